Background: an optimization exercise with open tools, aiming at small area, a short achievable clock period and few clock cycles per item. Do not read the settings as production practice. RTL that was checked went through simulation tests only; none was proved equivalent to the original. Runs are listed by start time; runs that overlapped did not see each other's results, and the first one shown may already differ from the original design. Some runs may be left out. An edit can pass the tests and still lose a function that they never use. Function not checked in runs 6 and 7: the RTL went through the layout flow alone. Power figures rest on the tool's default switching activity, not on a simulated workload.

File: design/flow/config.mk
export PLATFORM = sky130hd
export DESIGN_NAME = dsk_encoder
export DESIGN_NICKNAME = dsk_encoder
export VERILOG_FILES = /design/flow/design.v
export SDC_FILE = /design/flow/constraint.sdc
export NUM_CORES = 4
export LEC_CHECK = 0
export CAP_MARGIN = 20
export CORE_MARGIN = 2
export CORE_UTILIZATION = 40
export PLACE_DENSITY = 0.6
export SLEW_MARGIN = 20
File: design/flow/constraint.sdc
create_clock -name core_clock -period 16.0 [get_ports {clk}]
set_input_delay 3.2000 -clock core_clock [delete_from_list [all_inputs] [get_ports {clk}]]
set_output_delay 3.2000 -clock core_clock [all_outputs]
set_load 0.01 [all_outputs]
File: design/flow/design.v
module dsk_encoder (
    input  wire         clk,
    input  wire         rst,
    input  wire         in_valid,
    output wire         in_ready,
    input  wire         in_sign,       
    input  wire [1:0]   in_class,      
    input  wire [31:0]  in_exp,        
    input  wire [5:0]   in_dcnt,       
    input  wire [143:0] in_digits,     
    output reg          out_valid,
    input  wire         out_ready,
    output reg  [183:0] out_key,       
    output reg  [4:0]   out_klen,      
    output reg  [7:0]   out_cur,       
    output reg  [2:0]   out_status,    
    output reg  [4:0]   out_detail     
);
    localparam integer DMAX = 36;
    localparam integer NGRP = DMAX / 3;
    localparam [32:0]  ELIM = 33'd999999999;
    localparam [2:0] ST_OK  = 3'd0;
    localparam [2:0] ST_UNS = 3'd2;
    localparam [4:0] DT_NONE       = 5'd0;
    localparam [4:0] DT_BADCLASS   = 5'd16;
    localparam [4:0] DT_BADDCNT    = 5'd17;
    localparam [4:0] DT_BADDIGIT   = 5'd18;
    localparam [4:0] DT_LEADZERO   = 5'd19;
    localparam [4:0] DT_EXPRANGE   = 5'd20;
    localparam [4:0] DT_TRAILZERO  = 5'd21;
    reg [3:0] dig  [0:DMAX-1];
    reg [3:0] dm   [0:DMAX-1];    
    integer i;
    always @* begin
        for (i = 0; i < DMAX; i = i + 1) begin
            dig[i] = in_digits[4*i +: 4];
            dm[i]  = (i < in_dcnt) ? dig[i] : 4'd0;
        end
    end
    wire cls_finite = (in_class == 2'd0);
    wire cls_inf    = (in_class == 2'd1);
    wire cls_nan    = (in_class == 2'd2);
    wire cls_bad    = (in_class == 2'd3);
    wire bad_dcnt = (in_dcnt == 6'd0) || (in_dcnt > DMAX);
    reg bad_digit;
    reg all_zero;
    always @* begin
        bad_digit = 1'b0;
        all_zero  = 1'b1;
        for (i = 0; i < DMAX; i = i + 1) begin
            if (dm[i] > 4'd9)  bad_digit = 1'b1;
            if (dm[i] != 4'd0) all_zero  = 1'b0;
        end
    end
    wire lead_zero = (dig[0] == 4'd0);
    wire signed [32:0] adj_exp = $signed({in_exp[31], in_exp}) + $signed({27'd0, in_dcnt}) - 33'sd1;
    wire               adj_neg = adj_exp[32];
    wire        [32:0] emag    = adj_neg ? (~adj_exp + 33'd1) : adj_exp;
    wire               exp_oor = (emag > ELIM);
    wire [3:0] ngroups = (in_dcnt + 6'd2) / 6'd3;
    reg trail_zero;
    always @* begin
        trail_zero = 1'b0;
        for (i = 1; i <= NGRP; i = i + 1)
            if (ngroups == i)
                trail_zero = (dm[3*i-3] == 4'd0) && (dm[3*i-2] == 4'd0) && (dm[3*i-1] == 4'd0);
    end
    reg [3:0] cd [0:DMAX-1];
    reg       seen_nz;
    always @* begin
        seen_nz = 1'b0;
        for (i = DMAX - 1; i >= 0; i = i - 1) begin
            if (!in_sign)
                cd[i] = dm[i];
            else if (seen_nz)
                cd[i] = 4'd9 - dm[i];
            else if (dm[i] != 4'd0)
                cd[i] = 4'd10 - dm[i];
            else
                cd[i] = 4'd0;
            if (dm[i] != 4'd0) seen_nz = 1'b1;
        end
    end
    reg [119:0] sig_all;
    reg [9:0]   declet;
    always @* begin
        for (i = 0; i < NGRP; i = i + 1) begin
            declet = cd[3*i] * 10'd100 + cd[3*i+1] * 10'd10 + cd[3*i+2];
            sig_all[119 - 10*i -: 10] = declet;
        end
    end
    wire [119:0] sig_mask = ~({120{1'b1}} >> (10 * ngroups));
    wire [119:0] sig_bits = sig_all & sig_mask;
    wire tbit = in_sign ? adj_neg : ~adj_neg;
    wire [30:0] eprime = emag[30:0] + 31'd2;
    reg [4:0] nbits;    
    always @* begin
        nbits = 5'd0;
        for (i = 0; i < 31; i = i + 1)
            if (eprime[i]) nbits = i + 1;
    end
    reg [63:0] fval;
    reg [63:0] fwidth_mask;
    reg [63:0] f_left;      
    always @* begin
        fwidth_mask = ({64{1'b1}} << (2 * nbits - 1)) ^ {64{1'b1}};
        fval = (((64'd1 << (nbits - 1)) - 64'd1) << nbits)
             | ({33'd0, eprime} ^ (64'd1 << (nbits - 1)));
        if (!tbit)
            fval = fval ^ fwidth_mask;
        f_left = fval << (7'd65 - 2 * nbits);
    end
    wire [2:0]   header    = {~in_sign, 1'b0, 1'b0};
    wire [7:0]   sig_start = 8'd2 * nbits + 8'd2;
    wire [183:0] fin_key   = {header, 181'd0}
                           | ({f_left, 120'd0} >> 3)
                           | ({sig_bits, 64'd0} >> sig_start);
    wire [7:0]   fin_cur   = sig_start + 8'd10 * ngroups;
    wire [4:0]   fin_klen  = (fin_cur + 8'd7) >> 3;
    reg [7:0] spec_byte;
    always @* begin
        if (cls_nan)            spec_byte = 8'hE0;
        else if (cls_inf)       spec_byte = in_sign ? 8'h00 : 8'hC0;
        else                    spec_byte = in_sign ? 8'h40 : 8'h80;
    end
    reg [183:0] r_key;
    reg [4:0]   r_klen;
    reg [7:0]   r_cur;
    reg [2:0]   r_status;
    reg [4:0]   r_detail;
    always @* begin
        r_key    = 184'd0;
        r_klen   = 5'd0;
        r_cur    = 8'd0;
        r_status = ST_UNS;
        r_detail = DT_NONE;
        if (cls_bad)
            r_detail = DT_BADCLASS;
        else if (cls_nan || cls_inf) begin
            r_status = ST_OK;
        end
        else if (bad_dcnt)
            r_detail = DT_BADDCNT;
        else if (bad_digit)
            r_detail = DT_BADDIGIT;
        else if (all_zero)
            r_status = ST_OK;
        else if (lead_zero)
            r_detail = DT_LEADZERO;
        else if (exp_oor)
            r_detail = DT_EXPRANGE;
        else if (trail_zero)
            r_detail = DT_TRAILZERO;
        else begin
            r_status = ST_OK;
            r_key    = fin_key;
            r_klen   = fin_klen;
            r_cur    = fin_cur;
        end
        if (r_status == ST_OK && r_klen == 5'd0) begin
            r_key  = {spec_byte, 176'd0};
            r_klen = 5'd1;
            r_cur  = 8'd8;
        end
    end
    assign in_ready = !out_valid || out_ready;
    always @(posedge clk) begin
        if (rst) begin
            out_valid <= 1'b0;
        end else if (in_valid && in_ready) begin
            out_valid  <= 1'b1;
            out_key    <= r_key;
            out_klen   <= r_klen;
            out_cur    <= r_cur;
            out_status <= r_status;
            out_detail <= r_detail;
        end else if (out_ready) begin
            out_valid <= 1'b0;
        end
    end
endmodule
File: design/flow/run.sh
#!/bin/bash
# synth_recipe.tcl (not shown) runs the flow's synth.tcl, then flattens the netlist and writes it again
# the make line also repeats each setting of config.mk as NAME=value (left out here)
make -C /OpenROAD-flow-scripts/flow DESIGN_CONFIG=/design/flow/config.mk WORK_HOME=/design/flow/orfs CLKGATE_MAP_FILE= SYNTH_SCRIPT=/design/flow/synth_recipe.tcl finish
==> results.toml, run 1 <==
[clock_network]
cts_tree = "done"
cts_root_buf = "clkbuf_16"
clk_latency_ns = 0.56
cts.sinks = 202
cts_buffers = 23
cts_resized = 0
cts_hold_buf = 0
postCtsSetupBuffers = 0
ctsHtreeMaxLevel = 1
clk_pin_slew_ns = 0.06
cts.path.max_buffers = 3

[cells_and_area]
drive_gt1_share_pct = 7.69
nFillCells = 11800
syn_to_final_growth_pct = 15.9
layout.nets = 7604
design_area_mm2 = 0.0534
final_cells = 8423

[synthesis]
synth_top_cell_area_share_pct = 13.1
syn-cell-area_mm2 = 0.0461
yosys_warnings = 4
synthArstFlopShare_pct = 0
synthesis.instances = 6548
synth_edf_count = 201
ys.flop_type = "edfxtp_1"
synth_seq_area_share_pct = 13.1
syn_avg_cell_area_um2 = 7.04
yosys.area.top_type = "edfxtp_1"
synth_cell_types = 134
synth.most_common_cell = "nand2_1"
ys_top_cells_by_area = "edfxtp_1, ha_1, nand2_1"
synth_seq_cells = 202
synth_common_cells = "nand2_1, nor2_1, a21oi_1, ha_1, o21ai_0"

[outcome]
status = "complete, no violations"

[timing]
max-slew-margin-rel_pct = 20.3
post-route-period-util_pct = 95.7
finalClockSkew_ns = 0.0318
hold_slack_ns = 0.663
worst_slew_pin_slew_ns = 1.19
rsz0062_at_grt = "false"
hold_viol = 0
setup_violations = 0
drv_slew = 0
fmax_ghz = 0.0653
tns_ns = 0
post-route-min-period_ns = 15.32

[route]
routed-via-count = 54200
routed_wl_um = 243000
dr_wl_met2_um = 98400
drt_iter0_markers = 7309
viasPerCell = 6.44
drc_errors = 0
met3WireLength_um = 26800
avgRoutedWirePerCell_um = 28.9
met1_length_um = 106000
ant_nets = 0
firstDrtPassIters = 9
topRoutingLayerUsed = "met5"

[global_routing]
grt_pass1_wl_um = 346000
grt_pass1_vias = 49400
antenna_found_initial = 16
gr-total-overflow = 0
track_usage_pct = 39.5
grt_max_degree = 111

[setup_path]
crit_required_ns = 16.29
cp_slowest_cell = "a21oi_1"
critPathKind = "input port to register"
end_kind = "register"
path_max_fanout = 15
crit_path_max_incr_delay_ns = 0.66
cp.arrival_ns = 15.61
start_kind = "input port"
cpMostUsedCell = "a21oi_1"

[power_and_ir_drop]
clkPwrFrac_pct = 6.4
peakVddDrop_uv = 108
switchingPower_mw = 5.39
swShare_pct = 62.2
power_density_mw_per_mm2 = 162
power_frac_seq_pct = 7.1
power_frac_comb_pct = 86.5
p_int_mw = 3.27
p_leak_nw = 21.7

[floorplanning]
ios = 396
start_util_pct = 40.3
die-area_mm2 = 0.118
die_y_um = 343
num_rows = 124
core_mm2 = 0.114
die_x_um = 343

[place]
dp_hpwl_um = 200000
placed_area_mm2 = 0.0526
numPortBuffers = 391
gp_congestion = 1.06
placed_cells = 8373

[run]
cap_violations = 0

[hold_path]
hold_path_class = "register to register"
## stage by stage
step | power [mW] | setup slack, ns | util [%]
final | 8.66 | 0.682 | 46.7
after global routing | 9.04 | 0.0793 | 46.7
after CTS | 8.34 | 1.10 | 46.7
after detailed placement | 7.76 | 0.583 | 46.0
after global placement | 7.78 | 0.612 | 46.0
after floorplan | 4.95 | 0.0103 | -
## layer usage
layer / vias to the layer above / GRT usage (%)
met5: - / 0
li1: 24400 / -
met2: 3341 / 56.8
met1: 26000 / 56.3
met4: 4 / 16.7
met3: 549 / 8.76
## layout make-up
class	instances	area (um2)	share of cell area, %
antenna	8	20.0	0.0375
clock buffer	28	594	1.11
clock inverter	14	179	0.335
inverter	416	1570	2.94
multi-input combinational	5576	37100	69.5
sequential	202	6060	11.3
tap	1512	1890	3.54
timing repair buffer	667	6010	11.2
## critical path: cells and delay by family
| family | cells | cell delay [ns] |
|---|---|---|
| mux | 2 | 0.57 |
| compound gates | 12 | 3.35 |
| fa+ha+maj | 6 | 1.58 |
| buf+inv | 7 | 1.24 |
| xor+xnor | 1 | 0.30 |
| simple gates | 16 | 5.34 |
## path summary, 6_finish.rpt
check,start,end,slack [ns],cells after the start
worst max register to register,out_valid,out_key[157],13.28,4
worst min register to register,out_valid,out_valid,0.66,3
worst min-delay path,out_valid,out_valid,0.66,3
worst max-delay path,in_dcnt[2],out_key[119],0.68,44
## placed cells by master, fill, tap and decap left out, types with 40 or more instances in the layout
cell type,netlist,routed
or3_1,40,40
inv_1,409,406
nand4_1,56,56
nor2_1,766,765
a21oi_1,556,555
nand2_1,873,872
o211ai_1,61,61
and2_1,71,71
xor2_1,92,92
nand3_1,189,189
fa_1,63,63
ha_1,466,465
a31oi_1,96,96
mux2i_1,245,245
o21ai_0,446,445
xnor2_1,233,232
clkdlybuf4s50_1,0,390
edfxtp_1,201,201
a211oi_1,78,78
nor2b_1,47,47
and3_1,60,60
o21ai_1,40,41
o22ai_1,66,66
nor3_1,164,163
buf_4,8,275
nand2b_1,45,45
a21o_1,71,70
## logic make-up after synthesis
| family | synth area share [%] |
|---|---|
| xor+xnor | 6.23 |
| mux | 6.39 |
| compound gates | 27.7 |
| fa+ha+maj | 15.4 |
| other cells | 0.00814 |
| simple gates | 24.6 |
| flops | 13.1 |
| buf+inv | 6.54 |
## power groups by stage
stage / clock, mW / combinational [mW] / sequential, mW
4_1_cts: 0.560 / 7.16 / 0.615
5_1_grt: 0.579 / 7.84 / 0.617
3_3_place_gp: 0 / 7.16 / 0.626
2_1_floorplan: 0 / 4.31 / 0.641
6_report: 0.555 / 7.49 / 0.615
3_5_place_dp: 0 / 7.13 / 0.626
## sequential cells by signal, indices dropped and copies added (netlist names)
register and cells:
out_cur 7, out_detail 4, out_key 184, out_klen 5, out_status 1, out_valid 1
Testbench counts, summed over its fixed seeds: cycles 16,008, items 16,000.
==> run 2, diff against run 1 <==
==> design/flow/design.v (replaced) <==
module dsk_encoder (
    input  wire         clk,
    input  wire         rst,
    input  wire         in_valid,
    output wire         in_ready,
    input  wire         in_sign,       
    input  wire [1:0]   in_class,      
    input  wire [31:0]  in_exp,        
    input  wire [5:0]   in_dcnt,       
    input  wire [143:0] in_digits,     
    output reg          out_valid,
    input  wire         out_ready,
    output wire [183:0] out_key,       
    output wire [4:0]   out_klen,      
    output wire [7:0]   out_cur,       
    output wire [2:0]   out_status,    
    output wire [4:0]   out_detail     
);
    localparam integer DMAX = 36;
    localparam integer NGRP = DMAX / 3;
    integer i;
    wire [5:0] n = in_dcnt;
    reg  [3:0] dig [0:DMAX-1];
    reg  [3:0] dm  [0:DMAX-1];    
    reg [DMAX-1:0] nz;            
    reg        bad_digit;
    wire [DMAX-1:0] vm = ~({DMAX{1'b1}} << n);    
    always @* begin
        bad_digit = 1'b0;
        for (i = 0; i < DMAX; i = i + 1) begin
            dig[i] = in_digits[4*i +: 4];
            dm[i]  = vm[i] ? dig[i] : 4'd0;
            nz[i]  = |dm[i];
            if (dm[i][3] & (dm[i][2] | dm[i][1])) bad_digit = 1'b1;
        end
    end
    wire cls_finite = (in_class == 2'd0);
    wire cls_inf    = (in_class == 2'd1);
    wire cls_nan    = (in_class == 2'd2);
    wire cls_bad    = (in_class == 2'd3);
    wire bad_dcnt  = (n == 6'd0) || (n > DMAX);
    wire all_zero  = ~|nz;
    wire lead_zero = ~|in_digits[3:0];
    reg [3:0] ngroups;
    reg       trail_zero;
    reg       lastg;
    always @* begin
        ngroups    = 4'd0;
        trail_zero = 1'b0;
        for (i = 0; i < NGRP; i = i + 1) begin
            lastg = vm[3*i] & ((i == NGRP - 1) ? 1'b1 : ~vm[3*i+3]);
            if (lastg) begin
                ngroups    = ngroups | (i + 1);
                trail_zero = trail_zero | ~(nz[3*i] | nz[3*i+1] | nz[3*i+2]);
            end
        end
    end
    reg [3:0] cd [0:DMAX-1];
    reg [NGRP-1:0] gnz, gcomp, gcin;
    reg       seen;
    always @* begin
        seen = 1'b0;
        for (i = NGRP - 1; i >= 0; i = i - 1) begin
            gnz[i]   = nz[3*i] | nz[3*i+1] | nz[3*i+2];
            gcomp[i] = in_sign & (seen | gnz[i]);
            gcin[i]  = in_sign & ~seen & gnz[i];
            seen = seen | gnz[i];
        end
        for (i = 0; i < DMAX; i = i + 1)
            cd[i] = {gcomp[i/3] ? ~(dm[i][3] | dm[i][2] | dm[i][1]) : dm[i][3],
                     dm[i][2] ^ (gcomp[i/3] & dm[i][1]), dm[i][1], dm[i][0] ^ gcomp[i/3]};
    end
    function [1:0] fa(input x, input y, input z);
        fa = {(x & y) | (x & z) | (y & z), x ^ y ^ z};
    endfunction
    function [1:0] ha(input x, input y);
        ha = {x & y, x ^ y};
    endfunction
    function [9:0] declet(input [3:0] a, input [3:0] b, input [3:0] c, input ci);
        reg [6:0] t;
        reg [9:0] v;
        reg [1:0] r, q;
        reg       k, p;
        begin
            t[0] = b[0];
            r = ha(a[0], b[1]);           t[1] = r[0]; k = r[1];
            r = fa(a[1], b[2], k);        t[2] = r[0]; k = r[1];
            r = fa(a[0], a[2], b[3] | k); t[3] = r[0]; k = r[1];
            r = ha(a[1] | a[3], k);       t[4] = r[0]; k = r[1];
            r = ha(a[2], k);              t[5] = r[0]; k = r[1];
            t[6] = a[3] | k;
            r = ha(c[0], ci);             v[0] = r[0]; k = r[1];
            r = fa(t[0], c[1], k);        v[1] = r[0]; k = r[1];
            r = fa(t[1], c[2], k);        v[2] = r[0]; k = r[1];
            r = fa(t[0], t[2], c[3]);     p = r[1]; q = ha(r[0], k); v[3] = q[0]; k = q[1];
            r = fa(t[1], t[3], p);        p = r[1]; q = ha(r[0], k); v[4] = q[0]; k = q[1];
            r = fa(t[2], t[4], p);        p = r[1]; q = ha(r[0], k); v[5] = q[0]; k = q[1];
            r = fa(t[3], t[5], p);        p = r[1]; q = ha(r[0], k); v[6] = q[0]; k = q[1];
            r = fa(t[4], t[6], p);        p = r[1]; q = ha(r[0], k); v[7] = q[0]; k = q[1];
            r = fa(t[5], p, k);           v[8] = r[0]; k = r[1];
            v[9] = t[6] | k;
            declet = v;
        end
    endfunction
    reg [119:0] sig;
    always @*
        for (i = 0; i < NGRP; i = i + 1)
            sig[119 - 10*i -: 10] = declet(cd[3*i], cd[3*i+1], cd[3*i+2], gcin[i]);
    wire [33:0] adj = {{2{in_exp[31]}}, in_exp} + {28'd0, n - 6'd1};
    wire adj_neg = adj[33];
    wire [33:0] y = adj ^ {34{adj_neg}};
    wire [33:0] ep = y + {32'd0, 1'b1, adj_neg};
    localparam [33:0] C1 = 34'd999999998, C2 = 34'd999999999;
    reg g1, g2;
    always @* begin
        g1 = 1'b0; g2 = 1'b0;
        for (i = 0; i < 34; i = i + 1) begin
            g1 = C1[i] ? (y[i] & g1) : (y[i] | g1);
            g2 = C2[i] ? (y[i] & g2) : (y[i] | g2);
        end
    end
    wire exp_oor = adj_neg ? g1 : g2;
    wire tbit = in_sign ? adj_neg : ~adj_neg;
    reg [4:0] lz;
    reg [29:0] epx;               
    reg        above;
    always @* begin
        lz    = 5'd0;
        above = 1'b0;
        for (i = 29; i >= 0; i = i - 1) begin
            epx[i] = ep[i] ^ ~above;
            if (!above && ep[i]) lz = lz | (29 - i);
            above = above | ep[i];
        end
    end
    wire ok = cls_finite & ~bad_dcnt & ~bad_digit & ~all_zero & ~lead_zero
            & ~exp_oor & ~trail_zero;
    reg [2:0] hdr;
    reg [7:0] cur;
    reg       fault;
    reg [2:0] det;
    always @* begin
        hdr   = 3'b000;
        cur   = 8'd8;
        fault = 1'b0;
        det   = 3'd0;
        if (cls_bad) begin
            fault = 1'b1; det = 3'd0;
        end else if (cls_nan) begin
            hdr = 3'b111;
        end else if (cls_inf) begin
            hdr = {~in_sign, ~in_sign, 1'b0};
        end else if (bad_dcnt) begin
            fault = 1'b1; det = 3'd1;
        end else if (bad_digit) begin
            fault = 1'b1; det = 3'd2;
        end else if (all_zero) begin
            hdr = {~in_sign, in_sign, 1'b0};
        end else if (lead_zero) begin
            fault = 1'b1; det = 3'd3;
        end else if (exp_oor) begin
            fault = 1'b1; det = 3'd4;
        end else if (trail_zero) begin
            fault = 1'b1; det = 3'd5;
        end else begin
            hdr = {~in_sign, 2'b00};
            cur = 8'd62 - {2'd0, lz, 1'b0} + {ngroups, 3'd0} + {3'd0, ngroups, 1'b0};
        end
        if (fault) cur = 8'd0;
    end
    reg         r_t;
    reg [29:0]  r_ex;
    reg [119:0] r_sig;
    reg [4:0]   r_lz;
    reg [2:0]   r_hdr;
    reg [7:1]   r_cur;
    reg         r_fault;
    reg [2:0]   r_det;
    assign in_ready = out_ready;
    always @(posedge clk) begin
        if (rst)
            out_valid <= 1'b0;
        else if (out_ready)
            out_valid <= in_valid;
    end
    always @(posedge clk) begin
        if (out_ready) begin
            r_t     <= ok & tbit;
            r_ex    <= ok ? (epx ^ {30{~tbit}}) : 30'd0;
            r_sig   <= ok ? sig : 120'd0;
            r_lz    <= lz;
            r_hdr   <= hdr;
            r_cur   <= cur[7:1];
            r_fault <= fault;
            r_det   <= det;
        end
    end
    wire [181:0] fld = {{32{r_t}}, r_ex, r_sig};
    wire [181:0] fsh = fld << {r_lz, 1'b0};
    assign out_key    = {r_hdr, fsh[178:0], 2'b00};
    assign out_cur    = {r_cur, 1'b0};
    assign out_klen   = {1'b0, r_cur[7:3]} + {5'd0, |r_cur[2:1]};
    assign out_status = {1'b0, r_fault, 1'b0};
    assign out_detail = {r_fault, 1'b0, r_det};
endmodule
==> run 2 against run 1 <==
Still clean on timing, DRC and antenna; flip-flop and latch count down 31; highest routed layer unchanged; critical endpoint is now r_cur[7]; largest power group unchanged; via count down 53%; critical path depth up 13; clock power down 22%; clock-buffer cell count down 11; synthesized area down 39%; sequential share of layout area up 3.6 points.
==> results.toml, run 2 <==
[outcome]
status = "complete, no violations"

[setup_path]
reg2reg_slack_ns = 15.38
crit_required_ns = 16.21
path_buf_inv = 7
path_delay_family = "adder cells"
start_kind = "input port"
path_max_fanout = 4
reg2reg_to = "out_valid"
cp_slowest_cell = "fa_1"
r2r_cells = 2
critPathKind = "input port to register"
cp.arrival_ns = 15.61
reg2reg_from = "out_valid"
end_kind = "register"
cpMostUsedCell = "ha_1"
crit_path_max_incr_delay_ns = 0.56

[power_and_ir_drop]
switchingPower_mw = 1.21
clkPwrFrac_pct = 15.8
power_density_mw_per_mm2 = 80.2
power_frac_comb_pct = 64.4
swShare_pct = 44.0
peakVddDrop_uv = 85.7
p_leak_nw = 14.4
p_int_mw = 1.54
power_frac_seq_pct = 19.8

[route]
ant_nets = 0
routed_wl_um = 104000
drt_iter0_markers = 2694
firstDrtPassIters = 6
avgRoutedWirePerCell_um = 23.6
drc_errors = 0
routed-via-count = 25200
viasPerCell = 5.74

[hold_path]
min-delay-start = "out_valid"
hold-path-endpoint = "out_valid"
worstHoldPathCells = 2
hold_path_class = "register to register"

[timing]
hold_slack_ns = 0.550
tns_ns = 0
setup_violations = 0
finalClockSkew_ns = 0
worst_slew_pin_slew_ns = 1.03
fmax_ghz = 0.0649
worst_slack_ns = 0.601
hold_viol = 0
drv_slew = 0
max-slew-margin-rel_pct = 31.4
post-route-period-util_pct = 96.2
post-route-min-period_ns = 15.40

[cells_and_area]
layout.nets = 3947
syn_to_final_growth_pct = 21.9
drive_gt1_share_pct = 13.9
largest_reg_flops = 120
nFillCells = 6649
final_common_cell = "clkdlybuf4s50_1"
top_register = "r_sig"
final_cell_mix = "clkdlybuf4s50_1, inv_1, nand2_1"
top_regs = "r_sig (120), r_ex (30), r_cur (7)"
final_cells = 4401

[clock_network]
cts.sinks = 171
cts_buffers = 17
cts_tree = "done"
clk_latency_ns = 0.47
ctsHtreeMaxLevel = 4
clk_pin_slew_ns = 0.09
cts_root_buf = "clkbuf_16"
cts.path.max_buffers = 2
cts_hold_buf = 0

[global_routing]
grt_pass1_wl_um = 152000
antenna_found_initial = 5
grt_pass1_vias = 23400
grt_max_degree = 174
track_usage_pct = 28.1
gr-total-overflow = 0

[place]
placed_cells = 4361
dp_slack_ns = -0.339
gp_congestion = 1.02
dp_hpwl_um = 86200
numPortBuffers = 389

[floorplanning]
core_mm2 = 0.0698
die_x_um = 269
die-area_mm2 = 0.0723
num_rows = 97
start_util_pct = 40.2
ios = 396
die_y_um = 269

[synthesis]
synth.most_common_cell = "inv_1"
ys_top_cells_by_area = "edfxtp_1, mux4_2, mux2i_1"
syn-cell-area_mm2 = 0.0281
synth_common_cells = "inv_1, nand2_1, nor2_1, mux2i_1, ha_1"
syn_avg_cell_area_um2 = 9.11
synth_seq_cells = 171
yosys_warnings = 4
synthArstFlopShare_pct = 0
synth_top_cell_area_share_pct = 18.2
synth_edf_count = 170
synth_cell_types = 96
synth_seq_area_share_pct = 18.3
synthesis.instances = 3081
yosys.area.top_type = "edfxtp_1"
ys.flop_type = "edfxtp_1"

[run]
cap_violations = 0
[run 2: layer usage]
layer	vias up	share of wire (%)	global-route usage [%]
met5	-	0.019	0
met4	2	3.4	9.70
met3	148	8.9	4.64
met2	1316	41	39.5
met1	12000	47	43.0
li1	11800	-	-
[run 2: final cells by class]
class                      count  area (um2)  area share [%]
tap                          940        1180            3.44
sequential                   171        5120            15.0
multi-input combinational   2431       21100            61.8
clock inverter                15         179           0.523
inverter                     280        1050            3.07
timing repair buffer         545        5130            15.0
clock buffer                  17         425            1.24
antenna                        2        5.00          0.0146
[run 2: worst reg2reg max path, delay by kind of cell (launching register included)]
| kind | cells | cell delay, ns |
|---|---|---|
| DFF | 1 | 0.33 |
| muxes | 1 | 0.13 |
| and+or+nand+nor | 1 | 0.06 |
[run 2: per-stage QoR]
stage               power [mW]  util, %  instance area [um2]
floorplan                 1.56        -                28100
global placement          2.28     47.9                33400
detailed placement        2.27     47.9                33400
CTS                       2.72     48.7                34000
global route              2.93     49.0                34200
finish                    2.74     49.0                34200
[run 2: worst max path at each step]
stage	to	cells past startpoint	slack (ns)	startpoint
floorplan	r_cur[7]	60	0.02	in_dcnt[4]
global placement	r_cur[7]	56	-0.11	in_dcnt[0]
detailed placement	r_cur[7]	57	-0.34	in_dcnt[1]
CTS	r_cur[7]	57	0.15	in_dcnt[1]
global route	r_cur[7]	60	-0.04	in_dcnt[1]
finish	r_cur[7]	57	0.60	in_dcnt[1]
[run 2: power groups by stage]
stage               Sequential (mW)  Clock, mW  Combinational, mW
finish                        0.544      0.433               1.77
global route                  0.547      0.456               1.93
CTS                           0.544      0.441               1.74
detailed placement            0.553          0               1.72
global placement              0.553          0               1.72
floorplan                     0.540          0               1.02
[run 2: timing repair]
| item | 4_1_cts | 5_1_grt |
|---|---|---|
| setup endpoints to repair | 0 | 5 |
| setup buffers | 0 | 6 |
| gates resized for setup | 0 | 34 |
[run 2: kinds of logic (layout without fill, tap and decap cells)]
kind of cell / after synthesis / after routing / share of synthesized area, %
multiplexers: 479 / 479 / 23.2
AND/OR/NAND/NOR: 946 / 946 / 16.6
adder cells (fa/ha/maj): 312 / 312 / 17.2
other: 1 / 8 / 0.0134
buffers and inverters: 484 / 857 / 7.08
flip-flops: 171 / 171 / 18.3
AO/OA/AOI/OAI: 504 / 504 / 11.8
XOR/XNOR: 184 / 184 / 5.84
Testbench counts for the RTL of run 2, summed over its fixed seeds: cycles 16,008, items 16,000.
==> run 3, diff against run 2 <==
==> design/flow/design.v (replaced) <==
module dsk_encoder (
    input  wire         clk,
    input  wire         rst,
    input  wire         in_valid,
    output wire         in_ready,
    input  wire         in_sign,       
    input  wire [1:0]   in_class,      
    input  wire [31:0]  in_exp,        
    input  wire [5:0]   in_dcnt,       
    input  wire [143:0] in_digits,     
    output reg          out_valid,
    input  wire         out_ready,
    output wire [183:0] out_key,       
    output wire [4:0]   out_klen,      
    output wire [7:0]   out_cur,       
    output wire [2:0]   out_status,    
    output wire [4:0]   out_detail     
);
    localparam integer DMAX = 36;
    localparam integer NGRP = DMAX / 3;
    localparam [2:0] PC_FIN   = 3'd0;    
    localparam [2:0] PC_BADCL = 3'd1;
    localparam [2:0] PC_NAN   = 3'd2;
    localparam [2:0] PC_INF   = 3'd3;
    localparam [2:0] PC_BADN  = 3'd4;
    localparam [2:0] PC_BADD  = 3'd5;
    localparam [2:0] PC_ZERO  = 3'd6;
    localparam [2:0] PC_LEAD  = 3'd7;
    integer i;
    wire [5:0] n = in_dcnt;
    wire [DMAX-1:0] vm = ~({DMAX{1'b1}} << n);    
    reg  [3:0] dm [0:DMAX-1];     
    reg [DMAX-1:0] nz;            
    reg [DMAX-1:0] bd;            
    always @* begin
        for (i = 0; i < DMAX; i = i + 1) begin
            dm[i] = vm[i] ? in_digits[4*i +: 4] : 4'd0;
            nz[i] = |dm[i];
            bd[i] = dm[i][3] & (dm[i][2] | dm[i][1]);
        end
    end
    wire bad_dcnt  = (n == 6'd0) || (n > DMAX);
    wire bad_digit = |bd;
    wire all_zero  = ~|nz;
    wire lead_zero = ~|in_digits[3:0];
    reg [NGRP-1:0] gnz, low;
    reg [3:0]      ngroups;       
    reg            trail_zero;    
    reg            lastg;
    always @* begin
        for (i = 0; i < NGRP; i = i + 1)
            gnz[i] = nz[3*i] | nz[3*i+1] | nz[3*i+2];
        for (i = 0; i < NGRP; i = i + 1)
            low[i] = (i == NGRP - 1) ? 1'b0 : |(gnz & ~((12'd1 << (i + 1)) - 12'd1));
        ngroups    = 4'd0;
        trail_zero = 1'b0;
        for (i = 0; i < NGRP; i = i + 1) begin
            lastg = vm[3*i] & ((i == NGRP - 1) ? 1'b1 : ~vm[3*i+3]);
            if (lastg) begin
                ngroups    = ngroups | (i + 1);
                trail_zero = trail_zero | ~gnz[i];
            end
        end
    end
    reg [3:0] cd [0:DMAX-1];
    reg       comp;
    reg [3:0] lowg;
    always @* begin
        lowg = 4'd15;
        for (i = 0; i < NGRP; i = i + 1)
            if (in_sign & gnz[i] & ~low[i]) lowg = lowg & i;
        for (i = 0; i < DMAX; i = i + 1) begin
            comp  = in_sign & (gnz[i/3] | low[i/3]);
            cd[i] = {comp ? ~(dm[i][3] | dm[i][2] | dm[i][1]) : dm[i][3],
                     dm[i][2] ^ (comp & dm[i][1]), dm[i][1], dm[i][0] ^ comp};
        end
    end
    wire [5:0]  nm1 = n - 6'd1;
    wire [33:0] adj = {{2{in_exp[31]}}, in_exp} + {28'd0, nm1};
    reg [2:0] pc;
    always @* begin
        if (in_class == 2'd3)      pc = PC_BADCL;
        else if (in_class == 2'd2) pc = PC_NAN;
        else if (in_class == 2'd1) pc = PC_INF;
        else if (bad_dcnt)         pc = PC_BADN;
        else if (bad_digit)        pc = PC_BADD;
        else if (all_zero)         pc = PC_ZERO;
        else if (lead_zero)        pc = PC_LEAD;
        else                       pc = PC_FIN;
    end
    reg         v1;
    reg [143:0] q_cd;
    reg [3:0]   q_lowg;
    reg [33:0]  q_adj;
    reg [2:0]   q_pc;
    reg         q_tz;
    reg [3:0]   q_g;
    reg         q_sign;
    wire en2 = out_ready | ~out_valid;
    wire en1 = en2 | ~v1;
    assign in_ready = en1;
    always @(posedge clk) begin
        if (rst) begin
            v1        <= 1'b0;
            out_valid <= 1'b0;
        end else begin
            if (en1) v1        <= in_valid;
            if (en2) out_valid <= v1;
        end
    end
    always @(posedge clk) begin
        if (en1) begin
            for (i = 0; i < DMAX; i = i + 1)
                q_cd[4*i +: 4] <= cd[i];
            q_lowg <= lowg;
            q_adj  <= adj;
            q_pc   <= pc;
            q_tz   <= trail_zero;
            q_g    <= ngroups;
            q_sign <= in_sign;
        end
    end
    function [1:0] fa(input x, input y, input z);
        fa = {(x & y) | (x & z) | (y & z), x ^ y ^ z};
    endfunction
    function [1:0] ha(input x, input y);
        ha = {x & y, x ^ y};
    endfunction
    function [9:0] declet(input [3:0] a, input [3:0] b, input [3:0] c, input ci);
        reg [6:0] t;
        reg [9:0] v;
        reg [1:0] r, q;
        reg       k, p;
        begin
            t[0] = b[0];
            r = ha(a[0], b[1]);           t[1] = r[0]; k = r[1];
            r = fa(a[1], b[2], k);        t[2] = r[0]; k = r[1];
            r = fa(a[0], a[2], b[3] | k); t[3] = r[0]; k = r[1];    
            r = ha(a[1] | a[3], k);       t[4] = r[0]; k = r[1];    
            r = ha(a[2], k);              t[5] = r[0]; k = r[1];
            t[6] = a[3] | k;                                       
            r = ha(c[0], ci);             v[0] = r[0]; k = r[1];
            r = fa(t[0], c[1], k);        v[1] = r[0]; k = r[1];
            r = fa(t[1], c[2], k);        v[2] = r[0]; k = r[1];
            r = fa(t[0], t[2], c[3]);     p = r[1]; q = ha(r[0], k); v[3] = q[0]; k = q[1];
            r = fa(t[1], t[3], p);        p = r[1]; q = ha(r[0], k); v[4] = q[0]; k = q[1];
            r = fa(t[2], t[4], p);        p = r[1]; q = ha(r[0], k); v[5] = q[0]; k = q[1];
            r = fa(t[3], t[5], p);        p = r[1]; q = ha(r[0], k); v[6] = q[0]; k = q[1];
            r = fa(t[4], t[6], p);        p = r[1]; q = ha(r[0], k); v[7] = q[0]; k = q[1];
            r = fa(t[5], p, k);           v[8] = r[0]; k = r[1];
            v[9] = t[6] | k;                                       
            declet = v;
        end
    endfunction
    reg [119:0] sig;              
    always @* begin
        for (i = 0; i < NGRP; i = i + 1)
            sig[119 - 10*i -: 10] = declet(q_cd[12*i +: 4], q_cd[12*i+4 +: 4], q_cd[12*i+8 +: 4],
                                           q_lowg == i);
    end
    wire        adj_neg = q_adj[33];
    wire [33:0] ep      = adj_neg ? (~q_adj + 34'd3) : (q_adj + 34'd2);
    wire        exp_oor = (ep > 34'd1000000001);
    wire        tbit    = q_sign ? adj_neg : ~adj_neg;
    reg [4:0]  lz;
    reg [29:0] epx;               
    reg [29:0] above;             
    always @* begin
        lz = 5'd0;
        for (i = 29; i >= 0; i = i - 1) begin
            above[i] = (i == 29) ? 1'b0 : |(ep[29:0] & ~((30'd1 << (i + 1)) - 30'd1));
            epx[i]   = ep[i] ^ ~above[i];
            if (!above[i] && ep[i]) lz = lz | (29 - i);
        end
    end
    reg [2:0] hdr;
    reg       fault, fin, spec;
    reg [2:0] det;
    always @* begin
        hdr   = 3'b000;
        fault = 1'b0;
        fin   = 1'b0;
        det   = 3'd0;
        case (q_pc)
            PC_BADCL: begin fault = 1'b1; det = 3'd0; end
            PC_NAN:   hdr = 3'b111;
            PC_INF:   hdr = {~q_sign, ~q_sign, 1'b0};
            PC_BADN:  begin fault = 1'b1; det = 3'd1; end
            PC_BADD:  begin fault = 1'b1; det = 3'd2; end
            PC_ZERO:  hdr = {~q_sign, q_sign, 1'b0};
            PC_LEAD:  begin fault = 1'b1; det = 3'd3; end
            default:
                if (exp_oor) begin
                    fault = 1'b1; det = 3'd4;
                end else if (q_tz) begin
                    fault = 1'b1; det = 3'd5;
                end else begin
                    fin = 1'b1;
                    hdr = {~q_sign, 2'b00};
                end
        endcase
        spec = ~fault & ~fin;
    end
    reg         r_t;
    reg [29:0]  r_ex;
    reg [119:0] r_sig;
    reg [4:0]   r_lz;
    reg [3:0]   r_g;
    reg [2:0]   r_hdr;
    reg         r_fin, r_spec;
    reg         r_fault;
    reg [2:0]   r_det;
    always @(posedge clk) begin
        if (en2) begin
            r_t     <= fin & tbit;
            r_ex    <= fin ? (epx ^ {30{~tbit}}) : 30'd0;
            r_sig   <= fin ? sig : 120'd0;
            r_lz    <= lz;
            r_g     <= q_g;
            r_hdr   <= hdr;
            r_fin   <= fin;
            r_spec  <= spec;
            r_fault <= fault;
            r_det   <= det;
        end
    end
    wire [181:0] fld = {{32{r_t}}, r_ex, r_sig};
    wire [181:0] fsh = fld << {r_lz, 1'b0};
    wire [6:0] cur_h = {2'd0, ~r_lz} + {1'b0, r_g, 2'b00} + {3'd0, r_g};
    wire [7:0] cur   = r_fin ? {cur_h, 1'b0} : {4'd0, r_spec, 3'd0};
    assign out_key    = {r_hdr, fsh[178:0], 2'b00};
    assign out_cur    = cur;
    assign out_klen   = cur[7:3] + {4'd0, |cur[2:1]};
    assign out_status = {1'b0, r_fault, 1'b0};
    assign out_detail = {r_fault, 1'b0, r_det};
endmodule
==> run 3 against run 2 <==
Final cell count grew 10%; largest power group unchanged; non-clock buffer count shrank 118; highest routed layer is now met4; still clean; synthesized cell count grew 14%; via count grew 9.8%; sequential share of layout area grew 13 points.
==> results.toml, run 3 <==
[timing]
post-route-min-period_ns = 8.27
max-slew-margin-rel_pct = 24.1
setup_violations = 0
fmax_ghz = 0.121
hold_slack_ns = 0.421
drv_slew = 0
hold_viol = 0
post-route-period-util_pct = 51.7
tns_ns = 0
finalClockSkew_ns = 0.0314
rsz0062_at_grt = "false"
worst_slew_pin_slew_ns = 1.13

[setup_path]
start_kind = "input port"
reg2reg_slack_ns = 10.31
path_max_fanout = 37
cp_slowest_cell = "clkdlybuf4s50_1"
cpMostUsedCell = "clkdlybuf4s50_1"
cp_cell_sequence = "clkdlybuf4s50_1 -> nor2b_1 -> nand2_4 -> clkdlybuf4s50_1"
crit_required_ns = 12.80
crit_path_max_incr_delay_ns = 0.60
reg2reg_from = "q_adj[17]"
path_delay_family = "buffers and inverters"
reg2reg_to = "r_sig[79]"
r2r_cells = 13
startpoint = "out_ready"
end_kind = "primary output"
cp.depth = 4
cp.arrival_ns = 5.07
path_buf_inv = 2
crit_end = "in_ready"
critPathKind = "input port to primary output"

[floorplanning]
die_x_um = 293
start_util_pct = 40.5
die_y_um = 293
ios = 396
die-area_mm2 = 0.0856
core_mm2 = 0.0822
num_rows = 105

[power_and_ir_drop]
switchingPower_mw = 1.40
power_frac_seq_pct = 32.4
power_frac_comb_pct = 42.3
p_leak_nw = 16.1
p_int_mw = 2.34
power_density_mw_per_mm2 = 95.1
swShare_pct = 37.5
total_power_mw = 3.74
peakVddDrop_uv = 68.4
clkPwrFrac_pct = 25.3

[clock_network]
cts_buffers = 40
ctsHtreeMaxLevel = 2
cts_resized = 0
clk_latency_ns = 0.58
cts.path.max_buffers = 3
clk_pin_slew_ns = 0.06
postCtsSetupBuffers = 0
cts_hold_buf = 0
cts.sinks = 361
cts_root_buf = "clkbuf_16"
cts_tree = "done"

[global_routing]
grt_max_degree = 143
antenna_found_initial = 1
gr-total-overflow = 0
track_usage_pct = 26.4
grt_pass1_vias = 25900
grt_pass1_wl_um = 170000

[synthesis]
yosys_warnings = 3
synthesis.instances = 3498
synthArstFlopShare_pct = 0
synth_top_cell_area_share_pct = 32.4
ys_top_cells_by_area = "edfxtp_1, mux4_2, mux2i_1"
synth_edf_count = 359
syn_avg_cell_area_um2 = 9.52
synth.most_common_cell = "nand2_1"
yosys.area.top_type = "edfxtp_1"
ys.flop_type = "edfxtp_1"
synth_cell_types = 90
synth_seq_area_share_pct = 32.5
syn-cell-area_mm2 = 0.0333
synth_seq_cells = 361
synth_common_cells = "nand2_1, edfxtp_1, inv_1, nor2_1, mux2i_1"

[cells_and_area]
utilization_pct = 47.8
multi_input_area_mm2 = 0.0205
layout.nets = 4225
final_cell_mix = "nand2_1, clkdlybuf4s50_1, edfxtp_1"
final_common_cell = "nand2_1"
register_area_mm2 = 0.0108
syn_to_final_growth_pct = 18.1
drive_gt1_share_pct = 7.80
design_area_mm2 = 0.0393
largest_reg_flops = 144
top_regs = "q_cd (144), r_sig (120), q_adj (33)"
top_register = "q_cd"
nFillCells = 7790

[route]
routed_wl_um = 116000
drc_errors = 0
firstDrtPassIters = 8
viasPerCell = 5.71
ant_nets = 0
routed-via-count = 27700
drt_iter0_markers = 3147
avgRoutedWirePerCell_um = 23.9

[hold_path]
min-delay-start = "q_g[2]"
hold_path_class = "register to register"

[place]
dp_hpwl_um = 93700
placed_area_mm2 = 0.0380
gp_congestion = 1.00
numPortBuffers = 389

[outcome]
status = "complete, no violations"

[run]
cap_violations = 0
-- run 3: stage by stage --
step           cells  setup slack (ns)
4_1_cts         4850              7.67
5_1_grt         4852              7.33
3_3_place_gp    4777              7.69
3_5_place_dp    4777              7.69
6_report        4852              7.73
2_1_floorplan   3503              5.49
-- run 3: kinds of logic (layout without fill, tap and decap cells) --
logic type / Yosys count / in the layout / share of synthesized area, %
AND/OR/NAND/NOR: 1337 / 1337 / 18.8
adder cells (fa/ha/maj): 286 / 286 / 13.5
flip-flops: 361 / 361 / 32.5
buffers and inverters: 521 / 799 / 6.11
multiplexers: 387 / 387 / 16.4
AO/OA/AOI/OAI: 451 / 451 / 8.59
XOR/XNOR: 154 / 154 / 4.05
other: 1 / 7 / 0.0113
-- run 3: how the worst min path moves through the flow --
stage | slack, ns | depth (start not counted) | end
floorplan | 0.40 | 0 | r_g[0]
global placement | 0.41 | 0 | r_g[3]
detailed placement | 0.40 | 0 | r_g[2]
CTS | 0.42 | 0 | r_g[2]
global route | 0.44 | 0 | r_g[2]
finish | 0.42 | 0 | r_g[2]
-- run 3: final cells by class --
class / instances / area share [%]
diodes: 1 / 0.00636
clock inverters: 27 / 0.716
well taps: 1070 / 3.40
flip-flops and latches: 361 / 27.5
repair buffers: 427 / 10.7
multi-input cells: 2621 / 52.1
inverters: 299 / 2.87
clock buffers: 46 / 2.66
-- run 3: power groups by stage --
stage / Sequential, mW / Clock [mW] / Combinational, mW
finish: 1.21 / 0.945 / 1.58
global route: 1.22 / 0.997 / 1.75
CTS: 1.21 / 0.965 / 1.57
detailed placement: 1.23 / 0 / 1.56
global placement: 1.23 / 0 / 1.56
floorplan: 1.18 / 0 / 0.962
-- run 3: metal layers --
layer	GRT usage, %	vias up	part of all wire, %
met5	0	-	0
met2	38.7	1373	42
met3	3.13	192	7.6
li1	-	12900	-
met1	39.4	13200	46
met4	10.9	0	4.5
Testbench counts for the RTL of run 3, summed over its fixed seeds: cycles 16,016, items 16,000.
==> run 4, diff against run 3 <==
--- a/design/flow/design.v
+++ b/design/flow/design.v
@@ -78,4 +78,5 @@
     wire [5:0]  nm1 = n - 6'd1;
     wire [33:0] adj = {{2{in_exp[31]}}, in_exp} + {28'd0, nm1};
+    wire        exp_oor = ($signed(adj) > 34'sd999999999) || ($signed(adj) < -34'sd999999999);
     reg [2:0] pc;
     always @* begin
@@ -92,5 +93,7 @@
     reg [143:0] q_cd;
     reg [3:0]   q_lowg;
-    reg [33:0]  q_adj;
+    reg [29:0]  q_adj;            
+    reg         q_neg;
+    reg         q_oor;
     reg [2:0]   q_pc;
     reg         q_tz;
@@ -98,6 +101,6 @@
     reg         q_sign;
     wire en2 = out_ready | ~out_valid;
-    wire en1 = en2 | ~v1;
-    assign in_ready = en1;
+    assign in_ready = en2 | ~v1;
+    wire ld1 = in_valid & in_ready;
     always @(posedge clk) begin
         if (rst) begin
@@ -105,14 +108,16 @@
             out_valid <= 1'b0;
         end else begin
-            if (en1) v1        <= in_valid;
-            if (en2) out_valid <= v1;
+            if (in_ready) v1        <= in_valid;
+            if (en2)      out_valid <= v1;
         end
     end
     always @(posedge clk) begin
-        if (en1) begin
+        if (ld1) begin
             for (i = 0; i < DMAX; i = i + 1)
                 q_cd[4*i +: 4] <= cd[i];
             q_lowg <= lowg;
-            q_adj  <= adj;
+            q_adj  <= adj[29:0];
+            q_neg  <= adj[33];
+            q_oor  <= exp_oor;
             q_pc   <= pc;
             q_tz   <= trail_zero;
@@ -159,7 +164,6 @@
                                            q_lowg == i);
     end
-    wire        adj_neg = q_adj[33];
-    wire [33:0] ep      = adj_neg ? (~q_adj + 34'd3) : (q_adj + 34'd2);
-    wire        exp_oor = (ep > 34'd1000000001);
+    wire        adj_neg = q_neg;
+    wire [29:0] ep      = (q_adj ^ {30{adj_neg}}) + {28'd0, 1'b1, adj_neg};
     wire        tbit    = q_sign ? adj_neg : ~adj_neg;
     reg [4:0]  lz;
@@ -169,5 +173,5 @@
         lz = 5'd0;
         for (i = 29; i >= 0; i = i - 1) begin
-            above[i] = (i == 29) ? 1'b0 : |(ep[29:0] & ~((30'd1 << (i + 1)) - 30'd1));
+            above[i] = (i == 29) ? 1'b0 : |(ep & ~((30'd1 << (i + 1)) - 30'd1));
             epx[i]   = ep[i] ^ ~above[i];
             if (!above[i] && ep[i]) lz = lz | (29 - i);
@@ -191,5 +195,5 @@
             PC_LEAD:  begin fault = 1'b1; det = 3'd3; end
             default:
-                if (exp_oor) begin
+                if (q_oor) begin
                     fault = 1'b1; det = 3'd4;
                 end else if (q_tz) begin
@@ -202,31 +206,36 @@
         spec = ~fault & ~fin;
     end
+    wire [6:0] cur_h = {2'd0, ~lz} + {1'b0, q_g, 2'b00} + {3'd0, q_g};
+    wire [7:1] cur_d = fin ? cur_h : {4'd0, spec, 2'd0};
     reg         r_t;
     reg [29:0]  r_ex;
     reg [119:0] r_sig;
-    reg [4:0]   r_lz;
-    reg [3:0]   r_g;
+    reg [3:0]   r_sa, r_sb;       
+    reg [1:0]   r_sc;             
+    reg [7:1]   r_cur;
     reg [2:0]   r_hdr;
-    reg         r_fin, r_spec;
     reg         r_fault;
     reg [2:0]   r_det;
     always @(posedge clk) begin
         if (en2) begin
-            r_t     <= fin & tbit;
-            r_ex    <= fin ? (epx ^ {30{~tbit}}) : 30'd0;
-            r_sig   <= fin ? sig : 120'd0;
-            r_lz    <= lz;
-            r_g     <= q_g;
+            r_t     <= tbit;
+            r_ex    <= epx ^ {30{~tbit}};
+            r_sig   <= sig;
+            r_sa    <= 4'b0001 << lz[1:0];
+            r_sb    <= 4'b0001 << lz[3:2];
+            r_sc    <= {fin & lz[4], fin & ~lz[4]};
+            r_cur   <= cur_d;
             r_hdr   <= hdr;
-            r_fin   <= fin;
-            r_spec  <= spec;
             r_fault <= fault;
             r_det   <= det;
         end
     end
-    wire [181:0] fld = {{32{r_t}}, r_ex, r_sig};
-    wire [181:0] fsh = fld << {r_lz, 1'b0};
-    wire [6:0] cur_h = {2'd0, ~r_lz} + {1'b0, r_g, 2'b00} + {3'd0, r_g};
-    wire [7:0] cur   = r_fin ? {cur_h, 1'b0} : {4'd0, r_spec, 3'd0};
+    wire [181:0] f0 = {{32{r_t}}, r_ex, r_sig};
+    wire [181:0] f1 = ({182{r_sc[0]}} & f0) | ({182{r_sc[1]}} & (f0 << 32));
+    wire [181:0] f2 = ({182{r_sb[0]}} & f1)         | ({182{r_sb[1]}} & (f1 << 8))
+                    | ({182{r_sb[2]}} & (f1 << 16)) | ({182{r_sb[3]}} & (f1 << 24));
+    wire [181:0] fsh = ({182{r_sa[0]}} & f2)        | ({182{r_sa[1]}} & (f2 << 2))
+                    | ({182{r_sa[2]}} & (f2 << 4))  | ({182{r_sa[3]}} & (f2 << 6));
+    wire [7:0]   cur = {r_cur, 1'b0};
     assign out_key    = {r_hdr, fsh[178:0], 2'b00};
     assign out_cur    = cur;
==> design/flow/flow/run.sh (new file) <==
#!/bin/bash
# The standard layout, with plain buffers on the ports instead of the
# default (a delay cell). Each tool's output goes to the ORFS logs under
# orfs/logs; the make output goes to flow.log here.
set -euo pipefail
export BUFFER_PORTS_ARGS="-buffer_cell sky130_fd_sc_hd__buf_2"
bash standard.sh > flow.log 2>&1
==> design/flow/standard.sh (new file) <==
#!/bin/bash
# synth_recipe.tcl (not shown) runs the flow's synth.tcl, then flattens the netlist and writes it again
# the make line also repeats each setting of config.mk as NAME=value (left out here)
make -C /OpenROAD-flow-scripts/flow DESIGN_CONFIG=/design/flow/config.mk WORK_HOME=/design/flow/orfs CLKGATE_MAP_FILE= SYNTH_SCRIPT=/design/flow/synth_recipe.tcl "${@:-finish}"
removed: design/flow/run.sh
==> run 4 against run 3 <==
Critical path depth up 3; largest power group is now sequential cells; worst setup slack gained 1.1 ns; highest routed layer is now met5; largest cell class unchanged; clock power decreased by 2%; via count is 7.9% higher; flip-flop and latch count is 5 higher.
==> results.toml, run 4 <==
[power_and_ir_drop]
p_leak_nw = 15.8
peakVddDrop_uv = 67.2
power_density_mw_per_mm2 = 109

[synthesis]
synth.most_common_cell = "a22oi_1"
yosys_warnings = 3
synth-xor-area-share_pct = 4.73
synth_compound_area_share_pct = 25.2
syn-cell-area_mm2 = 0.0326
synth_fa_ha_area_share_pct = 13.7
ys.flop_type = "edfxtp_1"
synth_edf_count = 364
synth_seq_cells = 366
synthesis.instances = 3595
synth_seq_area_share_pct = 33.7
synth_top_cell_area_share_pct = 33.6
yosys.area.top_type = "edfxtp_1"
syn_avg_cell_area_um2 = 9.06
synthArstFlopShare_pct = 0
synth_common_cells = "a22oi_1, nand2_1, edfxtp_1, inv_1, clkbuf_1"
synth_cell_types = 87
synth_comb_area_leader = "compound AO/OA/AOI/OAI gates"
ys_top_cells_by_area = "edfxtp_1, a22oi_1, fa_1"
synthSimpleGateAreaFrac_pct = 15.1
synth_mux_area_share_pct = 0.696

[setup_path]
crit_path_max_incr_delay_ns = 0.86
path_max_fanout = 89
end_kind = "primary output"
cp_slowest_cell = "buf_4"
critPathKind = "register to primary output"
start_kind = "register"
cp.arrival_ns = 3.97
path_delay_family = "buffers and inverters"
crit_required_ns = 12.80
reg2reg_from = "q_neg"
startpoint = "r_sb[1]"
cp_cell_sequence = "buf_4 -> buf_4 -> a222oi_1 -> o21ai_0 -> a222oi_1 -> nand2_1 -> buf_2"
path_buf_inv = 3

[place]
numPortBuffers = 389
gp_congestion = 0.981
placed_area_mm2 = 0.0351
placed_cells = 4819
dp_hpwl_um = 97200

[cells_and_area]
drive_gt1_share_pct = 14.1
final_cell_mix = "a22oi_1, nand2_1, buf_2"
layout.nets = 4271
top_regs = "q_cd (144), r_sig (120)"
largest_reg_flops = 144
syn_to_final_growth_pct = 11.8
final_cells = 4901
utilization_pct = 45.2
final_common_cell = "a22oi_1"
design_area_mm2 = 0.0364
top_register = "q_cd"

[route]
viasPerCell = 6.11
avgRoutedWirePerCell_um = 25.1
drc_errors = 0
firstDrtPassIters = 9
drt_iter0_markers = 4758
routed_wl_um = 123000
routed-via-count = 29900
ant_nets = 0

[run]
cap_violations = 0

[global_routing]
gr-total-overflow = 0
antenna_found_initial = 13
grt_pass1_wl_um = 178000
track_usage_pct = 28.3
grt_max_degree = 106
grt_pass1_vias = 26900

[timing]
tns_ns = 0
hold_slack_ns = 0.512
hold_viol = 0
drv_slew = 0
fmax_ghz = 0.139
max-slew-margin-rel_pct = 27.2
worst_slew_pin_slew_ns = 1.09
setup_violations = 0
finalClockSkew_ns = 0.0236
rsz0062_at_grt = "false"
post-route-min-period_ns = 7.17
post-route-period-util_pct = 44.8

[clock_network]
cts.sinks = 366
cts_hold_buf = 0
cts_root_buf = "clkbuf_16"
clk_latency_ns = 0.57
clk_pin_slew_ns = 0.06
cts_resized = 0
ctsHtreeMaxLevel = 2
postCtsSetupBuffers = 0
cts_tree = "done"
cts_buffers = 39
cts.path.max_buffers = 3

[hold_path]
hold_path_class = "register to register"
min-delay-start = "v1"

[floorplanning]
ios = 396
num_rows = 104
start_util_pct = 40.4
die-area_mm2 = 0.0837
core_mm2 = 0.0805
die_x_um = 289
die_y_um = 289

[outcome]
status = "complete, no violations"
## run 4: cell count changes after synthesis, moves of 72 or more
| cell | delta |
|---|---|
| a22o_1 | +137 |
| and3_1 | -81 |
| mux4_2 | -126 |
| nor2_1 | -95 |
| mux2i_1 | -237 |
| a22oi_1 | +576 |
| clkbuf_1 | +72 |
## run 4: layer usage
metal | wire length, um | global-route usage [%] | share of wire [%]
met5 | 11 | 0 | 0.0089
met3 | 11300 | 3.69 | 9.1
met2 | 52000 | 40.9 | 42
met1 | 55300 | 42.8 | 45
met4 | 4570 | 10.8 | 3.7
## run 4: cell type report
cell class / count / area, um2
inverter: 321 / 1210
clock inverter: 28 / 300
sequential: 366 / 11000
multi-input combinational: 2651 / 19400
timing repair buffer: 421 / 2180
tap: 1060 / 1330
fill: 7914 / 44100
clock buffer: 44 / 995
antenna: 10 / 25.0
## run 4: path summary, 6_finish.rpt
kind                               endpoint  slack (ns)  cells after the start
worst max-delay path            out_key[37]        8.83                      7
worst min register to register    out_valid        0.51                      2
worst min-delay path              out_valid        0.51                      2
worst max register to register     r_cur[6]        9.02                     28
## run 4: worst reg2reg max path, delay by kind of cell (launching register included)
| kind | cells | cell delay (ns) |
|---|---|---|
| and+or+nand+nor | 11 | 2.86 |
| adders and majority gates | 6 | 1.61 |
| AOI/OAI and AO/OA | 5 | 0.90 |
| buffers and inverters | 3 | 0.57 |
| xor gates and xnor gates | 2 | 0.38 |
| DFF | 1 | 0.32 |
| muxes | 1 | 0.11 |
## run 4: power breakdown
part	total (mW)	switching [mW]	internal (mW)	leakage, nW
Clock	0.927	0.392	0.535	0.633
Sequential	1.66	0.328	1.33	3.72
Combinational	1.39	0.891	0.502	11.5
Total	3.98	1.61	2.37	15.8
## run 4: cells by family (layout without fill, tap and decap cells)
group / after synthesis / count (layout)
simple gates: 1056 / 1056
compound gates: 1110 / 1110
flops: 366 / 366
buf+inv: 583 / 814
fa+ha+maj: 282 / 282
other cells: 1 / 16
mux: 21 / 21
xor+xnor: 176 / 176
## run 4: through the flow
stage / worst slack, ns / power (mW)
final: 8.83 / 3.98
after global routing: 8.32 / 4.18
after CTS: 8.85 / 3.95
after detailed placement: 8.39 / 3.01
after global placement: 8.38 / 3.00
after floorplan: 7.69 / 2.33
Testbench counts for the RTL of run 4, summed over its fixed seeds: cycles 16,016, items 16,000.
==> run 5, diff against run 4 <==
==> design/flow/flow/run.sh (replaced) <==
#!/bin/bash
# The standard layout, with plain buffers on the ports instead of the
# default (a delay cell), and timing repair asked for a setup margin so that
# the achieved period, not only the 16 ns clock, is worked on. Each tool's
# output goes to the ORFS logs under orfs/logs; the make output goes to
# flow.log here.
set -euo pipefail
export BUFFER_PORTS_ARGS="-buffer_cell sky130_fd_sc_hd__buf_2"
export SETUP_SLACK_MARGIN=9.3
bash standard.sh > flow.log 2>&1
==> run 5 against run 4 <==
Still clean; synthesized area unchanged; flip-flop and latch count did not move; final cell count is 0.57% higher; via count grew 0.71%; clock-buffer cell count increased by 2; worst setup slack better by 0.36 ns; clock skew is 0.0078 ns lower; routed wire length rose by 1.0%.
==> results.toml, run 5 <==
[outcome]
status = "complete, no violations"

[setup_path]
start_kind = "input port"
cp.arrival_ns = 3.62
crit_required_ns = 12.80
end_kind = "primary output"
critPathKind = "input port to primary output"
path_max_fanout = 2

[timing]
tns_ns = 0
max-slew-margin-rel_pct = 27.4
fmax_ghz = 0.147
finalClockSkew_ns = 0.0157
setup_violations = 0
worst_slew_pin_slew_ns = 1.09
drv_slew = 0
post-route-min-period_ns = 6.82
post-route-period-util_pct = 42.6
rsz0062_at_grt = "true"
hold_viol = 0

[power_and_ir_drop]
power_frac_comb_pct = 35.0
clkPwrFrac_pct = 23.0
power_frac_seq_pct = 41.9
total_power_mw = 3.97
peakVddDrop_uv = 61.8
swShare_pct = 40.4
power_density_mw_per_mm2 = 108
p_int_mw = 2.37
switchingPower_mw = 1.61
p_leak_nw = 16.0

[route]
ant_nets = 0
avgRoutedWirePerCell_um = 25.3
routed-via-count = 30100
drt_iter0_markers = 4821
drc_errors = 0
viasPerCell = 6.11
routed_wl_um = 124000
firstDrtPassIters = 9

[synthesis]
synth_top_cell_area_share_pct = 33.6
syn-cell-area_mm2 = 0.0326
synth_fa_ha_area_share_pct = 13.7
yosys.area.top_type = "edfxtp_1"
ys.flop_type = "edfxtp_1"
synth_cell_types = 87
ys_top_cells_by_area = "edfxtp_1, a22oi_1, fa_1"
synthArstFlopShare_pct = 0
synth_common_cells = "a22oi_1, nand2_1, edfxtp_1, inv_1, clkbuf_1"
synth_edf_count = 364
synth_seq_area_share_pct = 33.7
yosys_warnings = 3
synth_comb_area_leader = "compound AO/OA/AOI/OAI gates"
synthesis.instances = 3595
synth-xor-area-share_pct = 4.73
synth_mux_area_share_pct = 0.696
synthSimpleGateAreaFrac_pct = 15.1
syn_avg_cell_area_um2 = 9.06
synth_seq_cells = 366
synth_compound_area_share_pct = 25.2
synth.most_common_cell = "a22oi_1"

[clock_network]
clk_pin_slew_ns = 0.05
cts_tree = "done"
cts_hold_buf = 0
clk_latency_ns = 0.55
cts.sinks = 366
cts.path.max_buffers = 3
cts_buffers = 39
cts_root_buf = "clkbuf_16"
ctsHtreeMaxLevel = 2

[global_routing]
gr-total-overflow = 0
grt_pass1_wl_um = 179000
grt_busiest_layer = "met1"
antenna_found_initial = 8
grt_pass1_vias = 27500
track_usage_pct = 28.5
met2_usage_pct = 41.2
grtUsageMet3_pct = 5.02
gr-usage-met1_pct = 41.9
grt_max_degree = 174

[floorplanning]
core_mm2 = 0.0805
num_rows = 104
start_util_pct = 40.4
die_y_um = 289
die_x_um = 289
die-area_mm2 = 0.0837
ios = 396

[cells_and_area]
final_common_cell = "a22oi_1"
layout.nets = 4308
syn_to_final_growth_pct = 13.3
final_cells = 4929
drive_gt1_share_pct = 15.2
largest_reg_flops = 144
multi_input_area_mm2 = 0.0195
register_area_mm2 = 0.0110
nFillCells = 7825
top_register = "q_cd"
top_regs = "q_cd (144), r_sig (120)"
final_cell_mix = "a22oi_1, nand2_1, buf_2"

[place]
dp_hpwl_um = 96100
placed_cells = 4817
numPortBuffers = 389
gp_congestion = 1.00

[hold_path]
hold_path_class = "register to register"

[run]
cap_violations = 0
## run 5: changes by cell type in the layout (fill, tap and decap cells not counted), moves of 4 or more
| cell | before | now |
|---|---|---|
| diode_2 | 10 | 3 |
| buf_4 | 31 | 52 |
| buf_2 | 390 | 386 |
| o21ai_0 | 82 | 77 |
| buf_6 | 0 | 9 |
| o21ai_1 | 4 | 8 |
| clkbuf_16 | 39 | 43 |
## run 5: stage by stage
stage                     hold WS (ns)  area, um2  util, %  setup WS (ns)
after floorplan                  0.463      32600        -           9.32
after global placement           0.496      35100     43.6           8.68
after detailed placement         0.504      35100     43.6           8.60
after CTS                        0.509      36600     45.5           9.20
after global routing             0.559      36900     45.8           9.16
final                            0.520      36900     45.8           9.18
## run 5: metal layers
layer,vias up,wire length (um)
met1,14300,54700
li1,13800,-
met2,1783,52300
met5,-,58
met3,293,12200
met4,8,5190
## run 5: repair_timing
action                     CTS  global route
pin swaps                    2             6
setup endpoints to repair   37           270
gates cloned                 0             5
gates resized for setup      7            34
setup buffers               26             8
## run 5: logic make-up after synthesis
kind of cell | Yosys count
compound gates | 1110
simple gates | 1056
buf+inv | 583
flops | 366
fa+ha+maj | 282
xor+xnor | 176
mux | 21
other cells | 1
## run 5: cell type report
cell class | count | share of cell area (%)
sequential | 366 | 29.7
antenna | 3 | 0.0204
timing repair buffer | 456 | 7.03
inverter | 321 | 3.28
tap | 1060 | 3.60
clock buffer | 46 | 2.83
multi-input combinational | 2653 | 52.9
clock inverter | 24 | 0.624
## run 5: power by group through the flow
| stage | logic (mW) | clock network [mW] | registers (mW) |
|---|---|---|---|
| global placement | 1.34 | 0 | 1.66 |
| global route | 1.55 | 0.969 | 1.65 |
| CTS | 1.37 | 0.933 | 1.64 |
| finish | 1.39 | 0.915 | 1.67 |
| floorplan | 0.904 | 0 | 1.43 |
| detailed placement | 1.35 | 0 | 1.66 |
## run 5: path summary, 6_finish.rpt
check	end	depth (start not counted)	slack, ns	from
worst max-delay path	in_ready	4	9.18	out_ready
worst min-delay path	out_valid	2	0.52	v1
worst max register to register	r_cur[6]	24	9.67	q_neg
worst min register to register	out_valid	2	0.52	v1
## run 5: worst max-delay path, cell delays in order
cell,delay [ns]
buf_6,0.10
nor2b_4,0.11
nand2_2,0.08
buf_6,0.13
==> run 6, diff against run 5 <==
--- a/design/flow/design.v
+++ b/design/flow/design.v
@@ -29,5 +29,5 @@
     integer i;
     wire [5:0] n = in_dcnt;
-    wire [DMAX-1:0] vm = ~({DMAX{1'b1}} << n);    
+    wire [DMAX-1:0] vm = ~({DMAX{1'b1}} << n) | {{(DMAX-1){1'b0}}, 1'b1};
     reg  [3:0] dm [0:DMAX-1];     
     reg [DMAX-1:0] nz;            
@@ -100,14 +100,19 @@
     reg [3:0]   q_g;
     reg         q_sign;
+    reg  free;
     wire en2 = out_ready | ~out_valid;
-    assign in_ready = en2 | ~v1;
+    assign in_ready = out_ready | free;
     wire ld1 = in_valid & in_ready;
+    wire v1_n = in_ready ? in_valid : v1;
+    wire ov_n = en2 ? v1 : out_valid;
     always @(posedge clk) begin
         if (rst) begin
             v1        <= 1'b0;
             out_valid <= 1'b0;
+            free      <= 1'b1;
         end else begin
-            if (in_ready) v1        <= in_valid;
-            if (en2)      out_valid <= v1;
+            v1        <= v1_n;
+            out_valid <= ov_n;
+            free      <= ~(v1_n & ov_n);
         end
     end
==> design/flow/flow/run.sh (replaced) <==
#!/bin/bash
# The standard layout (bash standard.sh: ORFS synthesis through finish), with
# two changes to how it is made:
#  - the ports get plain buf_1 cells as their buffers instead of the default
#    delay cell, which is large and slow; repair upsizes them where needed;
#  - timing repair is given a setup margin, so that it works on the paths
#    that set the achieved period and not only on the 16 ns clock.
# The clock, the SDC and every other setting are the design's. ORFS writes
# each tool's full log under orfs/logs; the make output goes to flow.log here.
set -euo pipefail
export BUFFER_PORTS_ARGS="-buffer_cell sky130_fd_sc_hd__buf_1"
export SETUP_SLACK_MARGIN=9.2
bash standard.sh > flow.log 2>&1
==> run 6 against run 5 <==
Clock-buffer cell count fell by 5; via count fell by 0.51%; routed wire length fell by 5.6%; critical endpoint unchanged; highest routed layer is now met4.
==> results.toml, run 6 <==
[outcome]
status = "complete, no violations"

[clock_network]
clk_pin_slew_ns = 0.06
cts_buffers = 38
cts_root_buf = "clkbuf_16"
cts.sinks = 367
ctsHtreeMaxLevel = 2
cts_tree = "done"
cts.path.max_buffers = 3
clk_latency_ns = 0.55

[floorplanning]
ios = 396
core_mm2 = 0.0808
die-area_mm2 = 0.0841
die_x_um = 290
start_util_pct = 40.5
die_y_um = 290
num_rows = 104

[power_and_ir_drop]
power_frac_comb_pct = 34.6
power_frac_seq_pct = 41.4
swShare_pct = 39.5
peakVddDrop_uv = 69.7
p_int_mw = 2.36
power_density_mw_per_mm2 = 107
p_leak_nw = 14.4
clkPwrFrac_pct = 24.0
switchingPower_mw = 1.54

[timing]
finalClockSkew_ns = 0.0218
rsz0062_at_grt = "true"
setup_violations = 0
fmax_ghz = 0.148
worst_slew_pin_slew_ns = 1.03
post-route-period-util_pct = 42.3
worst_slack_ns = 9.23
tns_ns = 0
post-route-min-period_ns = 6.77
max-slew-margin-rel_pct = 31.0
hold_viol = 0
drv_slew = 0
hold_slack_ns = 0.483

[place]
dp_hpwl_um = 90700
placed_cells = 4852
gp_congestion = 0.956
dp_slack_ns = 8.31
numPortBuffers = 389

[synthesis]
synth_common_cells = "a22oi_1, nand2_1, edfxtp_1, inv_1, nor2_1"
ys.flop_type = "edfxtp_1"
synth_compound_area_share_pct = 25.8
syn-cell-area_mm2 = 0.0327
yosys_warnings = 3
syn_avg_cell_area_um2 = 9.02
synth_fa_ha_area_share_pct = 13.7
synth.most_common_cell = "a22oi_1"
synth_mux_area_share_pct = 0.482
synth-xor-area-share_pct = 4.79
yosys.area.top_type = "edfxtp_1"
synth_top_cell_area_share_pct = 33.4
ys_top_cells_by_area = "edfxtp_1, a22oi_1, fa_1"
synth_seq_cells = 367
synth_cell_types = 86
synthSimpleGateAreaFrac_pct = 14.8
synth_comb_area_leader = "compound AO/OA/AOI/OAI gates"
synth_seq_area_share_pct = 33.6
synth_edf_count = 364
synthArstFlopShare_pct = 0
synthesis.instances = 3630

[run]
cap_violations = 0

[setup_path]
start_kind = "input port"
cp.arrival_ns = 3.57
crit_path_max_incr_delay_ns = 0.11
crit_required_ns = 12.80
reg2reg_to = "r_cur[6]"
path_max_fanout = 2
reg2reg_slack_ns = 9.65
r2r_cells = 30
reg2reg_from = "q_neg"
cp_slowest_cell = "buf_6"
critPathKind = "input port to primary output"
cp_cell_sequence = "buf_8 -> nor2_4 -> inv_2 -> buf_6"
end_kind = "primary output"

[global_routing]
antenna_found_initial = 6
gr-total-overflow = 0
track_usage_pct = 26.5
grt_pass1_wl_um = 172000
grt_pass1_vias = 27000
grt_max_degree = 173

[route]
viasPerCell = 6.07
firstDrtPassIters = 6
routed_wl_um = 118000
drc_errors = 0
ant_nets = 0
routed-via-count = 30000
avgRoutedWirePerCell_um = 23.8
drt_iter0_markers = 3900

[cells_and_area]
layout.nets = 4315
final_common_cell = "a22oi_1"
syn_to_final_growth_pct = 11.3
final_cell_mix = "a22oi_1, nand2_1, buf_1"
multi_input_area_mm2 = 0.0197
top_regs = "q_cd (144), r_sig (120)"
nFillCells = 7950
final_cells = 4938
largest_reg_flops = 144
top_register = "q_cd"
drive_gt1_share_pct = 4.65
register_area_mm2 = 0.0110

[hold_path]
hold_path_class = "register to register"
min-delay-start = "v1"
hold-path-endpoint = "free"
worstHoldPathCells = 1
## run 6: per-layer routing
metal / up-vias / GRT usage, % / wire (um)
met5: - / 0 / 0
met4: 0 / 7.79 / 3280
met3: 165 / 3.29 / 10100
met2: 1684 / 37.8 / 49000
met1: 14300 / 41.4 / 55100
li1: 13900 / - / -
## run 6: repair_timing
action,4_1_cts,5_1_grt
cloned,1,2
hold buffers,0,0
setup buffers,4,4
setup endpoints to repair,68,104
pin swaps,3,4
resized for setup,23,42
## run 6: logic make-up (layout without fill, tap and decap cells)
family / after synthesis / count (layout)
AOI/OAI and AO/OA: 1129 / 1129
and+or+nand+nor: 1065 / 1065
buffers and inverters: 591 / 828
DFF: 367 / 367
adders and majority gates: 283 / 283
xor gates and xnor gates: 179 / 179
muxes: 15 / 15
other: 1 / 12
## run 6: worst max path at each step
stage / from / endpoint / slack, ns
after floorplan: in_dcnt[4] / q_oor / 9.20
after global placement: in_dcnt[3] / q_oor / 8.31
after detailed placement: in_dcnt[3] / q_oor / 8.31
after CTS: out_ready / in_ready / 9.16
after global routing: in_dcnt[0] / q_oor / 9.18
final: out_ready / in_ready / 9.23
## run 6: cell type report
| type | count | share of cell area [%] |
|---|---|---|
| antenna | 6 | 0.0412 |
| timing repair inverter | 3 | 0.0618 |
| inverter | 324 | 3.37 |
| multi-input combinational | 2677 | 54.0 |
| clock inverter | 28 | 0.845 |
| tap | 1060 | 3.64 |
| sequential | 367 | 30.2 |
| clock buffer | 41 | 2.70 |
| timing repair buffer | 432 | 5.16 |
## run 6: worst max-delay path, delay by kind of cell
kind          cells  cell delay [ns]
buf+inv           3             0.26
simple gates      1             0.10
## run 6: power by group through the flow
stage	registers [mW]	clock network [mW]	logic, mW
2_1_floorplan	1.43	0	0.901
3_3_place_gp	1.62	0	1.29
3_5_place_dp	1.62	0	1.31
4_1_cts	1.60	0.952	1.32
5_1_grt	1.61	0.983	1.51
6_report	1.61	0.935	1.35
## run 6: per-stage QoR
| step | total power [mW] | utilization, % | area [um2] |
|---|---|---|---|
| finish | 3.90 | 45.1 | 36400 |
| floorplan | 2.33 | - | 32800 |
| detailed placement | 2.92 | 43.1 | 34800 |
| global placement | 2.91 | 43.1 | 34800 |
| CTS | 3.87 | 44.8 | 36200 |
| global route | 4.10 | 45.1 | 36400 |
==> run 7, diff against run 6 <==
--- a/design/flow/config.mk
+++ b/design/flow/config.mk
@@ -9,4 +9,6 @@
 export CORE_MARGIN = 2
 export CORE_UTILIZATION = 40
+export CTS_BUF_LIST = sky130_fd_sc_hd__clkbuf_8
+export CTS_CLUSTER_SIZE = 30
 export PLACE_DENSITY = 0.6
 export SLEW_MARGIN = 20
==> run 7 against run 6 <==
Sequential share of layout area increased by 0.13 points; register-to-register slack hardly changed; clock-buffer cell count increased by 19; worst hold slack got worse by 0.0016 ns; critical path depth stayed put; critical endpoint unchanged; largest cell class unchanged; largest power group unchanged.
==> results.toml, run 7 <==
[global_routing]
grt_pass1_vias = 27200
gr-total-overflow = 0
grt_max_degree = 173
antenna_found_initial = 8
track_usage_pct = 26.6
grt_pass1_wl_um = 173000

[timing]
tns_ns = 0
post-route-period-util_pct = 42.3
rsz0062_at_grt = "true"
hold_viol = 0
finalClockSkew_ns = 0.0345
worst_slack_ns = 9.23
worst_slew_pin_slew_ns = 1.10
fmax_ghz = 0.148
max-slew-margin-rel_pct = 26.7
drv_slew = 0
post-route-min-period_ns = 6.77
setup_violations = 0

[clock_network]
cts.sinks = 367
clk_pin_slew_ns = 0.06
cts.path.max_buffers = 3
ctsHtreeMaxLevel = 2
clk_latency_ns = 0.67
cts_buffers = 59
cts_tree = "done"
cts_root_buf = "clkbuf_8"

[synthesis]
synth_top_cell_area_share_pct = 33.4
synth_seq_area_share_pct = 33.6
yosys_warnings = 3
synthesis.instances = 3630
yosys.area.top_type = "edfxtp_1"
synth_common_cells = "a22oi_1, nand2_1, edfxtp_1, inv_1, nor2_1"
synth_cell_types = 86
syn_avg_cell_area_um2 = 9.02
syn-cell-area_mm2 = 0.0327
synth.most_common_cell = "a22oi_1"
ys_top_cells_by_area = "edfxtp_1, a22oi_1, fa_1"
synth_seq_cells = 367
synth_edf_count = 364
synthArstFlopShare_pct = 0
ys.flop_type = "edfxtp_1"

[route]
ant_nets = 0
routed_wl_um = 118000
drc_errors = 0
drt_iter0_markers = 4312
avgRoutedWirePerCell_um = 23.6
routed-via-count = 30000
firstDrtPassIters = 7
viasPerCell = 6.02

[power_and_ir_drop]
p_leak_nw = 14.5
power_density_mw_per_mm2 = 104
peakVddDrop_uv = 71.0

[floorplanning]
die_x_um = 290
ios = 396
start_util_pct = 40.5
num_rows = 104
die_y_um = 290
core_mm2 = 0.0808
die-area_mm2 = 0.0841

[setup_path]
end_kind = "primary output"
critPathKind = "input port to primary output"
path_max_fanout = 2
start_kind = "input port"
cp.arrival_ns = 3.57
crit_required_ns = 12.80

[cells_and_area]
drive_gt1_share_pct = 4.91
top_regs = "q_cd (144), r_sig (120)"
largest_reg_flops = 144
final_common_cell = "a22oi_1"
nFillCells = 7984
layout.nets = 4336
final_cell_mix = "a22oi_1, nand2_1, buf_1"
syn_to_final_growth_pct = 10.8
top_register = "q_cd"

[place]
dp_slack_ns = 8.31
dp_hpwl_um = 90700
gp_congestion = 0.956
numPortBuffers = 389

[run]
cap_violations = 0

[hold_path]
hold_path_class = "register to register"

[outcome]
status = "complete, no violations"
## run 7: critical path, cell delays in order
cell,delay (ns)
buf_8,0.10
nor2_4,0.10
inv_2,0.05
buf_6,0.11
## run 7: final cells by class
class                      count  area [um2]  area share (%)
timing repair buffer         432        1900            5.24
tap                         1060        1330            3.66
timing repair inverter         3        22.5          0.0621
antenna                        7        17.5          0.0483
clock inverter                49         323           0.890
multi-input combinational   2677       19600            54.1
inverter                     324        1230            3.38
clock buffer                  60         826            2.28
sequential                   367       11000            30.3
## run 7: power breakdown
group	switching [mW]	internal (mW)	leakage, nW
sequential	0.281	1.33	3.73
clock	0.387	0.415	0.639
combinational	0.864	0.481	10.1
## run 7: worst paths after layout
| check | startpoint | end | slack [ns] | cells after the start |
|---|---|---|---|---|
| min | v1 | free | 0.48 | 1 |
| max | out_ready | in_ready | 9.23 | 4 |
| max reg2reg | q_neg | r_cur[7] | 9.65 | 27 |
| min reg2reg | v1 | free | 0.48 | 1 |
## run 7: cells by family after synthesis
family,share of synthesized area [%]
buf+inv,6.90
xor+xnor,4.79
fa+ha+maj,13.7
simple gates,14.8
flops,33.6
mux,0.482
compound gates,25.8
other cells,0.0115
## run 7: per-stage QoR
stage	hold WS [ns]	cells	total power, mW	util [%]	cell area (um2)
after detailed placement	0.477	4852	2.92	43.1	34800
final	0.482	4979	3.76	44.9	36300
after global placement	0.471	4852	2.91	43.1	34800
after CTS	0.483	4967	3.75	44.6	36100
after floorplan	0.450	3635	2.33	-	32800
after global routing	0.540	4979	3.98	44.9	36300
## run 7: what timing repair did
item,4_1_cts,5_1_grt
endpoints found under the setup margin,93,99
hold buffers,0,0
gates cloned,2,1
setup buffers,4,4
gates resized for setup,26,36
pin swaps,3,4
hold endpoints to repair,0,0
## run 7: per-layer routing
metal | track usage [%] | part of all wire [%] | up-vias
li1 | - | - | 13900
met1 | 41.3 | 47 | 14200
met2 | 37.8 | 42 | 1644
met3 | 3.65 | 8.6 | 159
met4 | 7.99 | 2.8 | 2
met5 | 0 | 0.0060 | -
==> run 8, diff against run 7 <==
--- a/design/flow/design.v
+++ b/design/flow/design.v
@@ -76,7 +76,19 @@
         end
     end
-    wire [5:0]  nm1 = n - 6'd1;
-    wire [33:0] adj = {{2{in_exp[31]}}, in_exp} + {28'd0, nm1};
-    wire        exp_oor = ($signed(adj) > 34'sd999999999) || ($signed(adj) < -34'sd999999999);
+    wire [5:0]  nm1    = n - 6'd1;
+    wire [6:0]  adj_lo = {1'b0, in_exp[5:0]} + {1'b0, nm1};
+    wire        adj_c  = adj_lo[6];
+    wire [25:0] exp_h  = in_exp[31:6];
+    wire [25:0] exp_h1 = exp_h + 26'd1;
+    wire [25:0] adj_h  = adj_c ? exp_h1 : exp_h;
+    wire [31:0] adj    = {adj_h, adj_lo[5:0]};
+    localparam signed [25:0] HMAX  = 26'sd15624999;
+    localparam signed [25:0] HMIN  = -26'sd15625000;
+    localparam signed [25:0] HMIN1 = -26'sd15625001;
+    wire adj_rz  = (adj_lo[5:0] == 6'd0);
+    wire oor_hi  = ($signed(exp_h) > HMAX) | (($signed(exp_h) == HMAX) & adj_c);
+    wire oor_lo0 = ($signed(exp_h) < HMIN)  | (($signed(exp_h) == HMIN)  & adj_rz);
+    wire oor_lo1 = ($signed(exp_h) < HMIN1) | (($signed(exp_h) == HMIN1) & adj_rz);
+    wire exp_oor = oor_hi | (adj_c ? oor_lo1 : oor_lo0);
     reg [2:0] pc;
     always @* begin
@@ -123,5 +135,5 @@
             q_lowg <= lowg;
             q_adj  <= adj[29:0];
-            q_neg  <= adj[33];
+            q_neg  <= adj[31];
             q_oor  <= exp_oor;
             q_pc   <= pc;
--- a/design/flow/flow/run.sh
+++ b/design/flow/flow/run.sh
@@ -10,4 +10,4 @@
 set -euo pipefail
 export BUFFER_PORTS_ARGS="-buffer_cell sky130_fd_sc_hd__buf_1"
-export SETUP_SLACK_MARGIN=9.2
+export SETUP_SLACK_MARGIN=9.3
 bash standard.sh > flow.log 2>&1
--- a/design/flow/config.mk
+++ b/design/flow/config.mk
@@ -13,2 +13,3 @@
 export PLACE_DENSITY = 0.6
 export SLEW_MARGIN = 20
+export TNS_END_PERCENT = 10
==> run 8 against run 7 <==
Still clean; final area is 0.95% lower; clock power shrank 3.5%; clock-buffer cell count fell by 1; global-route usage up 1.7 points; non-clock buffer count unchanged; core utilization decreased by 0.28 points; sequential power rose by 2%; die area fell by 0.48%; largest cell class unchanged.
==> results.toml, run 8 <==
[outcome]
status = "complete, no violations"

[synthesis]
synth_top_cell_area_share_pct = 33.6
synthesis.instances = 3589
synth_seq_cells = 367
synth_common_cells = "a22oi_1, nand2_1, edfxtp_1, inv_1, clkbuf_1"
synth_seq_area_share_pct = 33.7
syn_avg_cell_area_um2 = 9.07
yosys_warnings = 3
yosys.area.top_type = "edfxtp_1"
syn-cell-area_mm2 = 0.0326
synthArstFlopShare_pct = 0
ys_top_cells_by_area = "edfxtp_1, a22oi_1, fa_1"
synth_cell_types = 86
synth.most_common_cell = "a22oi_1"
ys.flop_type = "edfxtp_1"
synth_edf_count = 364

[timing]
setup_violations = 0
finalClockSkew_ns = 0.0679
hold_viol = 0
drv_slew = 0
post-route-period-util_pct = 42.8
worst_slew_pin_slew_ns = 1.12
tns_ns = 0
post-route-min-period_ns = 6.84
fmax_ghz = 0.146
rsz0062_at_grt = "true"
worst_slack_ns = 9.16
max-slew-margin-rel_pct = 25.6

[cells_and_area]
layout.nets = 4295
top_regs = "q_cd (144), r_sig (120)"
utilization_pct = 44.6
nFillCells = 7906
final_cell_mix = "a22oi_1, nand2_1, buf_1"
register_area_mm2 = 0.0110
multi_input_area_mm2 = 0.0194
final_common_cell = "a22oi_1"
syn_to_final_growth_pct = 10.3
drive_gt1_share_pct = 4.71
largest_reg_flops = 144
design_area_mm2 = 0.0359
top_register = "q_cd"

[clock_network]
cts.sinks = 367
clk_latency_ns = 0.67
clk_pin_slew_ns = 0.06
cts_root_buf = "clkbuf_8"
cts_tree = "done"
cts.path.max_buffers = 3
ctsHtreeMaxLevel = 2
cts_buffers = 59

[global_routing]
track_usage_pct = 28.2
antenna_found_initial = 7
grt_pass1_wl_um = 178000
grt_max_degree = 165
grt_pass1_vias = 27300
gr-total-overflow = 0

[route]
routed-via-count = 30200
routed_wl_um = 123000
ant_nets = 0
viasPerCell = 6.13
avgRoutedWirePerCell_um = 24.9
drc_errors = 0
drt_iter0_markers = 4976
firstDrtPassIters = 9

[setup_path]
critPathKind = "input port to primary output"
cp_cell_sequence = "buf_1 -> nor2_1 -> inv_1 -> buf_1"
reg2reg_to = "r_cur[7]"
path_max_fanout = 2
crit_required_ns = 12.80
start_kind = "input port"
cpMostUsedCell = "buf_1"
reg2reg_from = "q_neg"
end_kind = "primary output"
reg2reg_slack_ns = 9.63
crit_path_max_incr_delay_ns = 0.14
cp.arrival_ns = 3.64
cp_slowest_cell = "nor2_1"
r2r_cells = 19

[place]
gp_congestion = 1.04
numPortBuffers = 389
dp_slack_ns = 8.64
placed_area_mm2 = 0.0346
dp_hpwl_um = 96100

[power_and_ir_drop]
swShare_pct = 42.0
power_frac_comb_pct = 36.2
power_frac_seq_pct = 43.4
peakVddDrop_uv = 74.8
p_int_mw = 2.20
switchingPower_mw = 1.60
power_density_mw_per_mm2 = 106
p_leak_nw = 14.4
clkPwrFrac_pct = 20.4

[floorplanning]
core_mm2 = 0.0805
start_util_pct = 40.4
die-area_mm2 = 0.0837
die_y_um = 289
num_rows = 104
ios = 396
die_x_um = 289

[hold_path]
hold_path_class = "register to register"
hold-path-endpoint = "free"
min-delay-start = "v1"
worstHoldPathCells = 1

[run]
cap_violations = 0
==> run 8: cell types whose count changed in the layout (fill, tap and decap cells not counted), moves of 12 or more <==
cell	before	now
a22oi_1	485	562
a221o_1	59	21
nor2_1	217	185
o21ai_0	126	100
nand3_1	33	45
nor3_1	80	68
==> run 8: kinds of logic (layout without fill, tap and decap cells) <==
group | count (synthesis) | in the layout | synth area share, %
simple gates | 1031 | 1031 | 14.7
fa+ha+maj | 285 | 285 | 13.8
mux | 17 | 17 | 0.546
compound gates | 1134 | 1134 | 25.7
other cells | 1 | 12 | 0.0115
flops | 367 | 367 | 33.7
xor+xnor | 168 | 168 | 4.60
buf+inv | 586 | 857 | 6.91
==> run 8: cell type report <==
cell class	count	area share (%)
Sequential cell	367	30.6
Inverter	320	3.38
Clock buffer	59	2.26
Antenna cell	6	0.0418
Timing Repair Buffer	432	5.19
Tap cell	1060	3.69
Clock inverter	46	0.808
Multi-Input combinational cell	2641	54.0
==> run 8: worst max-delay path, delay by kind of cell <==
family	cells	cell delay, ns
buf+inv	3	0.30
simple gates	1	0.14
==> run 8: how the worst max path moves through the flow <==
stage                          end  startpoint  depth (start not counted)
after CTS                 r_cur[7]       q_neg                         22
after floorplan           q_adj[0]   out_ready                          4
after global placement     q_cd[6]  in_dcnt[1]                         11
after detailed placement  q_cd[10]  in_dcnt[1]                         11
final                     in_ready   out_ready                          4
after global routing      in_ready   out_ready                          4
==> run 8: metrics by stage <==
stage                     power, mW  hold slack, ns  instances
final                          3.80           0.474       4931
after detailed placement       2.98           0.466       4815
after floorplan                2.35           0.450       3594
after global routing           4.01           0.524       4929
after CTS                      3.77           0.472       4920
after global placement         2.97           0.463       4815
==> run 8: power by group through the flow <==
| stage | Sequential, mW | Clock, mW | Combinational, mW |
|---|---|---|---|
| after floorplan | 1.43 | 0 | 0.917 |
| after global placement | 1.64 | 0 | 1.33 |
| after detailed placement | 1.64 | 0 | 1.34 |
| after CTS | 1.62 | 0.795 | 1.35 |
| after global routing | 1.64 | 0.838 | 1.53 |
| final | 1.65 | 0.773 | 1.38 |
==> run 8: repair_timing <==
action | CTS | global route
setup buffers | 0 | 5
hold endpoints to repair | 0 | 0
endpoints found under the setup margin | 59 | 183
gates resized for setup | 7 | 26
hold buffers | 0 | 0
pin swaps | 0 | 3
==> run 8: layer usage <==
layer  wire [um]  up-vias  GRT usage, %
met5           0        -             0
met4        4510        0          9.86
met3       12100      222          4.50
met2       51700     1811          40.9
met1       54500    14400          42.3
li1            -    13800             -
Testbench counts for the RTL of run 8, summed over its fixed seeds: cycles 16,016, items 16,000.
==> run 9, diff against run 8 <==
--- a/design/flow/config.mk
+++ b/design/flow/config.mk
@@ -13,3 +13,2 @@
 export PLACE_DENSITY = 0.6
 export SLEW_MARGIN = 20
-export TNS_END_PERCENT = 10
==> run 9 against run 8 <==
Critical path type unchanged; synthesized cell count unchanged; critical path depth unchanged; core utilization about the same; sequential share of layout area hardly changed; clock-buffer cell count stayed put; worst hold slack got worse by 0.0023 ns; highest routed layer unchanged; first-iteration DRC count is 1.3% higher; via count up 0.21%; register-to-register slack got worse by 0.03 ns; global-route usage unchanged; clock skew barely moved; largest power group unchanged; final area is 0.11% higher.
==> results.toml, run 9 <==
[setup_path]
cp.arrival_ns = 3.57
start_kind = "input port"
critPathKind = "input port to primary output"
startpoint = "out_ready"
path_delay_family = "buffers and inverters"
cp_cell_sequence = "buf_8 -> nor2_4 -> inv_2 -> buf_6"
reg2reg_from = "q_adj[11]"
reg2reg_slack_ns = 9.60
path_max_fanout = 2
r2r_cells = 18
end_kind = "primary output"
path_buf_inv = 3
crit_required_ns = 12.80
cp.depth = 4
cp_slowest_cell = "nor2_4"
crit_path_max_incr_delay_ns = 0.11

[synthesis]
synth_cell_types = 86
synth_seq_cells = 367
yosys_warnings = 3
syn_avg_cell_area_um2 = 9.07
synthArstFlopShare_pct = 0
synth_seq_area_share_pct = 33.7
yosys.area.top_type = "edfxtp_1"
synth_common_cells = "a22oi_1, nand2_1, edfxtp_1, inv_1, clkbuf_1"
synth.most_common_cell = "a22oi_1"
synthesis.instances = 3589
synth_edf_count = 364
synth_top_cell_area_share_pct = 33.6
ys_top_cells_by_area = "edfxtp_1, a22oi_1, fa_1"
syn-cell-area_mm2 = 0.0326
ys.flop_type = "edfxtp_1"

[cells_and_area]
final_cell_mix = "a22oi_1, nand2_1, buf_1"
utilization_pct = 44.6
layout.nets = 4296
top_regs = "q_cd (144), r_sig (120)"
largest_reg_flops = 144
top_register = "q_cd"
drive_gt1_share_pct = 4.84
final_cells = 4933
syn_to_final_growth_pct = 10.4
final_common_cell = "a22oi_1"
design_area_mm2 = 0.0360

[global_routing]
grtUsageMet3_pct = 4.50
antenna_found_initial = 7
grt_pass1_wl_um = 178000
grt_busiest_layer = "met1"
gr-total-overflow = 0
gr-usage-met1_pct = 42.3
grt_pass1_vias = 27300
track_usage_pct = 28.2
met2_usage_pct = 40.9
grt_max_degree = 165

[route]
drc_errors = 0
drt_iter0_markers = 5043
routed-via-count = 30300
firstDrtPassIters = 10
routed_wl_um = 123000
ant_nets = 0
viasPerCell = 6.14
avgRoutedWirePerCell_um = 24.9

[place]
numPortBuffers = 389
gp_congestion = 1.04
placed_cells = 4815
dp_hpwl_um = 96100
dp_slack_ns = 8.64
placed_area_mm2 = 0.0346

[hold_path]
min-delay-start = "v1"
hold_path_class = "register to register"
worstHoldPathCells = 1

[power_and_ir_drop]
peakVddDrop_uv = 74.7
power_density_mw_per_mm2 = 106
total_power_mw = 3.80
p_leak_nw = 14.4

[timing]
hold_viol = 0
rsz0062_at_grt = "true"
max-slew-margin-rel_pct = 26.1
finalClockSkew_ns = 0.0675
worst_slack_ns = 9.23
tns_ns = 0
setup_violations = 0
worst_slew_pin_slew_ns = 1.11
post-route-min-period_ns = 6.77
drv_slew = 0
hold_slack_ns = 0.471
post-route-period-util_pct = 42.3
fmax_ghz = 0.148

[floorplanning]
core_mm2 = 0.0805
start_util_pct = 40.4
die-area_mm2 = 0.0837
die_x_um = 289
die_y_um = 289
num_rows = 104
ios = 396

[clock_network]
cts_buffers = 59
cts_root_buf = "clkbuf_8"
cts_tree = "done"
cts.path.max_buffers = 3
clk_pin_slew_ns = 0.06
ctsHtreeMaxLevel = 2
clk_latency_ns = 0.68
cts.sinks = 367

[run]
cap_violations = 0

[outcome]
status = "complete, no violations"
run 9: cell counts after synthesis:
Identical to the previous run, type by type.
run 9: power by group:
| group | switching (mW) | total, mW | leakage, nW | internal (mW) |
|---|---|---|---|---|
| combinational | 0.898 | 1.38 | 10.1 | 0.479 |
| clock | 0.380 | 0.774 | 0.611 | 0.393 |
| sequential | 0.316 | 1.65 | 3.73 | 1.33 |
| total | 1.60 | 3.80 | 14.4 | 2.20 |
run 9: layout make-up:
cell class,count,area [um2]
fill,7900,44600
multi-input combinational,2641,19400
sequential,367,11000
timing repair buffer,433,1900
tap,1060,1330
inverter,320,1210
clock buffer,59,812
clock inverter,46,290
antenna,7,17.5
run 9: worst paths after layout:
check / end
hold reg to reg: free
setup / recovery: in_ready
setup reg to reg: r_cur[7]
hold / removal: free
run 9: logic make-up (layout without fill, tap and decap cells):
| logic type | after synthesis | after routing | synth area share (%) |
|---|---|---|---|
| other | 1 | 13 | 0.0115 |
| and+or+nand+nor | 1031 | 1031 | 14.7 |
| muxes | 17 | 17 | 0.546 |
| buffers and inverters | 586 | 858 | 6.91 |
| AOI/OAI and AO/OA | 1134 | 1134 | 25.7 |
| xor gates and xnor gates | 168 | 168 | 4.60 |
| DFF | 367 | 367 | 33.7 |
| adders and majority gates | 285 | 285 | 13.8 |
run 9: what timing repair did:
item | 4_1_cts | 5_1_grt
gates resized for setup | 10 | 36
setup buffers | 0 | 6
hold buffers | 0 | 0
pin swaps | 0 | 4
setup endpoints to repair | 59 | 183
run 9: metal layers:
metal	routed length, um	vias to the layer above
met1	54000	14400
met4	4810	0
met2	51400	1881
li1	-	13800
met3	12600	241
met5	0	-
==> run 10, diff against run 9 <==
--- a/design/flow/design.v
+++ b/design/flow/design.v
@@ -114,7 +114,8 @@
     reg  free;
     wire en2 = out_ready | ~out_valid;
+    wire en1 = en2 | ~v1;               
     assign in_ready = out_ready | free;
-    wire ld1 = in_valid & in_ready;
-    wire v1_n = in_ready ? in_valid : v1;
+    wire ld1 = in_valid & en1;
+    wire v1_n = en1 ? in_valid : v1;
     wire ov_n = en2 ? v1 : out_valid;
     always @(posedge clk) begin
==> run 10 against run 9 <==
Core utilization down 0.077 points; sequential power decreased by 3%; flip-flop and latch count stayed put; register-to-register slack better by 0.12 ns; non-clock buffer count is 1 higher; critical path depth decreased by 1; synthesized cell count increased by 1.5%; global-route usage down 1.4 points; routed wire length shrank 2.7%; combinational power decreased by 4%; worst setup slack got worse by 0.075 ns; critical endpoint unchanged; largest power group unchanged.
==> results.toml, run 10 <==
[outcome]
status = "complete, no violations"

[clock_network]
cts_root_buf = "clkbuf_8"
cts_hold_buf = 0
clk_latency_ns = 0.68
cts_buffers = 60
cts_tree = "done"
clk_pin_slew_ns = 0.06
ctsHtreeMaxLevel = 2
cts.path.max_buffers = 3
cts.sinks = 367

[timing]
tns_ns = 0
fmax_ghz = 0.146
setup_violations = 0
drv_slew = 0
max-slew-margin-rel_pct = 24.5
hold_viol = 0
rsz0062_at_grt = "true"
finalClockSkew_ns = 0.0611
post-route-period-util_pct = 42.8
worst_slew_pin_slew_ns = 1.13
hold_slack_ns = 0.542
post-route-min-period_ns = 6.85

[floorplanning]
ios = 396
die-area_mm2 = 0.0850
die_x_um = 292
num_rows = 105
start_util_pct = 40.3
die_y_um = 292
core_mm2 = 0.0820

[cells_and_area]
final_common_cell = "a22oi_1"
top_regs = "q_cd (144), r_sig (120)"
largest_reg_flops = 144
layout.nets = 4340
final_cells = 4986
final_cell_mix = "a22oi_1, nand2_1, buf_1"
nFillCells = 8179
top_register = "q_cd"
syn_to_final_growth_pct = 10.5
drive_gt1_share_pct = 5.24

[place]
dp_hpwl_um = 93000
placed_cells = 4869
gp_congestion = 0.962
numPortBuffers = 389

[synthesis]
synth.most_common_cell = "a22oi_1"
synth-xor-area-share_pct = 3.80
synth_mux_area_share_pct = 0.953
synth_edf_count = 364
synth_compound_area_share_pct = 26.4
synth_top_cell_area_share_pct = 33.1
syn-cell-area_mm2 = 0.0331
synth_seq_cells = 367
yosys_warnings = 3
synthesis.instances = 3644
synthArstFlopShare_pct = 0
yosys.area.top_type = "edfxtp_1"
ys.flop_type = "edfxtp_1"
synth_fa_ha_area_share_pct = 13.6
synthSimpleGateAreaFrac_pct = 14.9
syn_avg_cell_area_um2 = 9.07
synth_common_cells = "a22oi_1, nand2_1, edfxtp_1, inv_1, clkbuf_1"
synth_comb_area_leader = "compound AO/OA/AOI/OAI gates"
synth_seq_area_share_pct = 33.2
ys_top_cells_by_area = "edfxtp_1, a22oi_1, fa_1"
synth_cell_types = 88

[global_routing]
track_usage_pct = 26.9
gr-total-overflow = 0
antenna_found_initial = 3
grt_max_degree = 168
grt_pass1_wl_um = 176000
grt_pass1_vias = 27600

[setup_path]
crit_path_max_incr_delay_ns = 0.22
critPathKind = "input port to primary output"
path_delay_family = "buffers and inverters"
path_buf_inv = 2
cp_slowest_cell = "or2_4"
end_kind = "primary output"
cp.arrival_ns = 3.65
start_kind = "input port"
crit_required_ns = 12.80
path_max_fanout = 2
cp_cell_sequence = "buf_8 -> or2_4 -> buf_6"

[power_and_ir_drop]
total_power_mw = 3.75
p_leak_nw = 14.6
peakVddDrop_uv = 74.2
power_density_mw_per_mm2 = 103

[route]
firstDrtPassIters = 7
ant_nets = 0
routed_wl_um = 119000
avgRoutedWirePerCell_um = 24.0
drt_iter0_markers = 4342
drc_errors = 0
routed-via-count = 30500
viasPerCell = 6.12

[hold_path]
hold_path_class = "register to register"

[run]
cap_violations = 0
-- run 10: cell count changes in the layout (fill, tap and decap cells not counted), moves of 9 or more --
cell	change
nor4_1	+16
a22oi_1	-51
nand2_1	-26
nor2b_1	+9
a21oi_1	-10
nor2_1	-12
a221o_1	+20
mux2i_1	+16
nor3_1	+25
a31oi_1	-11
nand3_1	+19
xnor2_1	-32
o21ai_0	+21
-- run 10: final timing paths --
path	startpoint	slack, ns	end	depth (start not counted)
min reg2reg	v1	0.54	free	1
max	out_ready	9.15	in_ready	3
max reg2reg	q_neg	9.72	r_cur[7]	18
min	v1	0.54	free	1
-- run 10: cells by family (layout without fill, tap and decap cells) --
group / Yosys count / count (layout)
XOR/XNOR: 142 / 142
flip-flops: 367 / 367
AO/OA/AOI/OAI: 1160 / 1160
buffers and inverters: 609 / 873
other: 1 / 9
adder cells (fa/ha/maj): 285 / 285
multiplexers: 31 / 31
AND/OR/NAND/NOR: 1049 / 1049
-- run 10: timing repair --
item	CTS	global route
gates resized for setup	19	21
pin swaps	2	1
endpoints found under the hold margin	0	0
setup endpoints to repair	132	157
setup buffers	2	2
gates cloned	0	1
-- run 10: layout make-up --
type,count,area [um2],share of cell area [%]
Multi-Input combinational cell,2673,19800,54.3
Sequential cell,367,11000,30.1
Timing Repair Buffer,434,1910,5.23
Tap cell,1070,1340,3.66
Inverter,329,1250,3.41
Clock buffer,61,840,2.30
Clock inverter,48,367,1.00
Antenna cell,3,7.51,0.0206
Timing Repair inverter,1,5.00,0.0137
-- run 10: per-layer routing --
metal / share of wire [%] / vias up / track usage, %
li1: - / 14100 / -
met1: 47 / 14600 / 42.5
met2: 41 / 1660 / 37.8
met3: 8.4 / 172 / 3.14
met4: 3.1 / 2 / 7.86
met5: 0.011 / - / 0
-- run 10: stage by stage --
stage	area (um2)	setup WS [ns]	utilization, %
floorplan	33100	9.20	-
global placement	35100	8.69	42.9
detailed placement	35100	8.76	42.9
CTS	36400	9.15	44.4
global route	36500	9.13	44.6
finish	36500	9.15	44.6
-- run 10: power by group --
group / switching [mW] / internal, mW / leakage [nW]
Sequential: 0.278 / 1.33 / 3.74
Clock: 0.405 / 0.427 / 0.630
Combinational: 0.843 / 0.474 / 10.2
Testbench counts for the RTL of run 10, summed over its fixed seeds: cycles 16,016, items 16,000.
==> run 11, diff against run 10 <==
--- a/design/flow/flow/run.sh
+++ b/design/flow/flow/run.sh
@@ -10,4 +10,4 @@
 set -euo pipefail
 export BUFFER_PORTS_ARGS="-buffer_cell sky130_fd_sc_hd__buf_1"
-export SETUP_SLACK_MARGIN=9.3
+export SETUP_SLACK_MARGIN=9.4
 bash standard.sh > flow.log 2>&1
==> run 11 against run 10 <==
Synthesized area stayed put; worst hold slack improved by 0.0045 ns; critical path depth stayed put; via count decreased by 0.52%; largest cell class unchanged; core utilization rose by 0.11 points.
==> results.toml, run 11 <==
[cells_and_area]
largest_reg_flops = 144
drive_gt1_share_pct = 5.30
layout.nets = 4341
final_cells = 4991
top_regs = "q_cd (144), r_sig (120)"
top_register = "q_cd"
final_common_cell = "a22oi_1"
syn_to_final_growth_pct = 10.7
final_cell_mix = "a22oi_1, nand2_1, buf_1"

[synthesis]
yosys.area.top_type = "edfxtp_1"
yosys_warnings = 3
synthesis.instances = 3644
syn_avg_cell_area_um2 = 9.07
synthArstFlopShare_pct = 0
ys.flop_type = "edfxtp_1"
synth.most_common_cell = "a22oi_1"
ys_top_cells_by_area = "edfxtp_1, a22oi_1, fa_1"
synth_common_cells = "a22oi_1, nand2_1, edfxtp_1, inv_1, clkbuf_1"
synth_top_cell_area_share_pct = 33.1
synth_cell_types = 88
syn-cell-area_mm2 = 0.0331
synth_edf_count = 364
synth_seq_area_share_pct = 33.2
synth_seq_cells = 367

[floorplanning]
core_mm2 = 0.0820
ios = 396
die-area_mm2 = 0.0850
die_x_um = 292
start_util_pct = 40.3
die_y_um = 292
num_rows = 105

[route]
ant_nets = 0
met3WireLength_um = 10200
routed-via-count = 30400
avgRoutedWirePerCell_um = 24.0
drt_iter0_markers = 4025
viasPerCell = 6.08
dr_wl_met2_um = 49300
routed_wl_um = 120000
firstDrtPassIters = 10
drc_errors = 0
met1_length_um = 57000
topRoutingLayerUsed = "met5"

[timing]
drv_slew = 0
worst_slew_pin_slew_ns = 1.02
post-route-min-period_ns = 6.84
finalClockSkew_ns = 0.0852
setup_violations = 0
post-route-period-util_pct = 42.7
tns_ns = 0
hold_viol = 0
max-slew-margin-rel_pct = 31.9
fmax_ghz = 0.146
rsz0062_at_grt = "true"

[place]
gp_congestion = 0.979
placed_cells = 4865
dp_hpwl_um = 93400
numPortBuffers = 389

[clock_network]
cts_tree = "done"
cts.path.max_buffers = 3
clk_latency_ns = 0.69
cts_buffers = 59
cts.sinks = 367
ctsHtreeMaxLevel = 2
clk_pin_slew_ns = 0.06
cts_root_buf = "clkbuf_8"

[setup_path]
reg2reg_slack_ns = 9.81
startpoint = "out_ready"
cp.arrival_ns = 3.64
crit_required_ns = 12.80
start_kind = "input port"
r2r_cells = 25
critPathKind = "input port to primary output"
reg2reg_to = "r_cur[6]"
end_kind = "primary output"
crit_end = "in_ready"
path_max_fanout = 2
reg2reg_from = "q_neg"

[power_and_ir_drop]
p_int_mw = 2.23
clkPwrFrac_pct = 21.8
peakVddDrop_uv = 60.8
power_frac_comb_pct = 35.2
switchingPower_mw = 1.51
swShare_pct = 40.4
power_density_mw_per_mm2 = 102
power_frac_seq_pct = 43.0
p_leak_nw = 14.6

[hold_path]
min-delay-start = "v1"
hold_path_class = "register to register"

[outcome]
status = "complete, no violations"

[global_routing]
gr-total-overflow = 0
grt_pass1_vias = 27600
track_usage_pct = 27.1
antenna_found_initial = 14
grt_pass1_wl_um = 178000
grt_max_degree = 174

[run]
cap_violations = 0
==> run 11: cell counts after synthesis <==
No cell type changed its count.
==> run 11: stage by stage <==
step	area, um2	hold slack, ns	util, %	power, mW	setup WS, ns
finish	36600	0.547	44.7	3.74	9.16
global route	36600	0.611	44.7	3.97	9.15
CTS	36400	0.557	44.4	3.73	9.14
detailed placement	35100	0.533	42.8	2.89	8.60
global placement	35100	0.517	42.8	2.88	8.68
floorplan	33100	0.498	-	2.31	9.20
==> run 11: cells by family after synthesis <==
| group | share of synthesized area, % |
|---|---|
| xor gates and xnor gates | 3.80 |
| buffers and inverters | 7.13 |
| muxes | 0.953 |
| adders and majority gates | 13.6 |
| AOI/OAI and AO/OA | 26.4 |
| and+or+nand+nor | 14.9 |
| other | 0.0113 |
| DFF | 33.2 |
==> run 11: metal layers <==
metal	vias up	track usage (%)
li1	14100	-
met1	14500	42.7
met2	1513	37.4
met3	170	4.47
met4	4	8.37
met5	-	0
==> run 11: power by group through the flow <==
stage / clock [mW] / combinational, mW / sequential [mW]
2_1_floorplan: 0 / 0.884 / 1.43
5_1_grt: 0.881 / 1.48 / 1.61
3_3_place_gp: 0 / 1.27 / 1.61
3_5_place_dp: 0 / 1.28 / 1.61
4_1_cts: 0.841 / 1.30 / 1.59
6_report: 0.818 / 1.32 / 1.61
==> run 11: cell type report <==
class                      instances  area, um2
inverter                         329       1240
multi-input combinational       2673      19900
timing repair buffer             437       1960
clock inverter                    43        334
sequential                       367      11000
clock buffer                      60        826
antenna                           12       30.0
fill                            8260      45400
tap                             1070       1340
==> run 11: worst min-delay path by stage <==
stage	end	slack [ns]	cells after the start
CTS	out_valid	0.56	2
global placement	free	0.52	1
detailed placement	out_valid	0.53	2
global route	out_valid	0.61	2
finish	out_valid	0.55	2
floorplan	free	0.50	1
==> run 11: critical path, stage by stage <==
cell,delay (ns)
buf_8,0.09
or2_4,0.22
buf_6,0.12
==> run 11: timing repair <==
item,CTS,global route
pin swaps,1,4
setup endpoints to repair,147,94
hold buffers,0,0
gates resized for setup,25,32
setup buffers,2,9
cloned,0,0
==> run 12, diff against run 11 <==
--- a/design/flow/design.v
+++ b/design/flow/design.v
@@ -114,8 +114,7 @@
     reg  free;
     wire en2 = out_ready | ~out_valid;
-    wire en1 = en2 | ~v1;               
     assign in_ready = out_ready | free;
-    wire ld1 = in_valid & en1;
-    wire v1_n = en1 ? in_valid : v1;
+    wire ld1 = in_valid & in_ready;
+    wire v1_n = in_ready ? in_valid : v1;
     wire ov_n = en2 ? v1 : out_valid;
     always @(posedge clk) begin
==> run 12 against run 11 <==
First-iteration DRC count grew 15%; maximum frequency grew 1.4%; largest power group unchanged; highest routed layer is now met4; register-to-register slack lost 0.12 ns; core utilization grew 0.15 points.
==> results.toml, run 12 <==
[place]
dp_hpwl_um = 97300
numPortBuffers = 389
gp_congestion = 0.997
dp_slack_ns = 8.48
placed_cells = 4814

[cells_and_area]
top_regs = "q_cd (144), r_sig (120)"
final_cell_mix = "a22oi_1, nand2_1, buf_1"
syn_to_final_growth_pct = 10.9
top_register = "q_cd"
largest_reg_flops = 144
final_cells = 4942
final_common_cell = "a22oi_1"
layout.nets = 4301
utilization_pct = 44.8
drive_gt1_share_pct = 5.37

[power_and_ir_drop]
peakVddDrop_uv = 67.6
power_density_mw_per_mm2 = 106
total_power_mw = 3.84
p_leak_nw = 14.5

[route]
firstDrtPassIters = 13
ant_nets = 0
drt_iter0_markers = 4609
topRoutingLayerUsed = "met4"
met1_length_um = 55200
dr_wl_met2_um = 52200
avgRoutedWirePerCell_um = 25.0
routed-via-count = 30300
routed_wl_um = 124000
drc_errors = 0
viasPerCell = 6.13
met3WireLength_um = 11300

[hold_path]
hold_path_class = "register to register"

[timing]
tns_ns = 0
drv_slew = 0
setup_violations = 0
post-route-min-period_ns = 6.74
fmax_ghz = 0.148
worst_slack_ns = 9.26
hold_viol = 0
post-route-period-util_pct = 42.1
finalClockSkew_ns = 0.0499
max-slew-margin-rel_pct = 26.2
rsz0062_at_grt = "true"
worst_slew_pin_slew_ns = 1.11

[setup_path]
crit_required_ns = 12.80
end_kind = "primary output"
critPathKind = "input port to primary output"
start_kind = "input port"
cp.arrival_ns = 3.54
path_max_fanout = 2

[synthesis]
synthesis.instances = 3589
yosys.area.top_type = "edfxtp_1"
synth_seq_area_share_pct = 33.7
ys_top_cells_by_area = "edfxtp_1, a22oi_1, fa_1"
synth_cell_types = 86
ys.flop_type = "edfxtp_1"
synth_seq_cells = 367
synth_top_cell_area_share_pct = 33.6
syn_avg_cell_area_um2 = 9.07
synth_common_cells = "a22oi_1, nand2_1, edfxtp_1, inv_1, clkbuf_1"
synth.most_common_cell = "a22oi_1"
synthArstFlopShare_pct = 0
synth_edf_count = 364
syn-cell-area_mm2 = 0.0326
yosys_warnings = 3

[clock_network]
cts.sinks = 367
cts.path.max_buffers = 3
cts_hold_buf = 0
cts_buffers = 60
clk_latency_ns = 0.67
cts_root_buf = "clkbuf_8"
cts_tree = "done"
clk_pin_slew_ns = 0.06
ctsHtreeMaxLevel = 2

[floorplanning]
die_x_um = 289
num_rows = 104
core_mm2 = 0.0805
start_util_pct = 40.4
ios = 396
die_y_um = 289
die-area_mm2 = 0.0837

[run]
cap_violations = 0

[global_routing]
gr-total-overflow = 0
grt_pass1_vias = 27400
grt_pass1_wl_um = 179000
grt_max_degree = 108
antenna_found_initial = 9
track_usage_pct = 28.4

[outcome]
status = "complete, no violations"
==> run 12: through the flow <==
| stage | area, um2 | hold WS (ns) |
|---|---|---|
| global route | 36100 | 0.514 |
| floorplan | 32600 | 0.450 |
| detailed placement | 34600 | 0.467 |
| CTS | 35900 | 0.476 |
| global placement | 34600 | 0.466 |
| finish | 36100 | 0.477 |
==> run 12: worst paths after layout <==
| path | startpoint | endpoint | slack (ns) | cells past startpoint |
|---|---|---|---|---|
| max | out_ready | in_ready | 9.26 | 4 |
| min | v1 | free | 0.48 | 1 |
| max reg2reg | q_adj[14] | r_cur[7] | 9.69 | 22 |
| min reg2reg | v1 | free | 0.48 | 1 |
==> run 12: power by group <==
part | switching [mW] | internal [mW] | total (mW) | leakage [nW]
clock | 0.387 | 0.421 | 0.807 | 0.644
sequential | 0.319 | 1.33 | 1.65 | 3.73
combinational | 0.905 | 0.480 | 1.39 | 10.1
==> run 12: kinds of logic after synthesis <==
kind of cell / synth area share (%)
DFF: 33.7
and+or+nand+nor: 14.7
adders and majority gates: 13.8
AOI/OAI and AO/OA: 25.7
other: 0.0115
muxes: 0.546
buffers and inverters: 6.91
xor gates and xnor gates: 4.60
==> run 12: timing repair <==
action                                 4_1_cts  5_1_grt
gates resized for setup                     21       34
setup buffers                                3        7
cloned                                       0        1
setup endpoints to repair                  111      119
endpoints found under the hold margin        0        0
pin swaps                                    2        6
==> run 12: layout make-up <==
type	instances	area [um2]
fill	8029	44400
multi-input combinational	2641	19400
sequential	367	11000
timing repair buffer	437	1950
tap	1060	1330
inverter	320	1210
clock buffer	60	826
clock inverter	48	347
antenna	9	22.5
==> run 12: worst max-delay path, stage by stage <==
cell and delay, ns:
buf_6 0.10, nor2_4 0.08, inv_2 0.05, buf_6 0.11
==> run 12: routing by layer <==
metal  global-route usage [%]  vias up
met2                     40.8     1732
met1                     42.5    14500
met3                     4.42      232
li1                         -    13800
met4                     11.1        0
met5                        0        -
Testbench counts for the RTL of run 12, summed over its fixed seeds: cycles 16,016, items 16,000.

[what the ideal ports hide]
The flow's constraints put no driver on any port. The routed layouts listed below were extracted and timed again, unchanged, in two steps. Step 1: set_driving_cell puts a clkbuf_16 on clk and a buf_2 on each other input, an assumption about the parent block. Step 2 moves the port delays by t, midway between the first and last clock arrival at a register: inputs arrive t later, outputs are due t later. That takes back most of the time a late clock gives input paths. Three values: ideal ports, drivers, drivers and shift; two values: the first two.
| run | shift t [ns] | setup slack, ns | worst data-port slew with drivers (ns) | pins driven straight from the clock port |
|---|---|---|---|---|
| run 1 | 0.603 | 0.682 / 0.698 / 0.095 | 0.13 | 1 |
| run 2 | 0.521 | 0.601 / 0.645 / 0.124 | 0.14 | 1 |
| run 3 | 0.621 | 7.728 / 7.707 / 7.707 | 0.07 | 1 |
| run 4 | 0.618 | 8.826 / 8.766 / 8.265 | 0.11 | 1 |
| run 5 | 0.612 | 9.184 / 9.153 / 8.841 | 0.09 | 1 |
| run 6 | 0.597 | 9.229 / 9.189 / 8.708 | 0.11 | 1 |
| run 7 | 0.706 | 9.229 / 9.189 / 8.647 | 0.11 | 1 |
| run 8 | 0.692 | 9.160 / 9.140 / 8.873 | 0.12 | 1 |
| run 9 | 0.693 | 9.229 / 9.191 / 8.835 | 0.13 | 1 |
| run 10 | 0.705 | 9.154 / 9.112 / 8.721 | 0.11 | 1 |
| run 11 | 0.707 | 9.161 / 9.123 / 8.874 | 0.10 | 1 |
| run 12 | 0.700 | 9.257 / 9.226 / 8.961 | 0.11 | 1 |
After both steps setup and hold are still met in every run listed. For run 1, which loses most, drivers alone change the setup slack by +0.016 ns; drivers and shift together by -0.587 ns.
